This is an optimization exercise on Yosys and OpenROAD, whose aim is small area, a short achievable clock period and few clock cycles, not a production implementation.
Where RTL was checked, it was by simulation tests only, not by an equivalence proof against the original.
Runs are listed by start time; runs that overlapped did not see each other's results, and the first one shown may already differ from the original design.
Not every run is shown, and edits may drop behaviour that the tests do not exercise.
Function not checked in runs 2 to 4: the RTL went through the layout flow alone.
No activity file was given, so power comes from the tool's default toggle rates.

==> flow/design.v <==
module hmac_tag (
    input  wire        clk,
    input  wire        rst,
    input  wire        start,
    input  wire [31:0] key,
    input  wire [15:0] msg_len,
    output wire        ready,
    input  wire        in_valid,
    input  wire [7:0]  in_data,
    output wire        in_ready,
    output reg         done,
    output reg  [31:0] tag
);
    localparam [1:0] S_IDLE   = 2'd0;
    localparam [1:0] S_LOAD   = 2'd1;
    localparam [1:0] S_ROUND  = 2'd2;
    localparam [1:0] S_UPDATE = 2'd3;
    localparam [255:0] IV = {32'h6a09e667, 32'hbb67ae85, 32'h3c6ef372, 32'ha54ff53a,
                             32'h510e527f, 32'h9b05688c, 32'h1f83d9ab, 32'h5be0cd19};
    reg [1:0]   state;
    reg         outer;       
    reg [31:0]  key_r;
    reg [16:0]  tot_len;     
    reg [17:0]  pad_len;     
    reg [17:0]  pos;         
    reg [5:0]   cnt;         
    reg [511:0] w;           
    reg [255:0] hs;          
    reg [255:0] inner_dig;   
    reg [31:0]  a, b, c, d, e, f, g, h;
    function [31:0] rotr(input [31:0] x, input integer n);
        rotr = (x >> n) | (x << (32 - n));
    endfunction
    function [31:0] bsig0(input [31:0] x);
        bsig0 = rotr(x, 2) ^ rotr(x, 13) ^ rotr(x, 22);
    endfunction
    function [31:0] bsig1(input [31:0] x);
        bsig1 = rotr(x, 6) ^ rotr(x, 11) ^ rotr(x, 25);
    endfunction
    function [31:0] ssig0(input [31:0] x);
        ssig0 = rotr(x, 7) ^ rotr(x, 18) ^ (x >> 3);
    endfunction
    function [31:0] ssig1(input [31:0] x);
        ssig1 = rotr(x, 17) ^ rotr(x, 19) ^ (x >> 10);
    endfunction
    localparam [2047:0] KTAB = {
        32'h428a2f98, 32'h71374491, 32'hb5c0fbcf, 32'he9b5dba5,
        32'h3956c25b, 32'h59f111f1, 32'h923f82a4, 32'hab1c5ed5,
        32'hd807aa98, 32'h12835b01, 32'h243185be, 32'h550c7dc3,
        32'h72be5d74, 32'h80deb1fe, 32'h9bdc06a7, 32'hc19bf174,
        32'he49b69c1, 32'hefbe4786, 32'h0fc19dc6, 32'h240ca1cc,
        32'h2de92c6f, 32'h4a7484aa, 32'h5cb0a9dc, 32'h76f988da,
        32'h983e5152, 32'ha831c66d, 32'hb00327c8, 32'hbf597fc7,
        32'hc6e00bf3, 32'hd5a79147, 32'h06ca6351, 32'h14292967,
        32'h27b70a85, 32'h2e1b2138, 32'h4d2c6dfc, 32'h53380d13,
        32'h650a7354, 32'h766a0abb, 32'h81c2c92e, 32'h92722c85,
        32'ha2bfe8a1, 32'ha81a664b, 32'hc24b8b70, 32'hc76c51a3,
        32'hd192e819, 32'hd6990624, 32'hf40e3585, 32'h106aa070,
        32'h19a4c116, 32'h1e376c08, 32'h2748774c, 32'h34b0bcb5,
        32'h391c0cb3, 32'h4ed8aa4a, 32'h5b9cca4f, 32'h682e6ff3,
        32'h748f82ee, 32'h78a5636f, 32'h84c87814, 32'h8cc70208,
        32'h90befffa, 32'ha4506ceb, 32'hbef9a3f7, 32'hc67178f2
    };
    function [511:0] key_block(input [31:0] k, input [7:0] pad);
        key_block = {k ^ {4{pad}}, {15{{4{pad}}}}};
    endfunction
    wire [17:0] len_pos  = pad_len - 18'd8;             
    wire [19:0] bit_len  = {tot_len, 3'b000};
    wire [63:0] len_field = {44'd0, bit_len};
    wire [2:0]  len_idx  = pos[2:0];                    
    wire [4:0]  dig_idx  = pos[4:0];                    
    wire        is_data  = (pos < {1'b0, tot_len});
    wire        from_in  = !outer && is_data;
    reg [7:0] gen_byte;
    always @* begin
        if (is_data)
            gen_byte = inner_dig[255 - 8*dig_idx -: 8];
        else if (pos == {1'b0, tot_len})
            gen_byte = 8'h80;
        else if (pos >= len_pos)
            gen_byte = len_field[63 - 8*len_idx -: 8];
        else
            gen_byte = 8'h00;
    end
    wire [7:0] load_byte = from_in ? in_data : gen_byte;
    wire       load_go   = (state == S_LOAD) && (!from_in || in_valid);
    assign ready    = (state == S_IDLE);
    assign in_ready = (state == S_LOAD) && from_in;
    wire [31:0] k_t   = KTAB[2047 - 32*cnt -: 32];
    wire [31:0] w_t   = w[511:480];
    wire [31:0] w_new = ssig1(w[63:32]) + w[223:192] + ssig0(w[479:448]) + w[511:480];
    wire [31:0] ch    = (e & f) ^ (~e & g);
    wire [31:0] maj   = (a & b) ^ (a & c) ^ (b & c);
    wire [31:0] t1    = h + bsig1(e) + ch + k_t + w_t;
    wire [31:0] t2    = bsig0(a) + maj;
    wire [255:0] hs_next = {hs[255:224] + a, hs[223:192] + b, hs[191:160] + c, hs[159:128] + d,
                            hs[127:96]  + e, hs[95:64]    + f, hs[63:32]    + g, hs[31:0]     + h};
    wire        last_block = (pos == pad_len);
    always @(posedge clk) begin
        if (rst) begin
            state <= S_IDLE;
            done  <= 1'b0;
        end else begin
            done <= 1'b0;
            case (state)
                S_IDLE: begin
                    if (start) begin
                        key_r   <= key;
                        outer   <= 1'b0;
                        tot_len <= 17'd64 + {1'b0, msg_len};
                        pad_len <= (((18'd72 + {2'b0, msg_len}) >> 6) + 18'd1) << 6;
                        pos     <= 18'd64;
                        hs      <= IV;
                        {a, b, c, d, e, f, g, h} <= IV;
                        w       <= key_block(key, 8'h36);
                        cnt     <= 6'd0;
                        state   <= S_ROUND;
                    end
                end
                S_LOAD: begin
                    if (load_go) begin
                        w   <= {w[503:0], load_byte};
                        pos <= pos + 18'd1;
                        cnt <= cnt + 6'd1;
                        if (cnt == 6'd63) begin
                            {a, b, c, d, e, f, g, h} <= hs;
                            state <= S_ROUND;
                        end
                    end
                end
                S_ROUND: begin
                    h <= g;
                    g <= f;
                    f <= e;
                    e <= d + t1;
                    d <= c;
                    c <= b;
                    b <= a;
                    a <= t1 + t2;
                    w <= {w[479:0], w_new};
                    cnt <= cnt + 6'd1;
                    if (cnt == 6'd63)
                        state <= S_UPDATE;
                end
                S_UPDATE: begin
                    cnt <= 6'd0;
                    if (!last_block) begin
                        hs    <= hs_next;
                        state <= S_LOAD;
                    end else if (!outer) begin
                        inner_dig <= hs_next;
                        outer     <= 1'b1;
                        tot_len   <= 17'd96;
                        pad_len   <= 18'd128;
                        pos       <= 18'd64;
                        hs        <= IV;
                        {a, b, c, d, e, f, g, h} <= IV;
                        w         <= key_block(key_r, 8'h5c);
                        state     <= S_ROUND;
                    end else begin
                        tag   <= hs_next[255:224];
                        done  <= 1'b1;
                        state <= S_IDLE;
                    end
                end
            endcase
        end
    end
endmodule
==> flow/run.sh <==
#!/bin/bash
# synth_recipe.tcl (not shown) runs the flow's synth.tcl, then flattens the netlist and writes it again
# the make line also repeats each setting of config.mk as NAME=value (left out here)
make -C /OpenROAD-flow-scripts/flow DESIGN_CONFIG=/design/flow/config.mk WORK_HOME=/design/flow/orfs CLKGATE_MAP_FILE= SYNTH_SCRIPT=/design/flow/synth_recipe.tcl finish
==> flow/config.mk <==
export PLATFORM = sky130hd
export DESIGN_NAME = hmac_tag
export DESIGN_NICKNAME = hmac_tag
export VERILOG_FILES = /design/flow/design.v
export SDC_FILE = /design/flow/constraint.sdc
export NUM_CORES = 4
export LEC_CHECK = 0
export CAP_MARGIN = 20
export CORE_MARGIN = 2
export CORE_UTILIZATION = 40
export SLEW_MARGIN = 20
==> flow/constraint.sdc <==
create_clock -name core_clock -period 10.0 [get_ports {clk}]
set_input_delay 2.0000 -clock core_clock [delete_from_list [all_inputs] [get_ports {clk}]]
set_output_delay 2.0000 -clock core_clock [all_outputs]
set_load 0.01 [all_outputs]
==> run_results.csv, run 1 <==
group,metric,value,unit
global_routing,antenna_found_initial,7,
logic_synthesis,synthTopCellsByCount,"edfxtp_1 (1,398), nor2_1 (698), clkbuf_1 (498)",
placement,globalplace.congestion,0.9852,
logic_synthesis,synth-async-reset-ratio,0,%
floorplan,die-area,221400,um^2
logic_synthesis,yosysTopAreaCell,"edfxtp_1",
run,maxCapViolCount,0,
setup_path,max_stage_delay,0.54,ns
finish,seqCellArea,42040,um^2
logic_synthesis,netlist_instances,7728,
setup_path,crit_required,10.57,ns
clock_network,root_buffer,"clkbuf_16",
floorplan,initial_core_util,40.17,%
clock_network,cts_made_buffers,160,
sta,hold_violations,0,
global_routing,grt_max_degree,241,
setup_path,crit_arrival,10.17,ns
placement,post-dp-hpwl,228.2,mm
sta,fin_crit_sh,96.06,%
clock_network,clock-sinks,1401,
logic_synthesis,synthFlopType,"edfxtp_1",
setup_path,worstSetupStartpointType,"register",
logic_synthesis,synthDominantCellAreaShare,48.21,%
clock_network,cts_tree,"built",
route,num_vias,65540,
route,route.detailed.drc,0,
logic_synthesis,syn_area,87070,um^2
sta,fmax,0.1041,GHz
logic_synthesis,syn_nets,8412,
logic_synthesis,ys_types,92,
setup_path,crit_path_start,"cnt[0]$_SDFFCE_PP0P_",
logic_synthesis,ys_seq_area_share,48.28,%
route,finalWirelength,314.2,mm
setup_path,critical_path_class,"reg2reg",
sta,slew_violations,0,
sta,relSlewSlack,13.51,%
finish,fin_nets,8336,
finish,synthToLayoutAreaGrowth,11.49,%
finish,nFillCells,19961,
run_status,status,"timing/DRC/antenna clean",
clock_network,insertion_delay,0.85,ns
finish,drive_above_1_share,8.323,%
hold_path,hold_depth,1,
logic_synthesis,yosysMostFrequentCell,"edfxtp_1",
floorplan,rows,171,
sta,worst_pin_slew,1.297,ns
floorplan,die_x,470.6,um
clock_network,cts.path.max_buffers,3,
sta,finClkSkew,0.05822,ns
hold_path,min_path_type,"reg2reg",
setup_path,worstSetupEndpointType,"register",
setup_path,rr_startpoint,"cnt[0]$_SDFFCE_PP0P_",
global_routing,grt_pass1_wl,450.5,mm
logic_synthesis,ys.warnings.count,1,
floorplan,ios,95,
finish,multi_input_area,41450,um^2
hold_path,hold_start,"w[306]$_DFFE_PP_",
global_routing,globalRouteOverflowTotal,0,
global_routing,grt_pass1_vias,62669,
route,ant_nets,0,
logic_synthesis,synthTopCellsByArea,"edfxtp_1 (48%), ha_1 (6.2%), fa_1 (4.5%)",
global_routing,grtUsageTotal,27.64,%
logic_synthesis,ys_ff_latch,1401,
route,wire_per_inst,29.51,um
sta,setup_viol,0,
route,viasPerCell,6.157,
route,drtPass1Iterations,8,
placement,io_buffer_count,94,
clock_network,cts.htree.levels,4,
setup_path,cp_max_fo,15,
floorplan,die_y,470.6,um
floorplan,coreArea,216700,um^2
logic_synthesis,synth-edff-count,1398,
logic_synthesis,postSynthAreaPerCell,11.27,um^2
clock_network,clk_pin_slew_worst_paths,0.07,ns
clock_network,holdBufCountCts,0,
setup_path,reg2regPathDepth,40,
route,drtIter0Drc,8686,
finish,utilization,44.79,%
sta,timing.final.crit_period,9.606,ns
setup_path,slowest_stage,"a31oi_1",
cell families (layout without fill, tap and decap cells):
logic type / Yosys count / count (layout) / share of synthesized area (%)
other: 1 / 6 / 0.004307
AND/OR/NAND/NOR: 1696 / 1696 / 9.162
buffers and inverters: 1032 / 1090 / 4.476
AO/OA/AOI/OAI: 2159 / 2159 / 17.90
flip-flops: 1401 / 1401 / 48.28
adder cells (fa/ha/maj): 628 / 628 / 10.69
multiplexers: 162 / 162 / 2.952
XOR/XNOR: 649 / 649 / 6.528
layout make-up:
class / count / share of cell area (%)
well taps: 2854 / 3.679
flip-flops and latches: 1401 / 43.31
clock inverters: 110 / 1.315
inverters: 484 / 1.892
clock buffers: 186 / 4.225
diodes: 5 / 0.01289
multi-input cells: 5295 / 42.70
repair buffers: 310 / 2.869
sequential cells by signal (all words and copies together) (netlist names), 18 cells and up:
register / count
w: 512
hs: 256
inner_dig: 256
a: 32
b: 32
c: 32
d: 32
e: 32
f: 32
g: 32
h: 32
key_r: 32
tag: 32
pos: 18
layer usage:
layer  share of wire (%)  global-route usage (%)
met2                  45                   42.85
met3                 7.9                   4.118
met1                  42                   38.19
met4                 5.4                   12.69
met5              0.0045                       0
per-stage QoR:
stage | setup WS (ns) | hold slack [ns] | setup TNS (ns) | instances | instance area (um^2)
final | 0.3941 | 0.5540 | 0 | 10645 | 97070
after global routing | -0.07206 | 0.5858 | -0.07206 | 10641 | 97060
after CTS | 0.1742 | 0.5450 | 0 | 10640 | 96990
after detailed placement | 0.2115 | 0.5576 | 0 | 10344 | 91620
after global placement | 0.2275 | 0.5488 | 0 | 10342 | 91550
after floorplan | -2.747 | 0.5037 | -1037.77 | 7728 | 87140
worst max-delay path, delay by kind of cell, from the launching register on:
kind | cells | cell delay (ns)
buf+inv | 9 | 1.24
simple gates | 2 | 0.22
xor+xnor | 3 | 0.86
compound gates | 18 | 3.59
fa+ha+maj | 8 | 2.96
flops | 1 | 0.47
path summary, 6_finish.rpt:
kind | endpoint | slack, ns
worst max register to register | a[31]$_DFFE_PP_ | 0.39
worst max-delay path | a[31]$_DFFE_PP_ | 0.39
worst min-delay path | w[338]$_DFFE_PP_ | 0.55
worst min register to register | w[338]$_DFFE_PP_ | 0.55
timing repair:
item / CTS / global route
setup endpoints to repair: 0 / 13
gates resized for setup: 0 / 13
setup buffers: 0 / 0
hold endpoints to repair: 0 / 0
cells in the final DEF (no fill, tap or decap), types with 84 or more instances in the layout:
cell	instances
nand3_1	84
a21oi_1	400
xnor2_1	414
clkdlybuf4s50_1	94
clkbuf_16	160
inv_1	477
buf_4	198
a221o_1	330
and2_1	122
a221oi_1	137
edfxtp_1	1398
nor3_1	84
ha_1	423
nand2b_1	155
a21o_1	191
xor2_1	227
nand2_1	303
o21ai_0	347
nor2_1	692
fa_1	195
a22oi_1	233
Testbench counts, summed over its fixed seeds: cycles 146,289.
Power of run 1 is left out: the tool's default activity adds up to more than one toggle a clock period on the data nets, which glitch-free logic cannot reach.
==> inputs of run 2 (changes only) <==
==> flow/design.v (replaced) <==
module hmac_tag (
    input  wire        clk,
    input  wire        rst,
    input  wire        start,
    input  wire [31:0] key,
    input  wire [15:0] msg_len,
    output wire        ready,
    input  wire        in_valid,
    input  wire [7:0]  in_data,
    output wire        in_ready,
    output reg         done,
    output wire [31:0] tag
);
    localparam [2:0] B_NONE = 3'd0, B_KEYI = 3'd1, B_KEYO = 3'd2,
                     B_MSG1 = 3'd3, B_MSGN = 3'd4, B_OUT  = 3'd5;
    localparam [1:0] R_IDLE = 2'd0, R_RUN = 2'd1, R_UPD = 2'd2;
    function [31:0] rotr(input [31:0] x, input integer n);
        rotr = (x >> n) | (x << (32 - n));
    endfunction
    function [31:0] bsig0(input [31:0] x);
        bsig0 = rotr(x, 2) ^ rotr(x, 13) ^ rotr(x, 22);
    endfunction
    function [31:0] bsig1(input [31:0] x);
        bsig1 = rotr(x, 6) ^ rotr(x, 11) ^ rotr(x, 25);
    endfunction
    function [31:0] ssig0(input [31:0] x);
        ssig0 = rotr(x, 7) ^ rotr(x, 18) ^ (x >> 3);
    endfunction
    function [31:0] ssig1(input [31:0] x);
        ssig1 = rotr(x, 17) ^ rotr(x, 19) ^ (x >> 10);
    endfunction
    localparam [2047:0] KTAB = {
        32'h428a2f98, 32'h71374491, 32'hb5c0fbcf, 32'he9b5dba5,
        32'h3956c25b, 32'h59f111f1, 32'h923f82a4, 32'hab1c5ed5,
        32'hd807aa98, 32'h12835b01, 32'h243185be, 32'h550c7dc3,
        32'h72be5d74, 32'h80deb1fe, 32'h9bdc06a7, 32'hc19bf174,
        32'he49b69c1, 32'hefbe4786, 32'h0fc19dc6, 32'h240ca1cc,
        32'h2de92c6f, 32'h4a7484aa, 32'h5cb0a9dc, 32'h76f988da,
        32'h983e5152, 32'ha831c66d, 32'hb00327c8, 32'hbf597fc7,
        32'hc6e00bf3, 32'hd5a79147, 32'h06ca6351, 32'h14292967,
        32'h27b70a85, 32'h2e1b2138, 32'h4d2c6dfc, 32'h53380d13,
        32'h650a7354, 32'h766a0abb, 32'h81c2c92e, 32'h92722c85,
        32'ha2bfe8a1, 32'ha81a664b, 32'hc24b8b70, 32'hc76c51a3,
        32'hd192e819, 32'hd6990624, 32'hf40e3585, 32'h106aa070,
        32'h19a4c116, 32'h1e376c08, 32'h2748774c, 32'h34b0bcb5,
        32'h391c0cb3, 32'h4ed8aa4a, 32'h5b9cca4f, 32'h682e6ff3,
        32'h748f82ee, 32'h78a5636f, 32'h84c87814, 32'h8cc70208,
        32'h90befffa, 32'ha4506ceb, 32'hbef9a3f7, 32'hc67178f2
    };
    reg         rdy_r, in_rdy_r;
    reg         bv;              
    reg  [7:0]  bd;
    reg  [23:0] acc;             
    reg  [1:0]  nacc;
    reg  [15:0] rem;             
    reg  [15:0] mlen;            
    reg         pend;            
    reg         khit;            
    reg  [31:0] key_c;
    reg         kvalid;
    reg  [2:0]  pb;
    reg  [5:0]  tin;
    reg         padded, fin;
    reg  [31:0] x0, x1, x2, x3, x4, x5, x6, x7, x8, x9, x10, x11, x12, x13, x14, x15;
    reg         xv;
    reg  [5:0]  tk;
    reg  [31:0] kw;
    reg         kv;
    reg  [2:0]  rb;
    reg  [1:0]  rs;
    reg  [5:0]  tr;
    reg  [31:0] a, b, c, d, e, f, g, h;
    reg  [31:0] ia0, ia1, ia2, ia3, ie0, ie1, ie2, ie3;    
    reg  [31:0] oa0, oa1, oa2, oa3, oe0, oe1, oe2, oe3;    
    reg  [31:0] ha0, ha1, ha2, ha3, he0, he1, he2, he3;    
    assign ready    = rdy_r;
    assign in_ready = in_rdy_r;
    assign tag      = ha3;
    wire accept = start & rdy_r;
    wire take   = in_valid & in_rdy_r;
    wire rfire  = (rs == R_RUN) & kv;
    wire kwfire = xv & (~kv | rfire);
    wire p_can  = ~xv | kwfire;
    wire is_msg   = (pb == B_MSG1) | (pb == B_MSGN);
    wire sched    = |tin[5:4];
    wire data_end = (rem == 16'd0) & ~bv;
    wire bword    = bv & (nacc == 2'd3);
    reg  [31:0] wgen;
    reg         gen_ok;
    wire [31:0] padp = {4{(pb == B_KEYI) ? 8'h36 : 8'h5c}};
    wire [19:0] bitlen = {mlen + 17'd64, 3'b000};
    reg  [31:0] padword;
    always @* begin
        case (nacc)
            2'd0: padword = 32'h80000000;
            2'd1: padword = {acc[7:0], 24'h800000};
            2'd2: padword = {acc[15:0], 16'h8000};
            default: padword = {acc[23:0], 8'h80};
        endcase
    end
    always @* begin
        wgen   = 32'd0;
        gen_ok = 1'b0;
        case (pb)
            B_KEYI, B_KEYO: begin
                gen_ok = 1'b1;
                wgen   = (tin[3:0] == 4'd0) ? (key_c ^ padp) : padp;
            end
            B_MSG1, B_MSGN: begin
                if (padded) begin
                    gen_ok = 1'b1;
                    wgen   = (tin[3:0] == 4'd15 && fin) ? {12'd0, bitlen} : 32'd0;
                end else if (bword) begin
                    gen_ok = 1'b1;
                    wgen   = {acc, bd};
                end else if (data_end) begin
                    gen_ok = 1'b1;
                    wgen   = padword;
                end
            end
            B_OUT: begin
                gen_ok = (rb == B_OUT) & (rs == R_RUN);
                case (tin[3:0])
                    4'd0: wgen = ha3;
                    4'd1: wgen = ha2;
                    4'd2: wgen = ha1;
                    4'd3: wgen = ha0;
                    4'd4: wgen = he3;
                    4'd5: wgen = he2;
                    4'd6: wgen = he1;
                    4'd7: wgen = he0;
                    4'd8: wgen = 32'h80000000;
                    4'd15: wgen = 32'h00000300;
                    default: wgen = 32'd0;
                endcase
            end
            default: ;
        endcase
    end
    wire [31:0] wsched = ssig1(x1) + x6 + ssig0(x14) + x15;
    wire        p_has  = (pb != B_NONE) & (sched ? ((pb != B_OUT) | (rb == B_OUT)) : gen_ok);
    wire        produce = p_has & p_can;
    wire [31:0] wnew   = sched ? wsched : wgen;
    wire prod_b   = produce & ~sched & is_msg & ~padded & bword;      
    wire prod_pad = produce & ~sched & is_msg & ~padded & ~bword;     
    wire bcons    = bv & ((nacc != 2'd3) | prod_b);
    reg fin_n;
    always @* begin
        fin_n = fin;
        if (prod_pad) fin_n = (tin <= 6'd13);
    end
    wire        pend_start = pend & ((pb == B_NONE) | (produce & (tin == 6'd63) & (pb == B_OUT)));
    wire        bend   = produce & (tin == 6'd63);
    wire        ptrans = bend | pend_start;
    reg  [2:0]  pb_n;
    always @* begin
        pb_n = pb;
        if (bend) begin
            case (pb)
                B_KEYI: pb_n = B_KEYO;
                B_KEYO: pb_n = B_MSG1;
                B_MSG1, B_MSGN: pb_n = ((padded | prod_pad) & fin_n) ? B_OUT : B_MSGN;
                default: pb_n = B_NONE;
            endcase
        end
        if (pend_start)
            pb_n = khit ? B_MSG1 : B_KEYI;
    end
    wire ffs = (rfire & (tr >= 6'd61)) | (rs == R_UPD);
    reg  [31:0] iva, ive;
    always @* begin
        case (tr[1:0])
            2'd1: begin iva = 32'ha54ff53a; ive = 32'h5be0cd19; end
            2'd2: begin iva = 32'h3c6ef372; ive = 32'h1f83d9ab; end
            2'd3: begin iva = 32'hbb67ae85; ive = 32'h9b05688c; end
            default: begin iva = 32'h6a09e667; ive = 32'h510e527f; end
        endcase
    end
    reg  [31:0] cha, che;
    always @* begin
        case (rb)
            B_MSG1:  begin cha = ia0; che = ie0; end
            B_MSGN:  begin cha = ha0; che = he0; end
            B_OUT:   begin cha = oa0; che = oe0; end
            default: begin cha = iva; che = ive; end
        endcase
    end
    wire [31:0] suma = cha + a;
    wire [31:0] sume = che + e;
    wire lds = ((rs == R_UPD) & (pb != B_NONE) & (pb != B_MSGN)) |
               ((rs == R_IDLE) & (pb != B_NONE));
    reg  [255:0] src;
    always @* begin
        case (pb)
            B_MSG1:  src = {ia3, ia2, ia1, ia0, ie3, ie2, ie1, ie0};
            B_MSGN:  src = {ha3, ha2, ha1, ha0, he3, he2, he1, he0};
            B_OUT:   src = {oa3, oa2, oa1, oa0, oe3, oe2, oe1, oe0};
            default: src = {32'h6a09e667, 32'hbb67ae85, 32'h3c6ef372, 32'ha54ff53a,
                            32'h510e527f, 32'h9b05688c, 32'h1f83d9ab, 32'h5be0cd19};
        endcase
    end
    wire [31:0] ch  = (e & f) ^ (~e & g);
    wire [31:0] maj = (a & b) ^ (a & c) ^ (b & c);
    wire [31:0] t1  = h + kw + bsig1(e) + ch;
    wire [31:0] a_n = t1 + bsig0(a) + maj;
    wire [31:0] e_n = d + t1;
    wire [1:0] nacc_n = (prod_b | prod_pad) ? 2'd0 : (bcons ? nacc + 2'd1 : nacc);
    wire       bv_n   = take | (bv & ~bcons);
    wire [15:0] rem_n = accept ? msg_len : (rem - {15'd0, take});
    wire       xv_n   = produce | (xv & ~kwfire);
    wire       padded_n = ptrans ? ((pb_n == B_MSGN) & padded) : (padded | prod_pad);
    wire       sched_n  = ptrans ? 1'b0 : (produce ? (tin >= 6'd15) : sched);
    wire       msg_n    = (pb_n == B_MSG1) | (pb_n == B_MSGN);
    wire       pw_ok_n  = msg_n & ~sched_n & ~padded_n & ~xv_n;
    wire       pend_n   = accept | (pend & ~pend_start);
    always @(posedge clk) begin
        if (take) bd <= in_data;
        if (bcons & ~prod_b & (nacc != 2'd3)) acc <= {acc[15:0], bd};
        if (accept) begin
            mlen <= msg_len;
            if (!(kvalid && key == key_c)) key_c <= key;
        end
        if (produce) begin
            {x15, x14, x13, x12, x11, x10, x9, x8, x7, x6, x5, x4, x3, x2, x1}
                <= {x14, x13, x12, x11, x10, x9, x8, x7, x6, x5, x4, x3, x2, x1, x0};
            x0 <= wnew;
        end
        if (kwfire) kw <= KTAB[2047 - 32*tk -: 32] + x0;
        if (lds) begin
            {a, b, c, d, e, f, g, h} <= src;
        end else if (rfire) begin
            h <= g; g <= f; f <= e; e <= e_n;
            d <= c; c <= b; b <= a; a <= a_n;
        end
        if (ffs) begin
            if (rb == B_KEYI || rb == B_MSG1) begin
                {ia0, ia1, ia2} <= {ia1, ia2, ia3};
                {ie0, ie1, ie2} <= {ie1, ie2, ie3};
                ia3 <= (rb == B_KEYI) ? suma : ia0;
                ie3 <= (rb == B_KEYI) ? sume : ie0;
            end
            if (rb == B_KEYO || rb == B_OUT) begin
                {oa0, oa1, oa2} <= {oa1, oa2, oa3};
                {oe0, oe1, oe2} <= {oe1, oe2, oe3};
                oa3 <= (rb == B_KEYO) ? suma : oa0;
                oe3 <= (rb == B_KEYO) ? sume : oe0;
            end
            if (rb == B_MSG1 || rb == B_MSGN || rb == B_OUT) begin
                {ha0, ha1, ha2, ha3} <= {ha1, ha2, ha3, suma};
                {he0, he1, he2, he3} <= {he1, he2, he3, sume};
            end
        end
        if (rst) begin
            rdy_r    <= 1'b1;
            in_rdy_r <= 1'b0;
            bv       <= 1'b0;
            nacc     <= 2'd0;
            rem      <= 16'd0;
            pend     <= 1'b0;
            khit     <= 1'b0;
            kvalid   <= 1'b0;
            pb       <= B_NONE;
            tin      <= 6'd0;
            padded   <= 1'b0;
            fin      <= 1'b0;
            xv       <= 1'b0;
            tk       <= 6'd0;
            kv       <= 1'b0;
            rb       <= B_NONE;
            rs       <= R_IDLE;
            tr       <= 6'd0;
            done     <= 1'b0;
        end else begin
            bv       <= bv_n;
            nacc     <= nacc_n;
            rem      <= rem_n;
            pend     <= pend_n;
            rdy_r    <= ~pend_n & ((pb_n == B_OUT) | (pb_n == B_NONE));
            in_rdy_r <= (rem_n != 16'd0) & (~bv_n | (nacc_n != 2'd3) | pw_ok_n);
            if (accept) begin
                khit <= kvalid & (key == key_c);
                if (!(kvalid && key == key_c)) kvalid <= 1'b0;
            end
            pb     <= pb_n;
            padded <= padded_n;
            fin    <= ptrans ? ((pb_n == B_MSGN) & padded) : fin_n;
            if (ptrans) tin <= 6'd0;
            else if (produce) tin <= tin + 6'd1;
            xv <= xv_n;
            if (kwfire) tk <= tk + 6'd1;
            kv <= kwfire | (kv & ~rfire);
            if (rfire) tr <= tr + 6'd1;
            done <= 1'b0;
            case (rs)
                R_IDLE: if (lds) begin rb <= pb; rs <= R_RUN; end
                R_RUN:  if (rfire && tr == 6'd63) rs <= R_UPD;
                default: begin  
                    if (rb == B_KEYO) kvalid <= 1'b1;
                    if (rb == B_OUT)  done   <= 1'b1;
                    if (lds) begin rb <= pb; rs <= R_RUN; end
                    else begin rb <= B_NONE; rs <= R_IDLE; end
                end
            endcase
        end
    end
endmodule
==> run 2 against run 1 <==
Critical endpoint unchanged. Clock skew is 0.022 ns higher. Synthesized area is 0.75% higher. Register-to-register slack better by 1.7 ns.
==> run_results.csv, run 2 <==
group,metric,value,unit
placement,globalplace.congestion,0.9853,
floorplan,rows,171,
setup_path,crit_arrival,8.50,ns
global_routing,grt_pass1_wl,444.6,mm
setup_path,slowest_stage,"o31ai_1",
setup_path,critical_path_class,"reg2reg",
clock_network,root_buffer,"clkbuf_16",
sta,relSlewSlack,17.13,%
clock_network,clk_pin_slew_worst_paths,0.07,ns
clock_network,clock-sinks,1703,
clock_network,cts.htree.levels,4,
sta,rsz0062_at_grt,"no",
hold_path,min_path_type,"reg2reg",
floorplan,die_y,472.3,um
sta,fmax,0.1269,GHz
logic_synthesis,yosysMostFrequentCell,"edfxtp_1",
logic_synthesis,synthFlopType,"edfxtp_1",
finish,instances_no_fill,10430,
placement,io_buffer_count,94,
floorplan,die-area,223100,um^2
logic_synthesis,yosysTopAreaCell,"edfxtp_1",
logic_synthesis,ys_seq_area_share,57.67,%
clock_network,cts_tree,"built",
clock_network,postCtsResizedCells,0,
floorplan,coreArea,217600,um^2
floorplan,ios,95,
global_routing,antenna_found_initial,13,
placement,post-dp-hpwl,224.8,mm
floorplan,die_x,472.3,um
sta,worst_pin_slew,1.243,ns
setup_path,worst-path-buf-inv,3,
clock_network,insertion_delay,0.88,ns
global_routing,grt_pass1_vias,59735,
setup_path,r2r_setup_slack,2.12,ns
finish,fin_nets,7889,
clock_network,postCtsSetupBuffers,0,
logic_synthesis,postSynthAreaPerCell,11.81,um^2
floorplan,initial_core_util,40.32,%
route,num_vias,62380,
setup_path,worstSetupEndpointType,"register",
global_routing,grtUsageTotal,27.67,%
sta,setup_viol,0,
logic_synthesis,synth-edff-count,1648,
finish,drive_above_1_share,7.478,%
setup_path,crit_required,10.62,ns
logic_synthesis,ys_types,96,
route,route.detailed.drc,0,
setup_path,max_stage_delay,0.66,ns
route,wire_per_inst,30.23,um
clock_network,cts_made_buffers,185,
clock_network,holdBufCountCts,0,
logic_synthesis,ys.warnings.count,1,
route,drtPass1Iterations,8,
setup_path,path_delay_family,"compound AO/OA/AOI/OAI gates",
sta,fin_crit_sh,78.80,%
sta,whs,0.3661,ns
sta,fin_setup_tns,0,ns
logic_synthesis,netlist_instances,7428,
sta,slew_violations,0,
setup_path,cp_max_fo,6,
logic_synthesis,synthTopCellsByCount,"edfxtp_1 (1,648), a21oi_1 (703), nor2_1 (649)",
run_status,status,"timing/DRC/antenna clean",
global_routing,grt_max_degree,204,
logic_synthesis,synth-async-reset-ratio,0,%
run,maxCapViolCount,0,
route,viasPerCell,5.981,
route,ant_nets,0,
logic_synthesis,syn_area,87730,um^2
finish,stdcell_area,98070,um^2
logic_synthesis,synthTopCellsByArea,"edfxtp_1 (56%), a21oi_1 (4.0%), fa_1 (3.7%)",
placement,dp_cells,10084,
logic_synthesis,syn_nets,7899,
clock_network,cts.path.max_buffers,3,
sta,finClkSkew,0.08026,ns
logic_synthesis,synthDominantCellAreaShare,56.41,%
setup_path,worstSetupStartpointType,"register",
finish,synthToLayoutAreaGrowth,11.79,%
finish,most-common-layout-cells,"edfxtp_1 (1,648), a21oi_1 (699), nor2_1 (645)",
route,finalWirelength,315.3,mm
placement,placed_area,91980,um^2
sta,timing.final.crit_period,7.880,ns
route,drtIter0Drc,7941,
global_routing,globalRouteOverflowTotal,0,
finish,final_common_cell,"edfxtp_1",
sta,hold_violations,0,
logic_synthesis,ys_ff_latch,1703,
[run 2: final timing paths]
check	cells past startpoint	to	start
hold reg to reg	0	x9[7]$_DFFE_PN_	x8[7]$_DFFE_PN_
setup reg to reg	25	a[31]$_DFFE_PP_	e[2]$_DFFE_PP_
setup / recovery	25	a[31]$_DFFE_PP_	e[2]$_DFFE_PP_
hold / removal	0	x9[7]$_DFFE_PN_	x8[7]$_DFFE_PN_
[run 2: per-stage QoR]
stage	setup slack (ns)	util [%]
2_1_floorplan	-4.646	-
3_3_place_gp	2.226	42.27
3_5_place_dp	2.243	42.27
4_1_cts	2.183	45.05
5_1_grt	1.751	45.06
6_report	2.120	45.07
[run 2: layout make-up]
cell class	instances	area (um^2)
Antenna cell	7	17.52
Tap cell	2854	3571
Fill cell	19719	119500
Inverter	457	1723
Sequential cell	1703	50600
Clock buffer	221	4796
Multi-Input combinational cell	4846	34100
Clock inverter	117	1245
Timing Repair Buffer	225	2018
[run 2: cell families after synthesis]
kind of cell    Yosys count  synth area share [%]
compound gates         1984                 13.81
buf+inv                 879                 3.772
fa+ha+maj               416                 7.288
xor+xnor                512                 5.120
flops                  1703                 57.67
simple gates           1553                 7.853
mux                     381                 4.495
[run 2: per-layer routing]
metal	share of wire (%)	GRT usage (%)	vias to the layer above	wire length [um]
li1	-	-	27209	-
met3	9.0	6.083	590	28270
met4	5.0	12.20	10	15880
met2	45	42.59	3138	141400
met1	41	37.49	31433	129700
met5	0.020	0	-	64
Power of run 2 is left out for the same reason.
==> inputs of run 3 (changes only) <==
--- a/flow/design.v
+++ b/flow/design.v
@@ -15,3 +15,3 @@
                      B_MSG1 = 3'd3, B_MSGN = 3'd4, B_OUT  = 3'd5;
-    localparam [1:0] R_IDLE = 2'd0, R_RUN = 2'd1, R_UPD = 2'd2;
+    localparam [1:0] R_IDLE = 2'd0, R_RUN = 2'd1, R_SH = 2'd2;
     function [31:0] rotr(input [31:0] x, input integer n);
@@ -71,2 +71,5 @@
     reg  [5:0]  tr;
+    reg  [1:0]  sc;              
+    reg         doff, shld;      
+    reg  [2:0]  rbn;
     reg  [31:0] a, b, c, d, e, f, g, h;
@@ -168,9 +171,10 @@
     end
-    wire ffs = (rfire & (tr >= 6'd61)) | (rs == R_UPD);
+    wire ffs = (rs == R_SH) & doff;
+    wire lds = (rs == R_SH) & shld;
     reg  [31:0] iva, ive;
     always @* begin
-        case (tr[1:0])
-            2'd1: begin iva = 32'ha54ff53a; ive = 32'h5be0cd19; end
-            2'd2: begin iva = 32'h3c6ef372; ive = 32'h1f83d9ab; end
-            2'd3: begin iva = 32'hbb67ae85; ive = 32'h9b05688c; end
+        case (sc)
+            2'd0: begin iva = 32'ha54ff53a; ive = 32'h5be0cd19; end
+            2'd1: begin iva = 32'h3c6ef372; ive = 32'h1f83d9ab; end
+            2'd2: begin iva = 32'hbb67ae85; ive = 32'h9b05688c; end
             default: begin iva = 32'h6a09e667; ive = 32'h510e527f; end
@@ -187,14 +191,11 @@
     end
-    wire [31:0] suma = cha + a;
-    wire [31:0] sume = che + e;
-    wire lds = ((rs == R_UPD) & (pb != B_NONE) & (pb != B_MSGN)) |
-               ((rs == R_IDLE) & (pb != B_NONE));
-    reg  [255:0] src;
+    wire [31:0] suma = cha + d;
+    wire [31:0] sume = che + h;
+    reg  [31:0] nxa, nxe;
     always @* begin
-        case (pb)
-            B_MSG1:  src = {ia3, ia2, ia1, ia0, ie3, ie2, ie1, ie0};
-            B_MSGN:  src = {ha3, ha2, ha1, ha0, he3, he2, he1, he0};
-            B_OUT:   src = {oa3, oa2, oa1, oa0, oe3, oe2, oe1, oe0};
-            default: src = {32'h6a09e667, 32'hbb67ae85, 32'h3c6ef372, 32'ha54ff53a,
-                            32'h510e527f, 32'h9b05688c, 32'h1f83d9ab, 32'h5be0cd19};
+        case (rbn)
+            B_MSG1:  begin nxa = ia0; nxe = ie0; end
+            B_MSGN:  begin nxa = suma; nxe = sume; end
+            B_OUT:   begin nxa = oa0; nxe = oe0; end
+            default: begin nxa = iva; nxe = ive; end
         endcase
@@ -203,5 +204,20 @@
     wire [31:0] maj = (a & b) ^ (a & c) ^ (b & c);
-    wire [31:0] t1  = h + kw + bsig1(e) + ch;
-    wire [31:0] a_n = t1 + bsig0(a) + maj;
-    wire [31:0] e_n = d + t1;
+    wire [31:0] s1e = bsig1(e);
+    wire [31:0] s0a = bsig0(a);
+    wire [31:0] ap1 = s0a ^ maj ^ s1e;
+    wire [31:0] aq1 = {((s0a & maj) | (s0a & s1e) | (maj & s1e)), 1'b0} >> 0;
+    wire [31:0] ar1 = h ^ kw ^ ch;
+    wire [31:0] as1 = {((h & kw) | (h & ch) | (kw & ch)), 1'b0} >> 0;
+    wire [31:0] ap2 = ap1 ^ aq1 ^ ar1;
+    wire [31:0] aq2 = {((ap1 & aq1) | (ap1 & ar1) | (aq1 & ar1)), 1'b0} >> 0;
+    wire [31:0] ap3 = ap2 ^ aq2 ^ as1;
+    wire [31:0] aq3 = {((ap2 & aq2) | (ap2 & as1) | (aq2 & as1)), 1'b0} >> 0;
+    wire [31:0] a_n = ap3 + aq3;
+    wire [31:0] ep0 = d ^ h ^ kw;
+    wire [31:0] eq0 = {((d & h) | (d & kw) | (h & kw)), 1'b0} >> 0;
+    wire [31:0] ep1 = ep0 ^ eq0 ^ s1e;
+    wire [31:0] eq1 = {((ep0 & eq0) | (ep0 & s1e) | (eq0 & s1e)), 1'b0} >> 0;
+    wire [31:0] ep2 = ep1 ^ eq1 ^ ch;
+    wire [31:0] eq2 = {((ep1 & eq1) | (ep1 & ch) | (eq1 & ch)), 1'b0} >> 0;
+    wire [31:0] e_n = ep2 + eq2;
     wire [1:0] nacc_n = (prod_b | prod_pad) ? 2'd0 : (bcons ? nacc + 2'd1 : nacc);
@@ -228,25 +244,23 @@
         if (kwfire) kw <= KTAB[2047 - 32*tk -: 32] + x0;
-        if (lds) begin
-            {a, b, c, d, e, f, g, h} <= src;
-        end else if (rfire) begin
-            h <= g; g <= f; f <= e; e <= e_n;
-            d <= c; c <= b; b <= a; a <= a_n;
+        if (rfire | (rs == R_SH)) begin
+            h <= g; g <= f; f <= e;
+            d <= c; c <= b; b <= a;
+            a <= rfire ? a_n : nxa;
+            e <= rfire ? e_n : nxe;
         end
-        if (ffs) begin
-            if (rb == B_KEYI || rb == B_MSG1) begin
-                {ia0, ia1, ia2} <= {ia1, ia2, ia3};
-                {ie0, ie1, ie2} <= {ie1, ie2, ie3};
-                ia3 <= (rb == B_KEYI) ? suma : ia0;
-                ie3 <= (rb == B_KEYI) ? sume : ie0;
-            end
-            if (rb == B_KEYO || rb == B_OUT) begin
-                {oa0, oa1, oa2} <= {oa1, oa2, oa3};
-                {oe0, oe1, oe2} <= {oe1, oe2, oe3};
-                oa3 <= (rb == B_KEYO) ? suma : oa0;
-                oe3 <= (rb == B_KEYO) ? sume : oe0;
-            end
-            if (rb == B_MSG1 || rb == B_MSGN || rb == B_OUT) begin
-                {ha0, ha1, ha2, ha3} <= {ha1, ha2, ha3, suma};
-                {he0, he1, he2, he3} <= {he1, he2, he3, sume};
-            end
+        if ((ffs & (rb == B_KEYI || rb == B_MSG1)) | (lds & (rbn == B_MSG1))) begin
+            {ia0, ia1, ia2} <= {ia1, ia2, ia3};
+            {ie0, ie1, ie2} <= {ie1, ie2, ie3};
+            ia3 <= (ffs & (rb == B_KEYI)) ? suma : ia0;
+            ie3 <= (ffs & (rb == B_KEYI)) ? sume : ie0;
+        end
+        if ((ffs & (rb == B_KEYO || rb == B_OUT)) | (lds & (rbn == B_OUT))) begin
+            {oa0, oa1, oa2} <= {oa1, oa2, oa3};
+            {oe0, oe1, oe2} <= {oe1, oe2, oe3};
+            oa3 <= (ffs & (rb == B_KEYO)) ? suma : oa0;
+            oe3 <= (ffs & (rb == B_KEYO)) ? sume : oe0;
+        end
+        if (ffs & (rb == B_MSG1 || rb == B_MSGN || rb == B_OUT)) begin
+            {ha0, ha1, ha2, ha3} <= {ha1, ha2, ha3, suma};
+            {he0, he1, he2, he3} <= {he1, he2, he3, sume};
         end
@@ -271,2 +285,6 @@
             tr       <= 6'd0;
+            sc       <= 2'd0;
+            doff     <= 1'b0;
+            shld     <= 1'b0;
+            rbn      <= B_NONE;
             done     <= 1'b0;
@@ -294,9 +312,17 @@
             case (rs)
-                R_IDLE: if (lds) begin rb <= pb; rs <= R_RUN; end
-                R_RUN:  if (rfire && tr == 6'd63) rs <= R_UPD;
+                R_IDLE: if (pb != B_NONE) begin
+                    rs <= R_SH; sc <= 2'd0; doff <= 1'b0; shld <= 1'b1; rbn <= pb;
+                end
+                R_RUN: if (rfire && tr == 6'd63) begin
+                    rs <= R_SH; sc <= 2'd0; doff <= 1'b1;
+                    shld <= (pb != B_NONE); rbn <= pb;
+                end
                 default: begin  
-                    if (rb == B_KEYO) kvalid <= 1'b1;
-                    if (rb == B_OUT)  done   <= 1'b1;
-                    if (lds) begin rb <= pb; rs <= R_RUN; end
-                    else begin rb <= B_NONE; rs <= R_IDLE; end
+                    sc <= sc + 2'd1;
+                    if (sc == 2'd3) begin
+                        if (doff && rb == B_KEYO) kvalid <= 1'b1;
+                        if (doff && rb == B_OUT)  done   <= 1'b1;
+                        if (shld) begin rb <= rbn; rs <= R_RUN; end
+                        else begin rb <= B_NONE; rs <= R_IDLE; end
+                    end
                 end
--- a/flow/config.mk
+++ b/flow/config.mk
@@ -7,2 +7,3 @@
 export LEC_CHECK = 0
+export ABC_CLOCK_PERIOD_IN_PS = 4000
 export CAP_MARGIN = 20
@@ -10,2 +11,3 @@
 export CORE_UTILIZATION = 40
+export SETUP_SLACK_MARGIN = 5
 export SLEW_MARGIN = 20
==> run 3 against run 2 <==
Still clean. Critical path depth is 7 lower. Die area fell by 5.1%. Maximum frequency grew 50%. Sequential share of layout area is 0.47 points higher. Synthesized area down 5.1%.
==> run_results.csv, run 3 <==
group,metric,value,unit
floorplan,die_x,460.2,um
logic_synthesis,synthTopCellsByCount,"edfxtp_1 (1,648), inv_1 (505), a21oi_1 (358)",
finish,utilization,47.06,%
floorplan,rows,167,
finish,final_common_cell,"edfxtp_1",
placement,pre_cts_ws,2.443,ns
clock_network,root_buffer,"clkbuf_16",
route,drtIter0Drc,7109,
clock_network,cts.htree.levels,4,
sta,fin_setup_tns,0,ns
sta,rsz0062_at_grt,"yes",
power,max-vdd-ir-drop,0.2043,mV
floorplan,ios,95,
finish,nFillCells,18192,
route,ant_nets,0,
placement,post-dp-hpwl,201.7,mm
route,drtPass1Iterations,7,
global_routing,grt_pass1_wl,395.7,mm
logic_synthesis,synthFlopType,"edfxtp_1",
setup_path,cp_max_fo,6,
setup_path,crit_arrival,5.81,ns
sta,finClkSkew,0.05399,ns
route,viasPerCell,5.814,
logic_synthesis,ys_ff_latch,1710,
global_routing,grt.busiest_layer,"met2",
sta,setup_viol,0,
global_routing,globalRouteOverflowTotal,0,
clock_network,cts.path.max_buffers,3,
global_routing,grtUsageTotal,26.29,%
sta,fin_crit_sh,52.67,%
logic_synthesis,ys_seq_area_share,60.93,%
placement,placed_area,87650,um^2
setup_path,worstSetupEndpointType,"register",
sta,hold_violations,0,
floorplan,initial_core_util,40.21,%
route,num_vias,55329,
logic_synthesis,synthDominantCellAreaShare,59.44,%
setup_path,critical_path_class,"reg2reg",
sta,whs,0.4017,ns
global_routing,grt_pass1_vias,53337,
global_routing,antenna_found_initial,8,
clock_network,cts_tree,"built",
finish,fin_nets,7139,
logic_synthesis,synth-async-reset-ratio,0,%
placement,io_buffer_count,94,
sta,fmax,0.1899,GHz
logic_synthesis,synth-edff-count,1648,
finish,drive_above_1_share,14.86,%
finish,synthToLayoutAreaGrowth,17.05,%
route,wire_per_inst,29.76,um
sta,relSlewSlack,19.38,%
finish,instances_no_fill,9516,
logic_synthesis,yosysMostFrequentCell,"edfxtp_1",
sta,timing.final.crit_period,5.267,ns
sta,fin_ws,4.733,ns
power,p_leak,34.55,nW
finish,most-common-layout-cells,"edfxtp_1 (1,648), inv_1 (500), nand2_1 (337)",
floorplan,coreArea,207100,um^2
clock_network,clk_pin_slew_worst_paths,0.06,ns
sta,slew_violations,0,
clock_network,insertion_delay,0.85,ns
hold_path,min_path_type,"reg2reg",
run_status,status,"timing/DRC/antenna clean",
power,powerDensity,211.8,nW/um^2
logic_synthesis,synthTopCellsByArea,"edfxtp_1 (59%), fa_1 (6.7%), xnor2_1 (3.7%)",
power,p_total,20.64,mW
logic_synthesis,postSynthAreaPerCell,13.24,um^2
global_routing,grt_use_met1,35.27,%
logic_synthesis,ys.warnings.count,1,
logic_synthesis,ys_types,95,
finish,multi_input_area,31580,um^2
logic_synthesis,syn_area,83260,um^2
finish,stdcell_area,97460,um^2
floorplan,die_y,460.2,um
sta,worst_pin_slew,1.199,ns
finish,seqCellArea,50750,um^2
placement,dp_cells,8976,
global_routing,grt_util_met2,40.35,%
setup_path,worstSetupStartpointType,"register",
logic_synthesis,netlist_instances,6287,
route,route.detailed.drc,0,
route,finalWirelength,283.2,mm
clock_network,holdBufCountCts,0,
logic_synthesis,syn_nets,6850,
run,maxCapViolCount,0,
clock_network,clock-sinks,1710,
global_routing,grt_max_degree,203,
floorplan,die-area,211800,um^2
setup_path,crit_required,10.54,ns
clock_network,cts_made_buffers,180,
logic_synthesis,yosysTopAreaCell,"edfxtp_1",
placement,globalplace.congestion,0.9760,
global_routing,use_met3,4.934,%
[run 3: cell count changes in the layout (fill, tap and decap cells not counted), moves of 45 or more]
cell	delta
inv_1	+45
a21oi_1	-369
mux2i_1	-254
o21ai_0	-254
nand2_1	-107
nor2_1	-313
fa_1	+116
xor2_1	-57
ha_1	-56
buf_4	+131
[run 3: power by group]
group	leakage, nW	total (mW)	switching [mW]	internal, mW
Combinational	16.3	5.67	3.33	2.35
Sequential	15.3	8.13	0.150	7.98
Clock	2.89	6.84	2.93	3.91
Total	34.5	20.6	6.40	14.2
[run 3: layout make-up]
type	count	share of cell area (%)
Inverter	509	1.986
Sequential cell	1710	52.07
Tap cell	2788	3.579
Clock buffer	229	4.936
Clock inverter	100	1.250
Antenna cell	5	0.01284
Timing Repair Buffer	393	3.762
Multi-Input combinational cell	3782	32.40
[run 3: cell families (layout without fill, tap and decap cells)]
kind of cell / after synthesis / in the layout / share of synthesized area, %
fa+ha+maj: 533 / 533 / 10.44
other cells: 0 / 5 / 0
xor+xnor: 510 / 512 / 5.374
simple gates: 1123 / 1125 / 6.181
mux: 128 / 128 / 1.688
flops: 1710 / 1710 / 60.93
buf+inv: 799 / 1231 / 3.605
compound gates: 1484 / 1484 / 11.78
[run 3: final timing paths]
check                         start  cells past startpoint  slack (ns)           endpoint
hold / removal    oa1[22]$_DFFE_PP_                      0        0.40  oa0[22]$_DFFE_PP_
setup / recovery    e[14]$_DFFE_PP_                     18        4.73    a[26]$_DFFE_PP_
hold reg to reg   oa1[22]$_DFFE_PP_                      0        0.40  oa0[22]$_DFFE_PP_
setup reg to reg    e[14]$_DFFE_PP_                     18        4.73    a[26]$_DFFE_PP_
[run 3: critical path: stages, from the launching register on]
cell      delay [ns]
edfxtp_1        0.53
xnor2_1         0.22
xnor2_2         0.36
fa_1            0.48
inv_1           0.08
fa_1            0.40
inv_1           0.08
fa_1            0.42
ha_2            0.22
or4_1           0.51
o211ai_1        0.16
a31oi_4         0.07
nor4_4          0.26
o31ai_4         0.15
a211o_1         0.33
a21o_1          0.18
a21oi_2         0.16
xor2_2          0.25
a21oi_1         0.10
[run 3: routing by layer]
metal / wire length (um) / part of all wire (%)
met5: 30 / 0.011
met2: 127300 / 45
met4: 18410 / 6.5
met1: 113500 / 40
met3: 23890 / 8.4
[run 3: repair_timing]
item	CTS	global route
gates cloned	4	4
setup buffers	139	56
hold endpoints to repair	0	0
gates resized for setup	230	173
setup endpoints to repair	172	58
pin swaps	61	52
==> inputs of run 4 (changes only) <==
--- a/flow/design.v
+++ b/flow/design.v
@@ -15,3 +15,3 @@
                      B_MSG1 = 3'd3, B_MSGN = 3'd4, B_OUT  = 3'd5;
-    localparam [1:0] R_IDLE = 2'd0, R_RUN = 2'd1, R_SH = 2'd2;
+    localparam [1:0] R_IDLE = 2'd0, R_RUN = 2'd1, R_SH = 2'd2, R_PRE = 2'd3;
     function [31:0] rotr(input [31:0] x, input integer n);
@@ -66,3 +66,7 @@
     reg  [5:0]  tk;
-    reg  [31:0] kw;
+    reg  [31:0] gm;              
+    reg  [31:0] dl;              
+    reg  [31:0] t1r;             
+    reg  [31:0] kreg;            
+    wire [5:0]  tk1 = tk + 6'd1;
     reg         kv;
@@ -71,3 +75,4 @@
     reg  [5:0]  tr;
-    reg  [1:0]  sc;              
+    reg  [1:0]  ph;              
+    reg         shgo;            
     reg         doff, shld;      
@@ -83,4 +88,6 @@
     wire take   = in_valid & in_rdy_r;
-    wire rfire  = (rs == R_RUN) & kv;
-    wire kwfire = xv & (~kv | rfire);
+    wire afire  = (rs == R_RUN) & (kv | (tr == 6'd63));
+    wire efire  = ((rs == R_RUN) & (tr != 6'd63) & kv) | ((rs == R_PRE) & kv);
+    wire kst_ok = ((rs == R_RUN) & (tk != 6'd0)) | (rs == R_PRE) | (step & shld & (ph == 2'd3));
+    wire kwfire = xv & (~kv | efire) & kst_ok;
     wire p_can  = ~xv | kwfire;
@@ -90,2 +97,10 @@
     wire bword    = bv & (nacc == 2'd3);
+    wire [1:0]  hsp = 2'd3 - tin[1:0] - ph;
+    reg  [31:0] hsw;
+    always @* begin
+        case ({tin[2], hsp})
+            3'd0: hsw = ha0; 3'd1: hsw = ha1; 3'd2: hsw = ha2; 3'd3: hsw = ha3;
+            3'd4: hsw = he0; 3'd5: hsw = he1; 3'd6: hsw = he2; default: hsw = he3;
+        endcase
+    end
     reg  [31:0] wgen;
@@ -124,12 +139,5 @@
             B_OUT: begin
-                gen_ok = (rb == B_OUT) & (rs == R_RUN);
+                gen_ok = (rb == B_OUT) & ((rs == R_RUN) | (rs == R_PRE));
                 case (tin[3:0])
-                    4'd0: wgen = ha3;
-                    4'd1: wgen = ha2;
-                    4'd2: wgen = ha1;
-                    4'd3: wgen = ha0;
-                    4'd4: wgen = he3;
-                    4'd5: wgen = he2;
-                    4'd6: wgen = he1;
-                    4'd7: wgen = he0;
+                    4'd0, 4'd1, 4'd2, 4'd3, 4'd4, 4'd5, 4'd6, 4'd7: wgen = hsw;
                     4'd8: wgen = 32'h80000000;
@@ -171,7 +179,14 @@
     end
-    wire ffs = (rs == R_SH) & doff;
-    wire lds = (rs == R_SH) & shld;
+    wire step = (rs == R_SH) & ((ph == 2'd0) | shgo);
+    wire ffs = step & doff;
+    wire [31:0] hsel = (efire | step) ? g : h;
+    wire [31:0] dsel = afire ? b : (((rs == R_PRE) & ~efire) ? d : c);
+    wire [31:0] gp   = kreg ^ x0 ^ hsel;
+    wire [31:0] gq   = {((kreg & x0) | (kreg & hsel) | (x0 & hsel)), 1'b0} >> 0;
+    wire [31:0] dp   = gp ^ gq ^ dsel;
+    wire [31:0] dq   = {((gp & gq) | (gp & dsel) | (gq & dsel)), 1'b0} >> 0;
+    wire lds = step & shld;
     reg  [31:0] iva, ive;
     always @* begin
-        case (sc)
+        case (ph)
             2'd0: begin iva = 32'ha54ff53a; ive = 32'h5be0cd19; end
@@ -202,22 +217,15 @@
     end
-    wire [31:0] ch  = (e & f) ^ (~e & g);
-    wire [31:0] maj = (a & b) ^ (a & c) ^ (b & c);
     wire [31:0] s1e = bsig1(e);
     wire [31:0] s0a = bsig0(a);
-    wire [31:0] ap1 = s0a ^ maj ^ s1e;
-    wire [31:0] aq1 = {((s0a & maj) | (s0a & s1e) | (maj & s1e)), 1'b0} >> 0;
-    wire [31:0] ar1 = h ^ kw ^ ch;
-    wire [31:0] as1 = {((h & kw) | (h & ch) | (kw & ch)), 1'b0} >> 0;
-    wire [31:0] ap2 = ap1 ^ aq1 ^ ar1;
-    wire [31:0] aq2 = {((ap1 & aq1) | (ap1 & ar1) | (aq1 & ar1)), 1'b0} >> 0;
-    wire [31:0] ap3 = ap2 ^ aq2 ^ as1;
-    wire [31:0] aq3 = {((ap2 & aq2) | (ap2 & as1) | (aq2 & as1)), 1'b0} >> 0;
-    wire [31:0] a_n = ap3 + aq3;
-    wire [31:0] ep0 = d ^ h ^ kw;
-    wire [31:0] eq0 = {((d & h) | (d & kw) | (h & kw)), 1'b0} >> 0;
-    wire [31:0] ep1 = ep0 ^ eq0 ^ s1e;
-    wire [31:0] eq1 = {((ep0 & eq0) | (ep0 & s1e) | (eq0 & s1e)), 1'b0} >> 0;
-    wire [31:0] ep2 = ep1 ^ eq1 ^ ch;
-    wire [31:0] eq2 = {((ep1 & eq1) | (ep1 & ch) | (eq1 & ch)), 1'b0} >> 0;
-    wire [31:0] e_n = ep2 + eq2;
+    wire [31:0] ch  = (e & f) | (~e & g);
+    wire [31:0] maj = (a & (b | c)) | (b & c);
+    wire [31:0] tp  = gm ^ s1e ^ ch;
+    wire [31:0] tq  = {((gm & s1e) | (gm & ch) | (s1e & ch)), 1'b0} >> 0;
+    wire [31:0] t1n = tp + tq;
+    wire [31:0] ep  = dl ^ s1e ^ ch;
+    wire [31:0] eq  = {((dl & s1e) | (dl & ch) | (s1e & ch)), 1'b0} >> 0;
+    wire [31:0] e_n = ep + eq;
+    wire [31:0] ap  = t1r ^ s0a ^ maj;
+    wire [31:0] aq  = {((t1r & s0a) | (t1r & maj) | (s0a & maj)), 1'b0} >> 0;
+    wire [31:0] a_n = ap + aq;
     wire [1:0] nacc_n = (prod_b | prod_pad) ? 2'd0 : (bcons ? nacc + 2'd1 : nacc);
@@ -225,2 +233,3 @@
     wire [15:0] rem_n = accept ? msg_len : (rem - {15'd0, take});
+    wire       rem_nz_n = accept ? (msg_len != 16'd0) : (take ? (rem != 16'd1) : (rem != 16'd0));
     wire       xv_n   = produce | (xv & ~kwfire);
@@ -243,25 +252,25 @@
         end
-        if (kwfire) kw <= KTAB[2047 - 32*tk -: 32] + x0;
-        if (rfire | (rs == R_SH)) begin
-            h <= g; g <= f; f <= e;
+        gm <= gp + gq;
+        dl <= dp + dq;
+        if (afire | step) begin
             d <= c; c <= b; b <= a;
-            a <= rfire ? a_n : nxa;
-            e <= rfire ? e_n : nxe;
+            a <= afire ? a_n : nxa;
         end
-        if ((ffs & (rb == B_KEYI || rb == B_MSG1)) | (lds & (rbn == B_MSG1))) begin
-            {ia0, ia1, ia2} <= {ia1, ia2, ia3};
-            {ie0, ie1, ie2} <= {ie1, ie2, ie3};
-            ia3 <= (ffs & (rb == B_KEYI)) ? suma : ia0;
-            ie3 <= (ffs & (rb == B_KEYI)) ? sume : ie0;
-        end
-        if ((ffs & (rb == B_KEYO || rb == B_OUT)) | (lds & (rbn == B_OUT))) begin
-            {oa0, oa1, oa2} <= {oa1, oa2, oa3};
-            {oe0, oe1, oe2} <= {oe1, oe2, oe3};
-            oa3 <= (ffs & (rb == B_KEYO)) ? suma : oa0;
-            oe3 <= (ffs & (rb == B_KEYO)) ? sume : oe0;
-        end
-        if (ffs & (rb == B_MSG1 || rb == B_MSGN || rb == B_OUT)) begin
-            {ha0, ha1, ha2, ha3} <= {ha1, ha2, ha3, suma};
-            {he0, he1, he2, he3} <= {he1, he2, he3, sume};
+        if (efire | step) begin
+            h <= g; g <= f; f <= e;
+            e <= efire ? e_n : nxe;
         end
+        if (efire) t1r <= t1n;
+        {ia0, ia1, ia2} <= {ia1, ia2, ia3};
+        {ie0, ie1, ie2} <= {ie1, ie2, ie3};
+        ia3 <= (ffs & (rb == B_KEYI)) ? suma : ia0;
+        ie3 <= (ffs & (rb == B_KEYI)) ? sume : ie0;
+        {oa0, oa1, oa2} <= {oa1, oa2, oa3};
+        {oe0, oe1, oe2} <= {oe1, oe2, oe3};
+        oa3 <= (ffs & (rb == B_KEYO)) ? suma : oa0;
+        oe3 <= (ffs & (rb == B_KEYO)) ? sume : oe0;
+        {ha0, ha1, ha2} <= {ha1, ha2, ha3};
+        {he0, he1, he2} <= {he1, he2, he3};
+        ha3 <= (ffs & (rb == B_MSG1 || rb == B_MSGN || rb == B_OUT)) ? suma : ha0;
+        he3 <= (ffs & (rb == B_MSG1 || rb == B_MSGN || rb == B_OUT)) ? sume : he0;
         if (rst) begin
@@ -281,2 +290,3 @@
             tk       <= 6'd0;
+            kreg     <= 32'h428a2f98;
             kv       <= 1'b0;
@@ -285,3 +295,4 @@
             tr       <= 6'd0;
-            sc       <= 2'd0;
+            ph       <= 2'd0;
+            shgo     <= 1'b0;
             doff     <= 1'b0;
@@ -296,3 +307,3 @@
             rdy_r    <= ~pend_n & ((pb_n == B_OUT) | (pb_n == B_NONE));
-            in_rdy_r <= (rem_n != 16'd0) & (~bv_n | (nacc_n != 2'd3) | pw_ok_n);
+            in_rdy_r <= rem_nz_n & (~bv_n | (nacc_n != 2'd3) | pw_ok_n);
             if (accept) begin
@@ -307,5 +318,9 @@
             xv <= xv_n;
-            if (kwfire) tk <= tk + 6'd1;
-            kv <= kwfire | (kv & ~rfire);
-            if (rfire) tr <= tr + 6'd1;
+            ph <= ph + 2'd1;
+            if (kwfire) begin
+                tk   <= tk + 6'd1;
+                kreg <= KTAB[2047 - 32*tk1 -: 32];
+            end
+            kv <= kwfire | (kv & ~efire);
+            if (afire) tr <= tr + 6'd1;
             done <= 1'b0;
@@ -313,14 +328,15 @@
                 R_IDLE: if (pb != B_NONE) begin
-                    rs <= R_SH; sc <= 2'd0; doff <= 1'b0; shld <= 1'b1; rbn <= pb;
+                    rs <= R_SH; doff <= 1'b0; shld <= 1'b1; rbn <= pb;
                 end
-                R_RUN: if (rfire && tr == 6'd63) begin
-                    rs <= R_SH; sc <= 2'd0; doff <= 1'b1;
+                R_PRE: if (efire) rs <= R_RUN;
+                R_RUN: if (afire && tr == 6'd63) begin
+                    rs <= R_SH; doff <= 1'b1;
                     shld <= (pb != B_NONE); rbn <= pb;
                 end
-                default: begin  
-                    sc <= sc + 2'd1;
-                    if (sc == 2'd3) begin
+                R_SH: begin
+                    shgo <= step & (ph != 2'd3);
+                    if (step && ph == 2'd3) begin
                         if (doff && rb == B_KEYO) kvalid <= 1'b1;
                         if (doff && rb == B_OUT)  done   <= 1'b1;
-                        if (shld) begin rb <= rbn; rs <= R_RUN; end
+                        if (shld) begin rb <= rbn; rs <= R_PRE; end
                         else begin rb <= B_NONE; rs <= R_IDLE; end
--- a/flow/config.mk
+++ b/flow/config.mk
@@ -7,6 +7,5 @@
 export LEC_CHECK = 0
-export ABC_CLOCK_PERIOD_IN_PS = 4000
 export CAP_MARGIN = 20
 export CORE_MARGIN = 2
-export CORE_UTILIZATION = 40
+export CORE_UTILIZATION = 55
 export SETUP_SLACK_MARGIN = 5
==> run 4 against run 3 <==
Combinational power up 78%. Worst hold slack lost 0.11 ns. First-iteration DRC count decreased by 3.2%. Clock power hardly changed. Wire length is 5.0% lower. Utilization increased by 16 points. Flip-flop and latch count is 97 higher. Critical path depth up 7. Power increased by 26%. Final area is 5.0% lower. Die area is 29% lower. Critical path type unchanged. Critical endpoint is now dl[31]$_DFF_P_. Largest power group is now combinational logic.
==> run_results.csv, run 4 <==
group,metric,value,unit
power,max-vdd-ir-drop,0.3552,mV
power,p_total,25.93,mW
run,maxCapViolCount,0,
logic_synthesis,synthDominantCellAreaShare,31.36,%
global_routing,grt_max_degree,92,
logic_synthesis,ys_ff_latch,1807,
hold_path,hold_start,"oe3[1]$_DFF_P_",
setup_path,rr_startpoint,"tr[1]$_SDFFE_PP0P_",
logic_synthesis,synth-async-reset-ratio,0,%
finish,fin_nets,7846,
logic_synthesis,postSynthAreaPerCell,11.43,um^2
global_routing,grt_pass1_vias,53701,
clock_network,clk_pin_slew_worst_paths,0.06,ns
setup_path,cp_max_fo,4,
sta,timing.final.crit_period,5.454,ns
setup_path,r2r-end,"dl[31]$_DFF_P_",
global_routing,antenna_found_initial,18,
finish,most-common-layout-cells,"dfxtp_1 (945), edfxtp_1 (848), inv_1 (516)",
finish,instances_no_fill,9359,
run_status,status,"timing/DRC/antenna clean",
placement,io_buffer_count,94,
sta,fin_crit_sh,54.54,%
placement,post-dp-hpwl,198.9,mm
logic_synthesis,synthFlopType,"dfxtp_1",
setup_path,crit_arrival,6.10,ns
finish,multi_input_area,34780,um^2
setup_path,worstSetupStartpointType,"register",
sta,rsz0062_at_grt,"yes",
finish,synthToLayoutAreaGrowth,14.03,%
hold_path,whs_endpoint,"oe2[1]$_DFF_P_",
finish,seqCellArea,44680,um^2
hold_path,min_path_type,"reg2reg",
sta,worst_pin_slew,1.301,ns
clock_network,cts.path.max_buffers,3,
sta,relSlewSlack,11.04,%
placement,dp_cells,8923,
floorplan,die-area,150700,um^2
logic_synthesis,synth-edff-count,848,
hold_path,hold_depth,0,
clock_network,cts.htree.levels,4,
finish,nFillCells,11757,
floorplan,coreArea,147100,um^2
sta,whs,0.2955,ns
setup_path,reg2regPathDepth,25,
clock_network,root_buffer,"clkbuf_16",
floorplan,ios,95,
setup_path,worstSetupEndpointType,"register",
logic_synthesis,synthTopCellsByCount,"dfxtp_1 (959), edfxtp_1 (848), inv_1 (525)",
floorplan,initial_core_util,55.19,%
global_routing,grtUsageTotal,35.03,%
logic_synthesis,yosysTopAreaCell,"edfxtp_1",
power,p_leak,35.63,nW
logic_synthesis,ys_seq_area_share,55.00,%
sta,hold_violations,0,
sta,fmax,0.1834,GHz
setup_path,critical_path_class,"reg2reg",
global_routing,globalRouteOverflowTotal,0,
logic_synthesis,synthTopCellsByArea,"edfxtp_1 (31%), dfxtp_1 (24%), fa_1 (5.5%)",
global_routing,grt_pass1_wl,380.9,mm
power,powerDensity,280.0,nW/um^2
placement,globalplace.congestion,0.9780,
logic_synthesis,netlist_instances,7105,
logic_synthesis,syn_area,81200,um^2
route,viasPerCell,6.168,
clock_network,cts_tree,"built",
clock_network,insertion_delay,0.82,ns
clock_network,cts_made_buffers,181,
route,wire_per_inst,28.73,um
placement,placed_area,84490,um^2
finish,stdcell_area,92600,um^2
finish,utilization,62.93,%
route,num_vias,57724,
route,drtPass1Iterations,7,
setup_path,r2r_setup_slack,4.55,ns
sta,slew_violations,0,
route,drtIter0Drc,6878,
floorplan,rows,141,
logic_synthesis,yosysMostFrequentCell,"dfxtp_1",
sta,finClkSkew,0.06333,ns
logic_synthesis,ys_types,86,
finish,final_common_cell,"dfxtp_1",
floorplan,die_x,388.2,um
sta,setup_viol,0,
logic_synthesis,syn_nets,7681,
route,finalWirelength,268.9,mm
setup_path,crit_required,10.65,ns
floorplan,die_y,388.2,um
finish,drive_above_1_share,11.38,%
logic_synthesis,ys.warnings.count,1,
route,route.detailed.drc,0,
clock_network,clock-sinks,1807,
route,ant_nets,0,
## run 4: changes by cell type after synthesis, moves of 69 or more
cell	change
a21oi_1	+96
dfxtp_1	+897
ha_1	+69
edfxtp_1	-800
nand2_1	+155
o21ai_0	+195
a22oi_1	-91
nor2_1	+73
## run 4: worst max path at each step
stage | depth (start not counted) | startpoint | endpoint | slack [ns]
after floorplan | 10 | rb[1]$_SDFFE_PP0P_ | in_rdy_r$_SDFF_PP0_ | -6.21
after global placement | 23 | tr[1]$_SDFFE_PP0P_ | dl[30]$_DFF_P_ | 3.40
after detailed placement | 25 | tr[1]$_SDFFE_PP0P_ | dl[31]$_DFF_P_ | 3.40
after CTS | 25 | tr[1]$_SDFFE_PP0P_ | dl[31]$_DFF_P_ | 4.70
after global routing | 25 | tr[1]$_SDFFE_PP0P_ | dl[29]$_DFF_P_ | 4.37
final | 25 | tr[1]$_SDFFE_PP0P_ | dl[31]$_DFF_P_ | 4.55
## run 4: critical path, stage by stage, from the launching register on
cell and delay, ns:
dfxtp_2 0.36, ha_4 0.15, nand3_4 0.10, nor3_4 0.16
or2_4 0.25, clkinv_16 0.07, nor2_4 0.15, buf_12 0.14
mux2_4 0.32, fa_1 0.55, inv_1 0.05, fa_1 0.44
inv_2 0.08, ha_4 0.13, inv_2 0.04, fa_2 0.37
nor2b_4 0.14, o31a_1 0.28, o221ai_4 0.20, a211oi_4 0.34
a22o_1 0.23, nand4_1 0.11, a31o_2 0.29, o21ai_1 0.14
a21oi_1 0.09, xnor2_1 0.12
## run 4: repair_timing
| item | CTS | global route |
|---|---|---|
| setup buffers | 25 | 60 |
| setup endpoints to repair | 539 | 299 |
| resized for setup | 139 | 100 |
| endpoints found under the hold margin | 0 | 0 |
| pin swaps | 36 | 50 |
| cloned | 9 | 0 |
| hold buffers | 0 | 0 |
## run 4: per-layer routing
metal | track usage, % | up-vias | routed length [um]
met5 | 0 | - | 134
met4 | 13.46 | 14 | 11710
met3 | 7.231 | 495 | 27610
met2 | 50.43 | 2822 | 113800
met1 | 51.97 | 28682 | 115600
li1 | - | 25711 | -
## run 4: power by group
part	leakage, nW	internal, mW	switching [mW]
combinational	17.2	4.12	6.01
sequential	15.5	8.45	0.529
clock	2.96	3.84	2.98
total	35.6	16.4	9.52
## run 4: cells by family after synthesis
family                     share of synthesized area, %
DFF                                               55.00
muxes                                             3.472
adders and majority gates                         10.39
AOI/OAI and AO/OA                                 13.77
and+or+nand+nor                                   7.714
xor gates and xnor gates                          5.814
buffers and inverters                             3.834
## run 4: area by class of cell
type / instances / area share, %
Sequential cell: 1807 / 48.26
Clock buffer: 258 / 5.673
Tap cell: 1930 / 2.608
Clock inverter: 79 / 0.8837
Antenna cell: 5 / 0.01351
Inverter: 529 / 2.184
Timing Repair Buffer: 276 / 2.784
Multi-Input combinational cell: 4473 / 37.56
Timing Repair inverter: 2 / 0.03513
## run 4: per-stage QoR
stage | setup TNS (ns) | setup WS, ns
after floorplan | -2376.66 | -6.215
after global placement | 0 | 3.396
after global routing | 0 | 4.365
final | 0 | 4.546
after CTS | 0 | 4.704
after detailed placement | 0 | 3.400
==> inputs of run 5 (changes only) <==
--- a/flow/design.v
+++ b/flow/design.v
@@ -13,5 +13,7 @@
 );
-    localparam [2:0] B_NONE = 3'd0, B_KEYI = 3'd1, B_KEYO = 3'd2,
-                     B_MSG1 = 3'd3, B_MSGN = 3'd4, B_OUT  = 3'd5;
-    localparam [1:0] R_IDLE = 2'd0, R_RUN = 2'd1, R_SH = 2'd2, R_PRE = 2'd3;
+    localparam B_NONE = 0, B_KEYI = 1, B_KEYO = 2, B_MSG1 = 3, B_MSGN = 4, B_OUT = 5;
+    localparam [5:0] O_NONE = 6'b000001, O_KEYI = 6'b000010, O_KEYO = 6'b000100,
+                     O_MSG1 = 6'b001000, O_MSGN = 6'b010000, O_OUT  = 6'b100000;
+    localparam R_IDLE = 0, R_RUN = 1, R_SH = 2, R_PRE = 3;
+    localparam [3:0] S_IDLE = 4'b0001, S_RUN = 4'b0010, S_SH = 4'b0100, S_PRE = 4'b1000;
     function [31:0] rotr(input [31:0] x, input integer n);
@@ -55,2 +57,3 @@
     reg  [15:0] rem;             
+    reg         remz;            
     reg  [15:0] mlen;            
@@ -60,3 +63,5 @@
     reg         kvalid;
-    reg  [2:0]  pb;
+    reg  [3:0]  keq;             
+    reg         kchk;            
+    reg  [5:0]  pb;
     reg  [5:0]  tin;
@@ -65,2 +70,3 @@
     reg         xv;
+    reg  [31:0] sp;
     reg  [5:0]  tk;
@@ -70,6 +76,8 @@
     reg  [31:0] kreg;            
-    wire [5:0]  tk1 = tk + 6'd1;
+    reg  [5:0]  tk1;             
+    reg         tkz, tr63;       
     reg         kv;
-    reg  [2:0]  rb;
-    reg  [1:0]  rs;
+    reg         hs_g, ds_b, ds_d, ds_c;    
+    reg  [5:0]  rb;
+    reg  [3:0]  rs;
     reg  [5:0]  tr;
@@ -77,4 +85,5 @@
     reg         shgo;            
+    reg         sh5;             
     reg         doff, shld;      
-    reg  [2:0]  rbn;
+    reg  [5:0]  rbn;
     reg  [31:0] a, b, c, d, e, f, g, h;
@@ -88,10 +97,10 @@
     wire take   = in_valid & in_rdy_r;
-    wire afire  = (rs == R_RUN) & (kv | (tr == 6'd63));
-    wire efire  = ((rs == R_RUN) & (tr != 6'd63) & kv) | ((rs == R_PRE) & kv);
-    wire kst_ok = ((rs == R_RUN) & (tk != 6'd0)) | (rs == R_PRE) | (step & shld & (ph == 2'd3));
-    wire kwfire = xv & (~kv | efire) & kst_ok;
+    wire afire  = rs[R_RUN] & (kv | tr63);
+    wire efire  = (rs[R_RUN] | rs[R_PRE]) & kv;
+    wire kst_ok = (rs[R_RUN] & ~tkz) | rs[R_PRE] | (step & shld & (ph == 2'd3) & ~rbn[B_MSGN]) | sh5;
+    wire kwfire = xv & kst_ok;
     wire p_can  = ~xv | kwfire;
-    wire is_msg   = (pb == B_MSG1) | (pb == B_MSGN);
+    wire is_msg   = (pb[B_MSG1]) | (pb[B_MSGN]);
     wire sched    = |tin[5:4];
-    wire data_end = (rem == 16'd0) & ~bv;
+    wire data_end = remz & ~bv;
     wire bword    = bv & (nacc == 2'd3);
@@ -107,3 +116,3 @@
     reg         gen_ok;
-    wire [31:0] padp = {4{(pb == B_KEYI) ? 8'h36 : 8'h5c}};
+    wire [31:0] padp = {4{(pb[B_KEYI]) ? 8'h36 : 8'h5c}};
     wire [19:0] bitlen = {mlen + 17'd64, 3'b000};
@@ -121,8 +130,7 @@
         gen_ok = 1'b0;
-        case (pb)
-            B_KEYI, B_KEYO: begin
+        if (pb[B_KEYI] | pb[B_KEYO]) begin
                 gen_ok = 1'b1;
                 wgen   = (tin[3:0] == 4'd0) ? (key_c ^ padp) : padp;
-            end
-            B_MSG1, B_MSGN: begin
+        end
+        if (pb[B_MSG1] | pb[B_MSGN]) begin
                 if (padded) begin
@@ -137,5 +145,5 @@
                 end
-            end
-            B_OUT: begin
-                gen_ok = (rb == B_OUT) & ((rs == R_RUN) | (rs == R_PRE));
+        end
+        if (pb[B_OUT]) begin
+                gen_ok = (rb[B_OUT]) & ((rs[R_RUN]) | (rs[R_PRE]));
                 case (tin[3:0])
@@ -146,8 +154,6 @@
                 endcase
-            end
-            default: ;
-        endcase
+        end
     end
-    wire [31:0] wsched = ssig1(x1) + x6 + ssig0(x14) + x15;
-    wire        p_has  = (pb != B_NONE) & (sched ? ((pb != B_OUT) | (rb == B_OUT)) : gen_ok);
+    wire [31:0] wsched = ssig1(x1) + sp;
+    wire        p_has  = (~pb[B_NONE]) & (sched ? ((~pb[B_OUT]) | (rb[B_OUT])) : gen_ok);
     wire        produce = p_has & p_can;
@@ -162,6 +168,6 @@
     end
-    wire        pend_start = pend & ((pb == B_NONE) | (produce & (tin == 6'd63) & (pb == B_OUT)));
+    wire        pend_start = pend & ~kchk & ((pb[B_NONE]) | (produce & (tin == 6'd63) & (pb[B_OUT])));
     wire        bend   = produce & (tin == 6'd63);
     wire        ptrans = bend | pend_start;
-    reg  [2:0]  pb_n;
+    reg  [5:0]  pb_n;
     always @* begin
@@ -169,16 +175,15 @@
         if (bend) begin
-            case (pb)
-                B_KEYI: pb_n = B_KEYO;
-                B_KEYO: pb_n = B_MSG1;
-                B_MSG1, B_MSGN: pb_n = ((padded | prod_pad) & fin_n) ? B_OUT : B_MSGN;
-                default: pb_n = B_NONE;
-            endcase
+            pb_n = O_NONE;
+            if (pb[B_KEYI]) pb_n = O_KEYO;
+            if (pb[B_KEYO]) pb_n = O_MSG1;
+            if (pb[B_MSG1] | pb[B_MSGN]) pb_n = ((padded | prod_pad) & fin_n) ? O_OUT : O_MSGN;
         end
         if (pend_start)
-            pb_n = khit ? B_MSG1 : B_KEYI;
+            pb_n = khit ? O_MSG1 : O_KEYI;
     end
-    wire step = (rs == R_SH) & ((ph == 2'd0) | shgo);
+    wire step = rs[R_SH] & ~sh5 & ((ph == 2'd0) | shgo);
+    wire shf  = step | sh5;      
     wire ffs = step & doff;
-    wire [31:0] hsel = (efire | step) ? g : h;
-    wire [31:0] dsel = afire ? b : (((rs == R_PRE) & ~efire) ? d : c);
+    wire [31:0] hsel = ({32{hs_g}} & g) | ({32{~hs_g}} & h);
+    wire [31:0] dsel = ({32{ds_b}} & b) | ({32{ds_d}} & d) | ({32{ds_c}} & c);
     wire [31:0] gp   = kreg ^ x0 ^ hsel;
@@ -197,22 +202,14 @@
     end
-    reg  [31:0] cha, che;
-    always @* begin
-        case (rb)
-            B_MSG1:  begin cha = ia0; che = ie0; end
-            B_MSGN:  begin cha = ha0; che = he0; end
-            B_OUT:   begin cha = oa0; che = oe0; end
-            default: begin cha = iva; che = ive; end
-        endcase
-    end
+    wire rb_k = rb[B_KEYI] | rb[B_KEYO];
+    wire [31:0] cha = ({32{rb[B_MSG1]}} & ia0) | ({32{rb[B_MSGN]}} & ha0) |
+                      ({32{rb[B_OUT]}} & oa0) | ({32{rb_k}} & iva);
+    wire [31:0] che = ({32{rb[B_MSG1]}} & ie0) | ({32{rb[B_MSGN]}} & he0) |
+                      ({32{rb[B_OUT]}} & oe0) | ({32{rb_k}} & ive);
     wire [31:0] suma = cha + d;
     wire [31:0] sume = che + h;
-    reg  [31:0] nxa, nxe;
-    always @* begin
-        case (rbn)
-            B_MSG1:  begin nxa = ia0; nxe = ie0; end
-            B_MSGN:  begin nxa = suma; nxe = sume; end
-            B_OUT:   begin nxa = oa0; nxe = oe0; end
-            default: begin nxa = iva; nxe = ive; end
-        endcase
-    end
+    wire rbn_k = rbn[B_KEYI] | rbn[B_KEYO] | rbn[B_NONE];
+    wire [31:0] nxa = ({32{rbn[B_MSG1]}} & ia0) | ({32{rbn[B_MSGN]}} & ha3) |
+                      ({32{rbn[B_OUT]}} & oa0) | ({32{rbn_k}} & iva);
+    wire [31:0] nxe = ({32{rbn[B_MSG1]}} & ie0) | ({32{rbn[B_MSGN]}} & he3) |
+                      ({32{rbn[B_OUT]}} & oe0) | ({32{rbn_k}} & ive);
     wire [31:0] s1e = bsig1(e);
@@ -230,10 +227,23 @@
     wire [31:0] a_n = ap + aq;
+    wire       kv_n = kwfire | (kv & ~efire);
+    reg  [3:0] rs_n;
+    always @* begin
+        rs_n = rs;
+        if (rs[R_IDLE] & ~pb[B_NONE]) rs_n = S_SH;
+        if (rs[R_PRE] & efire) rs_n = S_RUN;
+        if (rs[R_RUN] & afire & tr63) rs_n = S_SH;
+        if (rs[R_SH]) begin
+            if (step && ph == 2'd3 && !(shld & rbn[B_MSGN])) rs_n = shld ? S_PRE : S_IDLE;
+            if (sh5) rs_n = S_PRE;
+        end
+    end
     wire [1:0] nacc_n = (prod_b | prod_pad) ? 2'd0 : (bcons ? nacc + 2'd1 : nacc);
     wire       bv_n   = take | (bv & ~bcons);
-    wire [15:0] rem_n = accept ? msg_len : (rem - {15'd0, take});
+    wire [15:0] rem_m1 = rem - 16'd1;
+    wire [15:0] rem_n = accept ? msg_len : (take ? rem_m1 : rem);
     wire       rem_nz_n = accept ? (msg_len != 16'd0) : (take ? (rem != 16'd1) : (rem != 16'd0));
     wire       xv_n   = produce | (xv & ~kwfire);
-    wire       padded_n = ptrans ? ((pb_n == B_MSGN) & padded) : (padded | prod_pad);
+    wire       padded_n = ptrans ? ((pb_n[B_MSGN]) & padded) : (padded | prod_pad);
     wire       sched_n  = ptrans ? 1'b0 : (produce ? (tin >= 6'd15) : sched);
-    wire       msg_n    = (pb_n == B_MSG1) | (pb_n == B_MSGN);
+    wire       msg_n    = (pb_n[B_MSG1]) | (pb_n[B_MSGN]);
     wire       pw_ok_n  = msg_n & ~sched_n & ~padded_n & ~xv_n;
@@ -244,4 +254,6 @@
         if (accept) begin
-            mlen <= msg_len;
-            if (!(kvalid && key == key_c)) key_c <= key;
+            mlen  <= msg_len;
+            key_c <= key;
+            keq   <= {key[31:24] == key_c[31:24], key[23:16] == key_c[23:16],
+                      key[15:8] == key_c[15:8], key[7:0] == key_c[7:0]};
         end
@@ -251,2 +263,3 @@
             x0 <= wnew;
+            sp <= x5 + ssig0(x13) + x14;
         end
@@ -254,3 +267,3 @@
         dl <= dp + dq;
-        if (afire | step) begin
+        if (afire | shf) begin
             d <= c; c <= b; b <= a;
@@ -258,3 +271,3 @@
         end
-        if (efire | step) begin
+        if (efire | shf) begin
             h <= g; g <= f; f <= e;
@@ -265,12 +278,12 @@
         {ie0, ie1, ie2} <= {ie1, ie2, ie3};
-        ia3 <= (ffs & (rb == B_KEYI)) ? suma : ia0;
-        ie3 <= (ffs & (rb == B_KEYI)) ? sume : ie0;
+        ia3 <= (ffs & (rb[B_KEYI])) ? suma : ia0;
+        ie3 <= (ffs & (rb[B_KEYI])) ? sume : ie0;
         {oa0, oa1, oa2} <= {oa1, oa2, oa3};
         {oe0, oe1, oe2} <= {oe1, oe2, oe3};
-        oa3 <= (ffs & (rb == B_KEYO)) ? suma : oa0;
-        oe3 <= (ffs & (rb == B_KEYO)) ? sume : oe0;
+        oa3 <= (ffs & (rb[B_KEYO])) ? suma : oa0;
+        oe3 <= (ffs & (rb[B_KEYO])) ? sume : oe0;
         {ha0, ha1, ha2} <= {ha1, ha2, ha3};
         {he0, he1, he2} <= {he1, he2, he3};
-        ha3 <= (ffs & (rb == B_MSG1 || rb == B_MSGN || rb == B_OUT)) ? suma : ha0;
-        he3 <= (ffs & (rb == B_MSG1 || rb == B_MSGN || rb == B_OUT)) ? sume : he0;
+        ha3 <= (ffs & (rb[B_MSG1] || rb[B_MSGN] || rb[B_OUT])) ? suma : ha0;
+        he3 <= (ffs & (rb[B_MSG1] || rb[B_MSGN] || rb[B_OUT])) ? sume : he0;
         if (rst) begin
@@ -281,6 +294,8 @@
             rem      <= 16'd0;
+            remz     <= 1'b1;
             pend     <= 1'b0;
             khit     <= 1'b0;
+            kchk     <= 1'b0;
             kvalid   <= 1'b0;
-            pb       <= B_NONE;
+            pb       <= O_NONE;
             tin      <= 6'd0;
@@ -290,6 +305,13 @@
             tk       <= 6'd0;
+            tk1      <= 6'd1;
+            tkz      <= 1'b1;
+            tr63     <= 1'b0;
             kreg     <= 32'h428a2f98;
             kv       <= 1'b0;
-            rb       <= B_NONE;
-            rs       <= R_IDLE;
+            hs_g     <= 1'b0;
+            ds_b     <= 1'b0;
+            ds_d     <= 1'b0;
+            ds_c     <= 1'b1;
+            rb       <= O_NONE;
+            rs       <= S_IDLE;
             tr       <= 6'd0;
@@ -297,5 +319,6 @@
             shgo     <= 1'b0;
+            sh5      <= 1'b0;
             doff     <= 1'b0;
             shld     <= 1'b0;
-            rbn      <= B_NONE;
+            rbn      <= O_NONE;
             done     <= 1'b0;
@@ -305,8 +328,10 @@
             rem      <= rem_n;
+            remz     <= ~rem_nz_n;
             pend     <= pend_n;
-            rdy_r    <= ~pend_n & ((pb_n == B_OUT) | (pb_n == B_NONE));
+            rdy_r    <= ~pend_n & ((pb_n[B_OUT]) | (pb_n[B_NONE]));
             in_rdy_r <= rem_nz_n & (~bv_n | (nacc_n != 2'd3) | pw_ok_n);
-            if (accept) begin
-                khit <= kvalid & (key == key_c);
-                if (!(kvalid && key == key_c)) kvalid <= 1'b0;
+            kchk <= accept;
+            if (kchk) begin
+                khit   <= kvalid & (&keq);
+                kvalid <= kvalid & (&keq);
             end
@@ -314,3 +339,3 @@
             padded <= padded_n;
-            fin    <= ptrans ? ((pb_n == B_MSGN) & padded) : fin_n;
+            fin    <= ptrans ? ((pb_n[B_MSGN]) & padded) : fin_n;
             if (ptrans) tin <= 6'd0;
@@ -320,27 +345,39 @@
             if (kwfire) begin
-                tk   <= tk + 6'd1;
+                tk   <= tk1;
+                tk1  <= tk1 + 6'd1;
+                tkz  <= (tk1 == 6'd0);
                 kreg <= KTAB[2047 - 32*tk1 -: 32];
             end
-            kv <= kwfire | (kv & ~efire);
-            if (afire) tr <= tr + 6'd1;
+            kv   <= kv_n;
+            rs   <= rs_n;
+            hs_g <= kv_n | rs_n[R_SH];
+            ds_b <= kv_n & rs_n[R_RUN];
+            ds_d <= ~kv_n & rs_n[R_PRE];
+            ds_c <= ~(kv_n & rs_n[R_RUN]) & ~(~kv_n & rs_n[R_PRE]);
+            if (afire) begin
+                tr   <= tr + 6'd1;
+                tr63 <= (tr == 6'd62);
+            end
             done <= 1'b0;
-            case (rs)
-                R_IDLE: if (pb != B_NONE) begin
-                    rs <= R_SH; doff <= 1'b0; shld <= 1'b1; rbn <= pb;
-                end
-                R_PRE: if (efire) rs <= R_RUN;
-                R_RUN: if (afire && tr == 6'd63) begin
-                    rs <= R_SH; doff <= 1'b1;
-                    shld <= (pb != B_NONE); rbn <= pb;
-                end
-                R_SH: begin
+            if (rs[R_IDLE] & ~pb[B_NONE]) begin
+                    doff <= 1'b0; shld <= 1'b1; rbn <= pb;
+            end
+            if (rs[R_RUN] & afire & tr63) begin
+                    doff <= 1'b1;
+                    shld <= (~pb[B_NONE]); rbn <= pb;
+            end
+            if (rs[R_SH]) begin
                     shgo <= step & (ph != 2'd3);
                     if (step && ph == 2'd3) begin
-                        if (doff && rb == B_KEYO) kvalid <= 1'b1;
-                        if (doff && rb == B_OUT)  done   <= 1'b1;
-                        if (shld) begin rb <= rbn; rs <= R_PRE; end
-                        else begin rb <= B_NONE; rs <= R_IDLE; end
+                        if (doff && rb[B_KEYO]) kvalid <= 1'b1;
+                        if (doff && rb[B_OUT])  done   <= 1'b1;
+                        if (shld & rbn[B_MSGN]) sh5 <= 1'b1;
+                        else if (shld) rb <= rbn;
+                        else rb <= O_NONE;
                     end
-                end
-            endcase
+                    if (sh5) begin
+                        sh5 <= 1'b0;
+                        rb  <= rbn;
+                    end
+            end
         end
==> run 5 against run 4 <==
Still clean. Clock skew grew 0.020 ns. First-iteration DRC count increased by 5.5%. Synthesized area up 1.6%. Critical endpoint is now ie3[27]$_DFF_P_. Largest power group is now registers.
==> run_results.csv, run 5 <==
group,metric,value,unit
clock_network,cts.htree.levels,4,
placement,post-dp-hpwl,197.6,mm
finish,drive_above_1_share,9.111,%
run,maxCapViolCount,0,
route,route.detailed.drc,0,
logic_synthesis,synth-async-reset-ratio,0,%
clock_network,clk_pin_slew_worst_paths,0.06,ns
clock_network,holdBufCountCts,0,
setup_path,worstSetupEndpointType,"register",
global_routing,grt_pass1_wl,377.9,mm
setup_path,r2r-end,"ie3[27]$_DFF_P_",
global_routing,grt_pass1_vias,53940,
logic_synthesis,synth-edff-count,884,
run_status,status,"timing/DRC/antenna clean",
sta,slew_violations,0,
sta,timing.final.crit_period,4.995,ns
hold_path,min_path_type,"reg2reg",
power,clock_power_share,37.0,%
clock_network,cts.path.max_buffers,3,
floorplan,die-area,153200,um^2
global_routing,globalRouteOverflowTotal,0,
floorplan,initial_core_util,55.24,%
logic_synthesis,synthDominantCellAreaShare,32.16,%
hold_path,whs_endpoint,"ie1[8]$_DFF_P_",
clock_network,cts_tree,"built",
logic_synthesis,yosysMostFrequentCell,"dfxtp_1",
setup_path,slowest_stage,"dfxtp_2",
sta,relSlewSlack,17.07,%
global_routing,antenna_found_initial,10,
power,p_sw_share,29.19,%
clock_network,root_buffer,"clkbuf_16",
setup_path,rr_startpoint,"rb[3]$_SDFFE_PP0P_",
floorplan,ios,95,
logic_synthesis,ys_seq_area_share,55.10,%
power,max-vdd-ir-drop,0.1715,mV
sta,setup_viol,0,
logic_synthesis,syn_area,82540,um^2
logic_synthesis,postSynthAreaPerCell,11.72,um^2
finish,instances_no_fill,9295,
setup_path,r2r_setup_slack,5.01,ns
sta,rsz0062_at_grt,"yes",
route,drtIter0Drc,7258,
floorplan,die_x,391.4,um
finish,final_common_cell,"dfxtp_1",
sta,fin_setup_tns,0,ns
sta,fin_ws,5.005,ns
logic_synthesis,ys.warnings.count,1,
sta,worst_pin_slew,1.233,ns
hold_path,hold_start,"ie2[8]$_DFF_P_",
clock_network,postCtsSetupBuffers,0,
setup_path,reg2regPathDepth,12,
sta,whs,0.2687,ns
placement,pre_cts_ws,4.875,ns
finish,synthToLayoutAreaGrowth,11.72,%
sta,finClkSkew,0.08380,ns
floorplan,coreArea,149400,um^2
route,num_vias,57096,
global_routing,grtUsageTotal,34.23,%
floorplan,rows,142,
logic_synthesis,ys_ff_latch,1830,
placement,dp_cells,8948,
hold_path,hold_depth,0,
route,ant_nets,0,
setup_path,crit_required,10.75,ns
sta,fmax,0.2002,GHz
route,finalWirelength,264.7,mm
global_routing,grt_max_degree,187,
finish,utilization,61.72,%
setup_path,max_stage_delay,0.74,ns
clock_network,clock-sinks,1830,
power,seq_power_share,42.6,%
finish,fin_nets,7697,
power,net-switching-power,5.764,mW
placement,globalplace.congestion,0.9737,
setup_path,worstSetupStartpointType,"register",
clock_network,cts_made_buffers,185,
finish,most-common-layout-cells,"dfxtp_1 (938), edfxtp_1 (884), inv_1 (558)",
logic_synthesis,synthTopCellsByArea,"edfxtp_1 (32%), dfxtp_1 (23%), ha_1 (4.9%)",
sta,fin_crit_sh,49.95,%
setup_path,cp_max_fo,45,
logic_synthesis,synthTopCellsByCount,"dfxtp_1 (946), edfxtp_1 (884), inv_1 (560)",
power,p_leak,35.79,nW
power,powerDensity,214.1,nW/um^2
setup_path,crit_arrival,5.75,ns
clock_network,insertion_delay,0.84,ns
route,wire_per_inst,28.47,um
power,power.internal,13.98,mW
route,drtPass1Iterations,8,
placement,io_buffer_count,94,
power,pwr-share-comb,20.4,%
logic_synthesis,netlist_instances,7044,
logic_synthesis,syn_nets,7621,
logic_synthesis,yosysTopAreaCell,"edfxtp_1",
logic_synthesis,ys_types,100,
sta,hold_violations,0,
logic_synthesis,synthFlopType,"dfxtp_1",
route,viasPerCell,6.143,
setup_path,crit_chain,"buf_4 -> a222oi_1 -> nand2_1 -> ha_1 -> a21oi_2 -> o21ai_1 -> a32oi_2 -> o21ai_0 -> o211ai_1 -> a31oi_1 -> xor2_1 -> mux2_2",
floorplan,die_y,391.4,um
setup_path,critical_path_class,"reg2reg",
run 5: area by class of cell:
class / count / area [um^2]
Fill cell: 11977 / 57200
Sequential cell: 1830 / 45500
Multi-Input combinational cell: 4355 / 33940
Clock buffer: 243 / 5136
Tap cell: 2016 / 2522
Inverter: 565 / 2122
Timing Repair Buffer: 183 / 1630
Clock inverter: 101 / 1360
Antenna cell: 2 / 5.005
run 5: how the worst max path moves through the flow:
stage                                to  slack [ns]  cells after the start                from
floorplan           in_rdy_r$_SDFF_PP0_        5.00                     12  nacc[0]$_SDFF_PP0_
global placement         dl[29]$_DFF_P_        4.84                     16     hs_g$_SDFF_PP0_
detailed placement       dl[27]$_DFF_P_        4.87                     16     hs_g$_SDFF_PP0_
CTS                      dl[29]$_DFF_P_        5.07                     16     hs_g$_SDFF_PP0_
global route             dl[29]$_DFF_P_        4.99                     16     hs_g$_SDFF_PP0_
finish                  ie3[27]$_DFF_P_        5.01                     12  rb[3]$_SDFFE_PP0P_
run 5: per-layer routing:
layer  vias to the layer above  share of wire, %  GRT usage, %
met5                         -            0.0087             0
met4                         4               4.9         14.79
met3                       460               9.0         6.169
met2                      2843                43         50.66
met1                     28204                43         49.35
li1                      25585                 -             -
run 5: kinds of logic after synthesis:
| logic type | share of synthesized area, % |
|---|---|
| muxes | 3.996 |
| DFF | 55.10 |
| xor gates and xnor gates | 5.983 |
| buffers and inverters | 3.997 |
| adders and majority gates | 9.974 |
| AOI/OAI and AO/OA | 13.53 |
| and+or+nand+nor | 7.416 |
run 5: what timing repair did:
action / CTS / global route
pin swaps: 0 / 0
resized for setup: 2 / 10
setup endpoints to repair: 4 / 9
run 5: through the flow:
stage / total power, mW / cell area, um^2
2_1_floorplan: 11.32 / 82540
3_3_place_gp: 12.48 / 85630
3_5_place_dp: 12.48 / 85660
4_1_cts: 19.75 / 92160
5_1_grt: 20.49 / 92210
6_report: 19.75 / 92220
run 5: worst max-delay path: cells and delay by family (launching register included):
| kind | cells | cell delay [ns] |
|---|---|---|
| adders and majority gates | 1 | 0.19 |
| and+or+nand+nor | 1 | 0.15 |
| xor gates and xnor gates | 1 | 0.45 |
| AOI/OAI and AO/OA | 7 | 2.36 |
| muxes | 1 | 0.24 |
| buffers and inverters | 1 | 0.70 |
| DFF | 1 | 0.74 |
run 5: power by group through the flow:
stage	Clock (mW)	Sequential (mW)	Combinational, mW
after CTS	7.39	8.41	3.95
after detailed placement	0	8.57	3.91
after floorplan	0	8.46	2.86
after global routing	7.69	8.42	4.39
final	7.30	8.41	4.03
after global placement	0	8.56	3.92
Testbench counts for the RTL of run 5, summed over its fixed seeds: cycles 70,868.
==> inputs of run 6 (changes only) <==
--- a/flow/design.v
+++ b/flow/design.v
@@ -263,4 +263,4 @@
             x0 <= wnew;
-            sp <= x5 + ssig0(x13) + x14;
         end
+        sp <= x5 + ssig0(x13) + x14;
         gm <= gp + gq;
==> flow/flow/run.sh (new file) <==
#!/bin/bash
set -euo pipefail
bash standard.sh SETUP_SLACK_MARGIN=6 finish > standard.log 2>&1
==> flow/standard.sh (new file) <==
#!/bin/bash
# synth_recipe.tcl (not shown) runs the flow's synth.tcl, then flattens the netlist and writes it again
# the make line also repeats each setting of config.mk as NAME=value (left out here)
make -C /OpenROAD-flow-scripts/flow DESIGN_CONFIG=/design/flow/config.mk WORK_HOME=/design/flow/orfs CLKGATE_MAP_FILE= SYNTH_SCRIPT=/design/flow/synth_recipe.tcl "${@:-finish}"
--- a/flow/config.mk
+++ b/flow/config.mk
@@ -10,3 +10,2 @@
 export CORE_UTILIZATION = 55
-export SETUP_SLACK_MARGIN = 5
 export SLEW_MARGIN = 20
removed: flow/run.sh
==> run 6 against run 5 <==
Still clean on timing, DRC and antenna. Die area down 0.35%. Synthesized cell count up 3.7%. Power up 5.4%. Non-clock buffer count up 218.
==> run_results.csv, run 6 <==
group,metric,value,unit
logic_synthesis,synthDominantCellAreaShare,31.11,%
placement,globalplace.congestion,1.008,
logic_synthesis,synthTopCellsByCount,"dfxtp_1 (978), edfxtp_1 (852), nand2_1 (769)",
route,ant_nets,0,
setup_path,crit_chain,"buf_12 -> mux2i_1 -> fa_1 -> inv_1 -> fa_1 -> ha_1 -> a22oi_1 -> nand2_1 -> o32ai_2 -> a21oi_4 -> a41oi_2 -> a21o_1 -> o2111ai_2 -> o31a_1 -> xor2_1",
power,seq_power_share,40.5,%
logic_synthesis,synth_compound_area_share,13.89,%
logic_synthesis,netlist_instances,7302,
floorplan,die-area,152700,um^2
sta,fmax,0.2437,GHz
clock_network,cts_made_buffers,187,
logic_synthesis,syn_nets,7872,
global_routing,globalRouteOverflowTotal,0,
finish,seqCellArea,45240,um^2
power,max-vdd-ir-drop,0.1641,mV
logic_synthesis,synth-edff-count,852,
setup_path,worst-path-buf-inv,2,
finish,final_common_cell,"dfxtp_1",
logic_synthesis,synthAdderAreaFrac,9.894,%
run_status,status,"timing/DRC/antenna clean",
setup_path,crit_required,10.72,ns
floorplan,die_y,390.7,um
setup_path,worstSetupStartpointType,"register",
sta,finClkSkew,0.08581,ns
clock_network,cts.htree.levels,4,
sta,hold_violations,0,
clock_network,cts.path.max_buffers,3,
sta,slew_violations,0,
power,powerDensity,216.7,nW/um^2
route,viasPerCell,6.296,
sta,fin_crit_sh,41.03,%
clock_network,clock-sinks,1830,
route,route.detailed.drc,0,
logic_synthesis,synthXorXnorAreaFrac,5.910,%
logic_synthesis,postSynthAreaPerCell,11.26,um^2
floorplan,rows,141,
clock_network,holdBufCountCts,0,
setup_path,slowest_stage,"fa_1",
placement,pre_cts_ws,5.024,ns
setup_path,cp_max_fo,6,
global_routing,grt_pass1_wl,394.8,mm
power,clock_power_share,35.2,%
logic_synthesis,ys.warnings.count,1,
setup_path,max_stage_delay,0.49,ns
sta,whs,0.2709,ns
sta,rsz0062_at_grt,"yes",
setup_path,critical_path_class,"reg2reg",
placement,dp_cells,9106,
global_routing,antenna_found_initial,17,
finish,most-common-layout-cells,"dfxtp_1 (941), edfxtp_1 (852), nand2_1 (761)",
logic_synthesis,ys_seq_area_share,54.91,%
sta,setup_viol,0,
logic_synthesis,ys_types,88,
global_routing,grtUsageTotal,35.83,%
power,net-switching-power,6.361,mW
global_routing,grt_max_degree,175,
finish,instances_no_fill,9685,
power,p_sw_share,30.55,%
finish,drive_above_1_share,14.06,%
finish,synthToLayoutAreaGrowth,16.84,%
floorplan,coreArea,148200,um^2
clock_network,insertion_delay,0.87,ns
logic_synthesis,yosysMostFrequentCell,"dfxtp_1",
route,wire_per_inst,29.02,um
route,finalWirelength,281.1,mm
run,maxCapViolCount,0,
global_routing,grt_pass1_vias,56241,
setup_path,crit_arrival,4.82,ns
sta,fin_ws,5.897,ns
floorplan,ios,95,
finish,multi_input_area,36060,um^2
power,pwr-share-comb,24.4,%
logic_synthesis,synthTopCellsByArea,"edfxtp_1 (31%), dfxtp_1 (24%), ha_1 (4.8%)",
finish,stdcell_area,96100,um^2
floorplan,initial_core_util,55.50,%
route,num_vias,60973,
finish,nFillCells,11580,
hold_path,min_path_type,"reg2reg",
placement,io_buffer_count,94,
clock_network,clk_pin_slew_worst_paths,0.06,ns
logic_synthesis,synthFlopType,"dfxtp_1",
logic_synthesis,synth-async-reset-ratio,0,%
logic_synthesis,syn_area,82250,um^2
sta,fin_setup_tns,0,ns
sta,worst_pin_slew,1.322,ns
floorplan,die_x,390.7,um
setup_path,worstSetupEndpointType,"register",
clock_network,root_buffer,"clkbuf_16",
logic_synthesis,synth_comb_area_leader,"compound AO/OA/AOI/OAI gates",
logic_synthesis,yosysTopAreaCell,"edfxtp_1",
route,drtIter0Drc,8052,
placement,post-dp-hpwl,203.9,mm
sta,relSlewSlack,11.84,%
setup_path,cp_common_cell,"fa_1",
power,p_leak,37.76,nW
clock_network,cts_tree,"built",
placement,placed_area,85330,um^2
setup_path,path_delay_family,"compound AO/OA/AOI/OAI gates",
logic_synthesis,yosys.area_share.simple,9.158,%
setup_path,r2r_setup_slack,5.90,ns
logic_synthesis,synth_mux_area_share,2.321,%
sta,timing.final.crit_period,4.103,ns
finish,fin_nets,8157,
logic_synthesis,ys_ff_latch,1830,
power,power.internal,14.46,mW
route,drtPass1Iterations,10,
## run 6: kinds of logic (layout without fill, tap and decap cells)
group,count (synthesis),in the layout
XOR/XNOR,555,555
adder cells (fa/ha/maj),540,540
AND/OR/NAND/NOR,1689,1689
AO/OA/AOI/OAI,1671,1673
other,0,7
flip-flops,1830,1830
multiplexers,161,161
buffers and inverters,856,1300
## run 6: cell type report
| class | count | share of cell area [%] |
|---|---|---|
| flip-flops and latches | 1830 | 47.07 |
| multi-input cells | 4618 | 37.52 |
| clock buffers | 249 | 5.408 |
| repair buffers | 401 | 3.890 |
| well taps | 1930 | 2.513 |
| inverters | 549 | 2.151 |
| clock inverters | 101 | 1.424 |
| diodes | 7 | 0.01823 |
## run 6: layer usage
metal	track usage [%]	vias to the layer above	routed length (um)
met5	0	-	27
met4	17.17	4	16660
met1	52.19	29993	117600
met3	6.897	589	30070
li1	-	26851	-
met2	51.33	3536	116800
## run 6: final timing paths
kind | from | to | depth (start not counted)
worst max-delay path | hs_g$_SDFF_PP0_ | dl[29]$_DFF_P_ | 15
worst min-delay path | ia1[8]$_DFF_P_ | ia0[8]$_DFF_P_ | 0
worst max register to register | hs_g$_SDFF_PP0_ | dl[29]$_DFF_P_ | 15
worst min register to register | ia1[8]$_DFF_P_ | ia0[8]$_DFF_P_ | 0
## run 6: what timing repair did
action / in CTS / in global routing
resized for setup: 248 / 265
pin swaps: 72 / 146
setup buffers: 93 / 117
gates cloned: 5 / 5
setup endpoints to repair: 414 / 240
## run 6: worst reg2reg max path, cell delays in order, from the launching register on
cell and delay [ns]:
dfxtp_4 0.39, buf_12 0.16, mux2i_1 0.40, fa_1 0.49, inv_1 0.13, fa_1 0.44, ha_1 0.39, a22oi_1 0.16
nand2_1 0.12, o32ai_2 0.29, a21oi_4 0.09, a41oi_2 0.24, a21o_1 0.22, o2111ai_2 0.13, o31a_1 0.27, xor2_1 0.14
## run 6: power groups by stage
stage	sequential (mW)	combinational, mW	clock, mW
floorplan	8.47	3.14	0
global placement	8.58	4.28	0
detailed placement	8.59	4.31	0
CTS	8.42	4.57	7.38
global route	8.44	5.48	7.68
finish	8.43	5.07	7.32
## run 6: metrics by stage
step / total power [mW] / util, %
floorplan: 11.61 / -
global placement: 12.86 / 57.57
detailed placement: 12.89 / 57.58
CTS: 20.38 / 63.28
global route: 21.60 / 64.84
finish: 20.82 / 64.85
Testbench counts for the RTL of run 6, summed over its fixed seeds: cycles 70,868.
==> inputs of run 7 (changes only) <==
--- a/flow/design.v
+++ b/flow/design.v
@@ -56,2 +56,5 @@
     reg  [1:0]  nacc;
+    reg  [31:0] fq0, fq1, fq2, fq3;
+    reg  [1:0]  fwp, frp;
+    reg  [2:0]  fc;
     reg  [15:0] rem;             
@@ -104,4 +107,15 @@
     wire sched    = |tin[5:4];
-    wire data_end = remz & ~bv;
+    wire fne      = (fc != 3'd0);
+    wire data_end = remz & ~bv & ~fne;
     wire bword    = bv & (nacc == 2'd3);
+    wire fpush    = bword & (fc != 3'd4);
+    reg  [31:0] fhead;
+    always @* begin
+        case (frp)
+            2'd0: fhead = fq0;
+            2'd1: fhead = fq1;
+            2'd2: fhead = fq2;
+            default: fhead = fq3;
+        endcase
+    end
     wire [1:0]  hsp = 2'd3 - tin[1:0] - ph;
@@ -138,5 +152,5 @@
                     wgen   = (tin[3:0] == 4'd15 && fin) ? {12'd0, bitlen} : 32'd0;
-                end else if (bword) begin
+                end else if (fne) begin
                     gen_ok = 1'b1;
-                    wgen   = {acc, bd};
+                    wgen   = fhead;
                 end else if (data_end) begin
@@ -160,5 +174,5 @@
     wire [31:0] wnew   = sched ? wsched : wgen;
-    wire prod_b   = produce & ~sched & is_msg & ~padded & bword;      
-    wire prod_pad = produce & ~sched & is_msg & ~padded & ~bword;     
-    wire bcons    = bv & ((nacc != 2'd3) | prod_b);
+    wire prod_f   = produce & ~sched & is_msg & ~padded & fne;        
+    wire prod_pad = produce & ~sched & is_msg & ~padded & ~fne;       
+    wire bcons    = bv & ((nacc != 2'd3) | fpush);
     reg fin_n;
@@ -239,3 +253,4 @@
     end
-    wire [1:0] nacc_n = (prod_b | prod_pad) ? 2'd0 : (bcons ? nacc + 2'd1 : nacc);
+    wire [1:0] nacc_n = (fpush | prod_pad) ? 2'd0 : (bcons ? nacc + 2'd1 : nacc);
+    wire [2:0] fc_n   = fc + {2'd0, fpush} - {2'd0, prod_f};
     wire       bv_n   = take | (bv & ~bcons);
@@ -248,3 +263,2 @@
     wire       msg_n    = (pb_n[B_MSG1]) | (pb_n[B_MSGN]);
-    wire       pw_ok_n  = msg_n & ~sched_n & ~padded_n & ~xv_n;
     wire       pend_n   = accept | (pend & ~pend_start);
@@ -252,3 +266,11 @@
         if (take) bd <= in_data;
-        if (bcons & ~prod_b & (nacc != 2'd3)) acc <= {acc[15:0], bd};
+        if (bcons & (nacc != 2'd3)) acc <= {acc[15:0], bd};
+        if (fpush) begin
+            case (fwp)
+                2'd0: fq0 <= {acc, bd};
+                2'd1: fq1 <= {acc, bd};
+                2'd2: fq2 <= {acc, bd};
+                default: fq3 <= {acc, bd};
+            endcase
+        end
         if (accept) begin
@@ -293,2 +315,5 @@
             nacc     <= 2'd0;
+            fc       <= 3'd0;
+            fwp      <= 2'd0;
+            frp      <= 2'd0;
             rem      <= 16'd0;
@@ -327,2 +352,5 @@
             nacc     <= nacc_n;
+            fc       <= fc_n;
+            if (fpush)  fwp <= fwp + 2'd1;
+            if (prod_f) frp <= frp + 2'd1;
             rem      <= rem_n;
@@ -331,3 +359,3 @@
             rdy_r    <= ~pend_n & ((pb_n[B_OUT]) | (pb_n[B_NONE]));
-            in_rdy_r <= rem_nz_n & (~bv_n | (nacc_n != 2'd3) | pw_ok_n);
+            in_rdy_r <= rem_nz_n & (~bv_n | (nacc_n != 2'd3) | (fc_n != 3'd4));
             kchk <= accept;
--- a/flow/config.mk
+++ b/flow/config.mk
@@ -10,2 +10,4 @@
 export CORE_UTILIZATION = 55
+export CTS_CLUSTER_DIAMETER = 70
+export CTS_CLUSTER_SIZE = 30
 export SLEW_MARGIN = 20
==> run 7 against run 6 <==
Still clean on timing, DRC and antenna. Global-route usage shrank 2.4 points. Clock-buffer cell count shrank 119. Final cell count increased by 0.13%. Clock skew decreased by 0.035 ns. Critical endpoint is now e[31]$_DFFE_PP_. Largest cell class unchanged. Largest power group unchanged.
==> run_results.csv, run 7 <==
group,metric,value,unit
power,pwr-share-comb,30.2,%
clock_network,holdBufCountCts,0,
sta,slew_violations,0,
setup_path,rr_startpoint,"e[26]$_DFFE_PP_",
setup_path,crit_path_start,"e[26]$_DFFE_PP_",
logic_synthesis,syn_area,86910,um^2
sta,rsz0062_at_grt,"yes",
logic_synthesis,netlist_instances,7288,
power,net-switching-power,7.455,mW
finish,synthToLayoutAreaGrowth,14.47,%
logic_synthesis,ys_types,94,
clock_network,cts.htree.levels,3,
power,clock_power_share,27.7,%
setup_path,crit_chain,"xor2_2 -> xnor2_2 -> buf_4 -> fa_1 -> inv_1 -> ha_2 -> inv_2 -> fa_2 -> nor2b_2 -> o21ai_2 -> a211oi_2 -> o41ai_2 -> buf_4 -> a21oi_4 -> o41ai_4 -> o21ai_2 -> a211oi_2 -> xnor2_1 -> a21oi_1",
run_status,status,"timing/DRC/antenna clean",
logic_synthesis,synthFlopType,"dfxtp_1",
logic_synthesis,yosysTopAreaCell,"edfxtp_1",
route,met3WireLength,26.70,mm
sta,hold_violations,0,
setup_path,cp_max_fo,3,
sta,timing.final.crit_period,4.192,ns
logic_synthesis,syn_nets,7869,
finish,fin_nets,8109,
floorplan,initial_core_util,55.51,%
hold_path,hold_depth,0,
route,drtIter0Drc,7864,
floorplan,die_y,401.5,um
logic_synthesis,synth-edff-count,980,
floorplan,die_x,401.5,um
placement,dp_cells,9216,
run,maxCapViolCount,0,
setup_path,r2r-end,"e[31]$_DFFE_PP_",
placement,placed_area,90210,um^2
power,powerDensity,220.9,nW/um^2
route,highest_layer,"met5",
sta,fin_crit_sh,41.92,%
logic_synthesis,postSynthAreaPerCell,11.93,um^2
finish,most-common-layout-cells,"edfxtp_1 (980), dfxtp_1 (954), inv_1 (537)",
sta,setup_viol,0,
finish,instances_no_fill,9698,
setup_path,worstSetupStartpointType,"register",
finish,drive_above_1_share,15.52,%
sta,finClkSkew,0.05067,ns
clock_network,clk_pin_slew_worst_paths,0.11,ns
clock_network,clock-sinks,1965,
sta,fin_ws,5.808,ns
clock_network,insertion_delay,0.81,ns
setup_path,max_stage_delay,0.52,ns
setup_path,crit_arrival,4.69,ns
global_routing,grt_max_degree,208,
power,max-vdd-ir-drop,0.1880,mV
setup_path,reg2regPathDepth,19,
sta,worst_pin_slew,1.311,ns
global_routing,grtUsageTotal,33.38,%
route,met1_length,117.9,mm
sta,fmax,0.2386,GHz
logic_synthesis,synth-async-reset-ratio,0,%
floorplan,die-area,161200,um^2
logic_synthesis,ys_ff_latch,1965,
sta,relSlewSlack,11.64,%
power,p_sw_share,33.93,%
setup_path,crit_required,10.50,ns
route,finalWirelength,276.0,mm
route,viasPerCell,6.201,
logic_synthesis,synthDominantCellAreaShare,33.86,%
finish,stdcell_area,99480,um^2
floorplan,rows,145,
global_routing,antenna_found_initial,10,
route,drtPass1Iterations,9,
route,wl_met2,117.8,mm
power,seq_power_share,42.1,%
setup_path,crit_end,"e[31]$_DFFE_PP_",
sta,fin_setup_tns,0,ns
route,num_vias,60133,
placement,post-dp-hpwl,199.4,mm
clock_network,cts_made_buffers,121,
global_routing,grt_pass1_vias,56642,
logic_synthesis,yosysMostFrequentCell,"dfxtp_1",
finish,final_common_cell,"edfxtp_1",
placement,globalplace.congestion,0.9527,
clock_network,cts.path.max_buffers,3,
power,power.internal,14.52,mW
route,ant_nets,0,
logic_synthesis,synthTopCellsByCount,"dfxtp_1 (985), edfxtp_1 (980), inv_1 (555)",
logic_synthesis,synthTopCellsByArea,"edfxtp_1 (34%), dfxtp_1 (23%), ha_1 (4.7%)",
logic_synthesis,ys_seq_area_share,56.55,%
route,route.detailed.drc,0,
global_routing,globalRouteOverflowTotal,0,
clock_network,root_buffer,"clkbuf_16",
setup_path,worstSetupEndpointType,"register",
placement,pre_cts_ws,4.982,ns
hold_path,min_path_type,"reg2reg",
clock_network,cts_tree,"built",
power,p_leak,38.30,nW
setup_path,r2r_setup_slack,5.81,ns
setup_path,critical_path_class,"reg2reg",
floorplan,ios,95,
route,wire_per_inst,28.46,um
logic_synthesis,ys.warnings.count,1,
setup_path,slowest_stage,"edfxtp_1",
placement,io_buffer_count,94,
global_routing,grt_pass1_wl,393.6,mm
floorplan,coreArea,156600,um^2
## run 7: cell count changes after synthesis, moves of 17 or more
cell,delta
edfxtp_1,+128
o21ai_0,+24
mux2_2,+112
nand2_1,-315
a21oi_1,+37
o21ai_1,+29
nor2_1,-37
a222oi_1,+28
xnor2_1,+17
## run 7: how the worst min path moves through the flow
stage / start / slack (ns) / end
detailed placement: ia1[23]$_DFF_P_ / 0.31 / ia0[23]$_DFF_P_
global placement: ia3[18]$_DFF_P_ / 0.31 / ia2[18]$_DFF_P_
floorplan: ia1[0]$_DFF_P_ / 0.31 / ia0[0]$_DFF_P_
finish: ie2[18]$_DFF_P_ / 0.31 / ie1[18]$_DFF_P_
CTS: ie2[16]$_DFF_P_ / 0.31 / ie1[16]$_DFF_P_
global route: ie2[16]$_DFF_P_ / 0.31 / ie1[16]$_DFF_P_
## run 7: area by class of cell
type / count / area (um^2)
antenna: 6 / 15.01
clock buffer: 130 / 3126
clock inverter: 99 / 1764
fill: 12299 / 57090
inverter: 562 / 2125
multi-input combinational: 4448 / 36820
sequential: 1965 / 49200
tap: 2058 / 2575
timing repair buffer: 430 / 3852
## run 7: per-stage QoR
step / hold WS [ns] / total power, mW / utilization, %
final: 0.3145 / 21.98 / 63.54
after global routing: 0.3090 / 22.90 / 63.53
after CTS: 0.3111 / 21.50 / 62.33
after detailed placement: 0.3121 / 14.89 / 57.62
after global placement: 0.3095 / 14.85 / 57.61
after floorplan: 0.3096 / 13.34 / -
## run 7: kinds of logic after synthesis
logic type | synth area share [%]
compound gates | 13.46
xor+xnor | 5.692
fa+ha+maj | 9.530
buf+inv | 3.802
flops | 56.55
mux | 3.956
simple gates | 7.008
## run 7: critical path: cells and delay by family, from the launching register on
family                     cells  cell delay, ns
xor gates and xnor gates       3            0.54
and+or+nand+nor                1            0.14
DFF                            1            0.52
AOI/OAI and AO/OA              8            1.22
adders and majority gates      3            1.05
buffers and inverters          4            0.45
## run 7: power by group through the flow
| stage | logic, mW | clock network (mW) | registers, mW |
|---|---|---|---|
| final | 6.64 | 6.08 | 9.26 |
| after CTS | 6.08 | 6.16 | 9.26 |
| after global routing | 7.18 | 6.43 | 9.29 |
| after floorplan | 4.02 | 0 | 9.32 |
| after detailed placement | 5.44 | 0 | 9.45 |
| after global placement | 5.41 | 0 | 9.44 |
## run 7: repair_timing
| action | in CTS | in global routing |
|---|---|---|
| pin swaps | 112 | 151 |
| gates cloned | 3 | 2 |
| setup buffers | 149 | 93 |
| endpoints found under the setup margin | 245 | 397 |
| gates resized for setup | 256 | 248 |
## run 7: per-layer routing
metal / vias to the layer above / GRT usage, %
met5: - / 0
met4: 8 / 14.06
met3: 477 / 7.146
met2: 2786 / 48.29
met1: 29896 / 48.60
li1: 26966 / -
Testbench counts for the RTL of run 7, summed over its fixed seeds: cycles 65,344.
==> inputs of run 8 (changes only) <==
==> flow/design.v: back to that of run 6 <==
==> run 8 against run 7 <==
Still clean. Maximum frequency down 0.15%. Global-route usage grew 2.0 points. Worst hold slack got worse by 0.0010 ns. Worst setup slack worse by 0.0063 ns. Largest cell class unchanged. Largest power group unchanged. Highest routed layer unchanged.
==> run_results.csv, run 8 <==
group,metric,value,unit
global_routing,grt_pass1_wl,390.5,mm
power,p_sw_share,33.21,%
power,power.internal,12.71,mW
setup_path,cp_max_fo,5,
logic_synthesis,synthDominantCellAreaShare,31.11,%
power,max-vdd-ir-drop,0.1612,mV
sta,timing.final.crit_period,4.198,ns
route,route.detailed.drc,0,
clock_network,clock-sinks,1830,
clock_network,cts_made_buffers,111,
sta,setup_viol,0,
setup_path,path_delay_family,"compound AO/OA/AOI/OAI gates",
global_routing,grt_pass1_vias,55185,
placement,post-dp-hpwl,203.9,mm
logic_synthesis,ys_ff_latch,1830,
clock_network,root_buffer,"clkbuf_16",
sta,relSlewSlack,18.70,%
power,clock_power_share,28.9,%
logic_synthesis,synth-async-reset-ratio,0,%
clock_network,cts.path.max_buffers,3,
power,p_total,19.02,mW
floorplan,ios,95,
finish,most-common-layout-cells,"dfxtp_1 (946), edfxtp_1 (852), nand2_1 (762)",
route,ant_nets,0,
global_routing,grt_max_degree,175,
route,drtIter0Drc,8374,
setup_path,slowest_stage,"fa_1",
route,viasPerCell,6.274,
finish,drive_above_1_share,12.94,%
placement,io_buffer_count,94,
sta,rsz0062_at_grt,"yes",
setup_path,worstSetupStartpointType,"register",
hold_path,min_path_type,"reg2reg",
setup_path,worst-path-buf-inv,4,
sta,slew_violations,0,
setup_path,max_stage_delay,0.56,ns
placement,globalplace.congestion,1.008,
finish,seqCellArea,45230,um^2
finish,nFillCells,11784,
sta,fin_setup_tns,0,ns
clock_network,cts_tree,"built",
global_routing,grtUsageTotal,35.40,%
finish,final_common_cell,"dfxtp_1",
power,powerDensity,203.0,nW/um^2
logic_synthesis,synth-edff-count,852,
sta,finClkSkew,0.04766,ns
route,finalWirelength,277.2,mm
route,num_vias,59843,
logic_synthesis,synthTopCellsByArea,"edfxtp_1 (31%), dfxtp_1 (24%), ha_1 (4.8%)",
finish,fin_nets,8076,
logic_synthesis,syn_nets,7872,
logic_synthesis,yosysMostFrequentCell,"dfxtp_1",
clock_network,cts.htree.levels,3,
logic_synthesis,ys_types,88,
floorplan,initial_core_util,55.50,%
finish,multi_input_area,36030,um^2
global_routing,antenna_found_initial,13,
clock_network,insertion_delay,0.80,ns
floorplan,coreArea,148200,um^2
logic_synthesis,synthTopCellsByCount,"dfxtp_1 (978), edfxtp_1 (852), nand2_1 (769)",
route,wire_per_inst,29.06,um
sta,fmax,0.2382,GHz
setup_path,crit_required,10.67,ns
power,net-switching-power,6.318,mW
setup_path,crit_chain,"buf_12 -> buf_12 -> buf_16 -> mux2_4 -> fa_1 -> fa_1 -> ha_4 -> buf_4 -> a22oi_1 -> nand2_1 -> o32ai_2 -> a21oi_4 -> a41oi_2 -> a21o_1 -> o2111ai_2 -> o31a_1 -> xor2_1",
finish,synthToLayoutAreaGrowth,13.95,%
floorplan,die_y,390.7,um
sta,worst_pin_slew,1.220,ns
power,seq_power_share,44.2,%
run_status,status,"timing/DRC/antenna clean",
logic_synthesis,synthFlopType,"dfxtp_1",
power,p_leak,36.55,nW
sta,hold_violations,0,
setup_path,critical_path_class,"reg2reg",
logic_synthesis,yosysTopAreaCell,"edfxtp_1",
floorplan,die_x,390.7,um
floorplan,rows,141,
global_routing,globalRouteOverflowTotal,0,
run,maxCapViolCount,0,
logic_synthesis,ys.warnings.count,1,
setup_path,worstSetupEndpointType,"register",
clock_network,clk_pin_slew_worst_paths,0.11,ns
setup_path,crit_arrival,4.86,ns
floorplan,die-area,152700,um^2
logic_synthesis,netlist_instances,7302,
logic_synthesis,ys_seq_area_share,54.91,%
logic_synthesis,syn_area,82250,um^2
sta,fin_crit_sh,41.98,%
route,drtPass1Iterations,10,
power,pwr-share-comb,26.9,%
logic_synthesis,postSynthAreaPerCell,11.26,um^2
[run 8: cell count changes after synthesis, moves of 14 or more]
| cell | delta |
|---|---|
| and3_1 | +16 |
| o21ai_1 | -29 |
| a31oi_1 | +14 |
| o221ai_1 | +16 |
| o21ai_0 | -24 |
| xnor2_1 | -17 |
| nor2_1 | +37 |
| a222oi_1 | -28 |
| edfxtp_1 | -128 |
| a22oi_1 | +15 |
| a21oi_1 | -37 |
| a21o_1 | +14 |
| nand2_1 | +315 |
| mux2_2 | -112 |
[run 8: kinds of logic (layout without fill, tap and decap cells)]
logic type	after synthesis	count (layout)	synth area share, %
xor+xnor	555	555	5.910
compound gates	1671	1673	13.89
mux	161	161	2.321
buf+inv	856	1157	3.919
flops	1830	1830	54.91
fa+ha+maj	540	540	9.894
simple gates	1689	1689	9.158
other cells	0	3	0
[run 8: layout make-up]
cell class	instances	area share [%]
clock inverter	89	1.550
inverter	549	2.211
antenna	3	0.008010
sequential	1830	48.25
tap	1930	2.577
timing repair buffer	396	3.834
multi-input combinational	4618	38.44
clock buffer	123	3.125
[run 8: per-stage QoR]
step           worst slack, ns  util, %  cell area (um^2)  std cells  hold slack (ns)
6_report                 5.802    63.24             93720       9538           0.3134
5_1_grt                  5.668    63.24             93720       9535           0.3194
4_1_cts                  5.780    61.79             91570       9412           0.3088
3_5_place_dp             5.024    57.58             85330       9106           0.3121
3_3_place_gp             5.080    57.57             85310       9102           0.3097
2_1_floorplan            5.976        -             82320       7302           0.3096
[run 8: power groups by stage]
| stage | clock [mW] | combinational [mW] | sequential, mW |
|---|---|---|---|
| floorplan | 0 | 3.14 | 8.47 |
| global placement | 0 | 4.28 | 8.58 |
| detailed placement | 0 | 4.31 | 8.59 |
| CTS | 5.56 | 4.61 | 8.41 |
| global route | 5.83 | 5.51 | 8.43 |
| finish | 5.49 | 5.12 | 8.42 |
[run 8: worst paths after layout]
check                  start             end  cells past startpoint  slack, ns
max          hs_g$_SDFF_PP0_  dl[29]$_DFF_P_                     17       5.80
min           ia3[8]$_DFF_P_  ia2[8]$_DFF_P_                      0       0.31
max reg2reg  hs_g$_SDFF_PP0_  dl[29]$_DFF_P_                     17       5.80
min reg2reg   ia3[8]$_DFF_P_  ia2[8]$_DFF_P_                      0       0.31
[run 8: what timing repair did]
item | 4_1_cts | 5_1_grt
hold buffers | 0 | 0
endpoints found under the setup margin | 410 | 255
resized for setup | 245 | 259
setup buffers | 89 | 120
pin swaps | 70 | 153
cloned | 5 | 2
[run 8: layer usage]
layer	up-vias	routed length [um]	GRT usage, %	share of wire, %
met5	-	13	0	0.0047
met4	2	15560	16.43	5.6
met3	513	29520	6.965	11
met2	3251	115700	50.70	42
met1	29472	116400	51.71	42
li1	26605	-	-	-
Testbench counts for the RTL of run 8, summed over its fixed seeds: cycles 70,868.
==> inputs of run 9 (changes only) <==
--- a/flow/design.v
+++ b/flow/design.v
@@ -56,2 +56,5 @@
     reg  [1:0]  nacc;
+    reg  [31:0] fq0, fq1, fq2, fq3, fq4, fq5, fq6, fq7;
+    reg  [2:0]  fwp, frp;
+    reg  [3:0]  fc;
     reg  [15:0] rem;             
@@ -104,4 +107,13 @@
     wire sched    = |tin[5:4];
-    wire data_end = remz & ~bv;
+    wire fne      = (fc != 4'd0);
+    wire data_end = remz & ~bv & ~fne;
     wire bword    = bv & (nacc == 2'd3);
+    wire fpush    = bword & (fc != 4'd8);
+    reg  [31:0] fhead;
+    always @* begin
+        case (frp)
+            3'd0: fhead = fq0; 3'd1: fhead = fq1; 3'd2: fhead = fq2; 3'd3: fhead = fq3;
+            3'd4: fhead = fq4; 3'd5: fhead = fq5; 3'd6: fhead = fq6; default: fhead = fq7;
+        endcase
+    end
     wire [1:0]  hsp = 2'd3 - tin[1:0] - ph;
@@ -138,5 +150,5 @@
                     wgen   = (tin[3:0] == 4'd15 && fin) ? {12'd0, bitlen} : 32'd0;
-                end else if (bword) begin
+                end else if (fne) begin
                     gen_ok = 1'b1;
-                    wgen   = {acc, bd};
+                    wgen   = fhead;
                 end else if (data_end) begin
@@ -160,5 +172,5 @@
     wire [31:0] wnew   = sched ? wsched : wgen;
-    wire prod_b   = produce & ~sched & is_msg & ~padded & bword;      
-    wire prod_pad = produce & ~sched & is_msg & ~padded & ~bword;     
-    wire bcons    = bv & ((nacc != 2'd3) | prod_b);
+    wire prod_f   = produce & ~sched & is_msg & ~padded & fne;        
+    wire prod_pad = produce & ~sched & is_msg & ~padded & ~fne;       
+    wire bcons    = bv & ((nacc != 2'd3) | fpush);
     reg fin_n;
@@ -239,3 +251,4 @@
     end
-    wire [1:0] nacc_n = (prod_b | prod_pad) ? 2'd0 : (bcons ? nacc + 2'd1 : nacc);
+    wire [1:0] nacc_n = (fpush | prod_pad) ? 2'd0 : (bcons ? nacc + 2'd1 : nacc);
+    wire [3:0] fc_n   = fc + {3'd0, fpush} - {3'd0, prod_f};
     wire       bv_n   = take | (bv & ~bcons);
@@ -248,3 +261,2 @@
     wire       msg_n    = (pb_n[B_MSG1]) | (pb_n[B_MSGN]);
-    wire       pw_ok_n  = msg_n & ~sched_n & ~padded_n & ~xv_n;
     wire       pend_n   = accept | (pend & ~pend_start);
@@ -252,3 +264,9 @@
         if (take) bd <= in_data;
-        if (bcons & ~prod_b & (nacc != 2'd3)) acc <= {acc[15:0], bd};
+        if (bcons & (nacc != 2'd3)) acc <= {acc[15:0], bd};
+        if (fpush) begin
+            case (fwp)
+                3'd0: fq0 <= {acc, bd}; 3'd1: fq1 <= {acc, bd}; 3'd2: fq2 <= {acc, bd}; 3'd3: fq3 <= {acc, bd};
+                3'd4: fq4 <= {acc, bd}; 3'd5: fq5 <= {acc, bd}; 3'd6: fq6 <= {acc, bd}; default: fq7 <= {acc, bd};
+            endcase
+        end
         if (accept) begin
@@ -293,2 +311,5 @@
             nacc     <= 2'd0;
+            fc       <= 4'd0;
+            fwp      <= 3'd0;
+            frp      <= 3'd0;
             rem      <= 16'd0;
@@ -327,2 +348,5 @@
             nacc     <= nacc_n;
+            fc       <= fc_n;
+            if (fpush)  fwp <= fwp + 3'd1;
+            if (prod_f) frp <= frp + 3'd1;
             rem      <= rem_n;
@@ -331,3 +355,3 @@
             rdy_r    <= ~pend_n & ((pb_n[B_OUT]) | (pb_n[B_NONE]));
-            in_rdy_r <= rem_nz_n & (~bv_n | (nacc_n != 2'd3) | pw_ok_n);
+            in_rdy_r <= rem_nz_n & (~bv_n | (nacc_n != 2'd3) | (fc_n != 4'd8));
             kchk <= accept;
==> run 9 against run 8 <==
Via count increased by 10%. Synthesized cell count increased by 8.2%. Flip-flop and latch count is 266 higher. Final area rose by 13%.
==> run_results.csv, run 9 <==
group,metric,value,unit
run_status,status,"timing/DRC/antenna clean",
logic_synthesis,synthFlopType,"edfxtp_1",
floorplan,rows,150,
setup_path,slowest_stage,"fa_1",
power,p_leak,40.35,nW
setup_path,worstSetupEndpointType,"register",
logic_synthesis,ys_types,87,
global_routing,grtUsageTotal,34.30,%
finish,multi_input_area,39120,um^2
route,finalWirelength,305.7,mm
setup_path,max_stage_delay,0.56,ns
logic_synthesis,yosysTopAreaCell,"edfxtp_1",
logic_synthesis,synthDominantCellAreaShare,35.84,%
logic_synthesis,ys_ff_latch,2096,
finish,drive_above_1_share,15.18,%
sta,worst_pin_slew,1.151,ns
sta,slew_violations,0,
setup_path,path_delay_family,"compound AO/OA/AOI/OAI gates",
logic_synthesis,ys_seq_area_share,57.14,%
finish,most-common-layout-cells,"edfxtp_1 (1,108), dfxtp_1 (953), nand2_1 (679)",
global_routing,grt.busiest_layer,"met1",
logic_synthesis,synth-async-reset-ratio,0,%
setup_path,worst-path-buf-inv,5,
floorplan,initial_core_util,55.46,%
power,max-vdd-ir-drop,0.2032,mV
clock_network,root_buffer,"clkbuf_16",
global_routing,grt_util_met2,49.52,%
placement,pre_cts_ws,5.009,ns
finish,final_common_cell,"edfxtp_1",
sta,fin_ws,5.389,ns
logic_synthesis,yosysMostFrequentCell,"edfxtp_1",
global_routing,use_met3,6.502,%
sta,setup_viol,0,
logic_synthesis,ys.warnings.count,1,
floorplan,ios,95,
finish,seqCellArea,53110,um^2
hold_path,hold_depth,0,
clock_network,cts.htree.levels,3,
sta,finClkSkew,0.04374,ns
route,ant_nets,0,
sta,timing.final.crit_period,4.611,ns
placement,io_buffer_count,94,
clock_network,clk_pin_slew_worst_paths,0.10,ns
finish,synthToLayoutAreaGrowth,14.30,%
setup_path,critical_path_class,"reg2reg",
setup_path,r2r_setup_slack,5.39,ns
sta,rsz0062_at_grt,"yes",
route,num_vias,66088,
finish,fin_nets,8731,
finish,nFillCells,13165,
placement,globalplace.congestion,1.010,
floorplan,die_y,414.9,um
global_routing,grt_max_degree,200,
sta,fmax,0.2169,GHz
placement,placed_area,96350,um^2
global_routing,grt_pass1_vias,61218,
global_routing,globalRouteOverflowTotal,0,
clock_network,cts_made_buffers,121,
power,powerDensity,200.4,nW/um^2
setup_path,crit_chain,"buf_12 -> mux2i_2 -> fa_1 -> inv_2 -> fa_1 -> ha_2 -> inv_2 -> fa_2 -> nor2b_2 -> o31a_1 -> o31a_1 -> a311o_2 -> buf_6 -> buf_6 -> o21ai_4 -> a21oi_2 -> o21a_1 -> or4_4 -> nand3_2",
setup_path,crit_required,10.77,ns
setup_path,cp_max_fo,6,
logic_synthesis,syn_area,92840,um^2
floorplan,coreArea,167400,um^2
clock_network,clock-sinks,2096,
global_routing,antenna_found_initial,9,
logic_synthesis,syn_nets,8491,
logic_synthesis,netlist_instances,7901,
floorplan,die_x,414.9,um
setup_path,reg2regPathDepth,19,
logic_synthesis,postSynthAreaPerCell,11.75,um^2
finish,stdcell_area,106100,um^2
run,maxCapViolCount,0,
setup_path,crit_arrival,5.38,ns
route,route.detailed.drc,0,
sta,hold_violations,0,
route,viasPerCell,6.321,
route,drtPass1Iterations,11,
sta,fin_setup_tns,0,ns
route,drtIter0Drc,9472,
floorplan,die-area,172100,um^2
logic_synthesis,synth-edff-count,1108,
placement,post-dp-hpwl,216.6,mm
global_routing,grt_use_met1,49.95,%
global_routing,grt_pass1_wl,431.5,mm
clock_network,insertion_delay,0.84,ns
sta,fin_crit_sh,46.11,%
setup_path,worstSetupStartpointType,"register",
route,wire_per_inst,29.24,um
hold_path,min_path_type,"reg2reg",
sta,relSlewSlack,23.25,%
logic_synthesis,synthTopCellsByArea,"edfxtp_1 (36%), dfxtp_1 (21%), ha_1 (4.5%)",
clock_network,cts.path.max_buffers,3,
clock_network,cts_tree,"built",
setup_path,path_depth,19,
logic_synthesis,synthTopCellsByCount,"edfxtp_1 (1,108), dfxtp_1 (988), nand2_1 (695)",
==> run 9: changes by cell type after synthesis, moves of 23 or more <==
cell,change
nand2_1,-74
a21oi_1,+44
nand3_1,+31
a222oi_1,+31
clkbuf_1,+32
edfxtp_1,+256
mux2_2,+78
o21ai_0,+79
a211oi_1,+41
a21o_1,-23
nor3_1,+26
==> run 9: layout make-up <==
| class | count | area share (%) |
|---|---|---|
| well taps | 2204 | 2.599 |
| repair buffers | 465 | 3.975 |
| multi-input cells | 4893 | 36.86 |
| flip-flops and latches | 2096 | 50.05 |
| inverters | 564 | 2.008 |
| clock buffers | 131 | 2.929 |
| clock inverters | 100 | 1.568 |
| diodes | 2 | 0.004716 |
==> run 9: per-stage QoR <==
stage	utilization (%)	cells	power [mW]	hold slack (ns)
floorplan	-	7901	13.06	0.3096
global placement	57.55	9954	14.37	0.3095
detailed placement	57.55	9955	14.39	0.3121
CTS	61.90	10326	20.74	0.3007
global route	63.38	10453	22.09	0.3076
finish	63.39	10455	21.26	0.3080
==> run 9: final timing paths <==
| check | from | endpoint |
|---|---|---|
| hold / removal | ia1[26]$_DFF_P_ | ia0[26]$_DFF_P_ |
| hold reg to reg | ia1[26]$_DFF_P_ | ia0[26]$_DFF_P_ |
| setup reg to reg | hs_g$_SDFF_PP0_ | dl[21]$_DFF_P_ |
| setup / recovery | hs_g$_SDFF_PP0_ | dl[21]$_DFF_P_ |
==> run 9: cells by family (layout without fill, tap and decap cells) <==
| family | count (synthesis) | count (layout) | share of synthesized area (%) |
|---|---|---|---|
| flip-flops | 2096 | 2096 | 57.14 |
| buffers and inverters | 913 | 1260 | 3.711 |
| XOR/XNOR | 555 | 555 | 5.236 |
| multiplexers | 246 | 246 | 3.132 |
| AO/OA/AOI/OAI | 1846 | 1846 | 13.54 |
| adder cells (fa/ha/maj) | 561 | 561 | 9.054 |
| other | 0 | 2 | 0 |
| AND/OR/NAND/NOR | 1684 | 1685 | 8.183 |
==> run 9: layer usage <==
layer | up-vias | share of wire [%]
li1 | 29169 | -
met1 | 32765 | 42
met2 | 3530 | 42
met3 | 618 | 9.9
met4 | 6 | 5.8
met5 | - | 0.014
==> run 9: where the power goes <==
part           switching (mW)  leakage, nW  internal (mW)
Combinational            3.16         20.0           2.31
Clock                    3.48         2.28           2.63
Sequential              0.243         18.1           9.44
==> run 9: what timing repair did <==
action                                  in CTS  in global routing
endpoints found under the setup margin     336                174
gates resized for setup                    304                283
setup buffers                              133                123
pin swaps                                  118                189
hold buffers                                 0                  0
cloned                                       7                  3
Testbench counts for the RTL of run 9, summed over its fixed seeds: cycles 61,400.

==> separate check: timing with driven ports <==
No port has a modelled driver above. Below, the same layouts with a new extraction and two added sets of constraints. Step 1 assumes that a clkbuf_16 drives the clock port and a buf_2 every other input. Step 2 times the ports against the registers' clock, not the clock port: input delays grow and output delays shrink by t, the midpoint of the rising clock arrivals with the driver on. a / b / c = ideal ports / drivers / drivers and shift; a / b = the first two.
run	shift t [ns]	slack for setup (ns)	worst hold slack (ns)	cell pins on the clock port's net
run 1	0.914	0.394 / 0.394 / 0.394	0.554 / 0.554 / 0.554	1
run 2	0.937	2.120 / 2.120 / 2.120	0.366 / 0.366 / 0.366	1
run 3	0.916	4.733 / 4.733 / 4.609	0.402 / 0.402 / 0.402	1
run 4	0.875	4.546 / 4.546 / 4.546	0.295 / 0.295 / 0.295	1
run 5	0.888	5.005 / 5.005 / 5.005	0.269 / 0.269 / 0.269	1
run 6	0.903	5.897 / 5.897 / 5.697	0.271 / 0.271 / 0.271	1
run 7	0.858	5.808 / 5.808 / 5.808	0.314 / 0.314 / 0.314	1
run 8	0.858	5.802 / 5.802 / 5.713	0.313 / 0.313 / 0.313	1
run 9	0.907	5.389 / 5.389 / 5.389	0.308 / 0.308 / 0.308	1
After both steps setup and hold are still met in every run listed. The setup slack of run 6, which loses most, moves by 0.000 ns with the drivers and by -0.200 ns with both steps.
